What follows belongs to an exercise in optimizing a design on an open flow for a short achievable clock period and few clock cycles; a production flow would make more cautious choices.
The RTL was checked by simulation tests, not by an equivalence proof against the original design.
Order is by start time. A run may have started before the one above it ended, and the first run may already hold edits.
Some runs may be left out. An edit can pass the tests and still lose a function that they never use.
Power figures rest on the tool's default switching activity, not on a simulated workload.

==> flow/design.v <==
module egbc #(
    parameter integer WBUF_CAP = 4096         
) (
    input  wire        clk,
    input  wire        rst,                   
    input  wire        cmd_valid,
    output wire        cmd_ready,
    input  wire [31:0] cmd_word,
    input  wire [31:0] cmd_arg0,
    input  wire [31:0] cmd_arg1,
    output reg         rsp_valid,
    output reg  [7:0]  rsp_status,
    output reg  [31:0] rsp_result,
    output reg  [31:0] diag_count,
    output reg         wb_valid,
    output reg  [7:0]  wb_data,
    output wire        mem_rd,
    output wire [19:0] mem_addr,
    input  wire [7:0]  mem_rdata
);
    localparam [7:0] ST_OK          = 8'h00;
    localparam [7:0] ST_SKIP_NOP    = 8'h01;
    localparam [7:0] ST_UE_GUARD    = 8'h02;
    localparam [7:0] ST_ERR_ILLEGAL = 8'h10;
    localparam [7:0] ST_ERR_WIDTH   = 8'h11;
    localparam [7:0] ST_ERR_UERANGE = 8'h12;
    localparam [7:0] ST_ERR_NOMEM   = 8'h13;
    localparam [7:0] ST_ERR_OVERRUN = 8'h14;
    localparam [7:0] ST_ERR_RANGE   = 8'h15;
    localparam [7:0] OP_W_INIT      = 8'h01;
    localparam [7:0] OP_W_PUT       = 8'h02;
    localparam [7:0] OP_W_PUT_UE    = 8'h03;
    localparam [7:0] OP_W_PUT_SE    = 8'h04;
    localparam [7:0] OP_W_ALIGN     = 8'h05;
    localparam [7:0] OP_W_TELL      = 8'h06;
    localparam [7:0] OP_W_CLEAR     = 8'h08;
    localparam [7:0] OP_R_INIT      = 8'h10;
    localparam [7:0] OP_R_GET_BITS  = 8'h11;
    localparam [7:0] OP_R_GET_UE    = 8'h12;
    localparam [7:0] OP_R_GET_SE    = 8'h13;
    localparam [7:0] OP_R_SKIP      = 8'h14;
    localparam [7:0] OP_R_COUNT     = 8'h15;
    localparam [7:0] OP_R_LEFT      = 8'h16;
    localparam [2:0] S_IDLE   = 3'd0;
    localparam [2:0] S_EXEC   = 3'd1;
    localparam [2:0] S_WBIT   = 3'd2;
    localparam [2:0] S_UECHK  = 3'd3;
    localparam [2:0] S_RFETCH = 3'd4;
    localparam [2:0] S_RLOAD  = 3'd5;
    localparam [2:0] S_RBIT   = 3'd6;
    localparam [1:0] M_BITS   = 2'd0;         
    localparam [1:0] M_PREFIX = 2'd1;         
    localparam [1:0] M_SUFFIX = 2'd2;         
    localparam integer WCNT_W = $clog2(WBUF_CAP + 1);
    reg [2:0]  state;
    reg [31:0] c_word;
    reg [31:0] c_arg0;
    reg [31:0] c_arg1;
    reg [7:0]        sr;
    reg [2:0]        pb;
    reg [WCNT_W-1:0] wcnt;
    reg [20:0] rbase;                         
    reg [23:0] rbits;
    reg [23:0] rcur;
    reg [31:0] wval;                          
    reg [5:0]  widx;                          
    reg [1:0]  rmode;
    reg        rse;                           
    reg [23:0] p;                             
    reg [5:0]  zl;                            
    reg [5:0]  cnt;                           
    reg [31:0] acc;
    reg [7:0]  rbyte;
    reg        rbyte_ok;
    assign cmd_ready = (state == S_IDLE);
    assign mem_rd   = (state == S_RFETCH);
    assign mem_addr = rbase[19:0] + {1'b0, p[23:3]};
    wire [7:0] opc    = c_word[31:24];
    wire       rsv_n  = (c_word[23:0] != 24'd0);
    wire       rsv_w  = (c_word[23:6] != 18'd0);
    wire [5:0] fw     = c_word[5:0];
    reg legal;
    always @(*) begin
        case (opc)
            OP_W_INIT, OP_W_PUT_UE, OP_W_PUT_SE, OP_W_ALIGN, OP_W_TELL,
            OP_W_CLEAR, OP_R_INIT, OP_R_GET_UE, OP_R_GET_SE, OP_R_SKIP,
            OP_R_COUNT, OP_R_LEFT:       legal = !rsv_n;
            OP_W_PUT, OP_R_GET_BITS:     legal = !rsv_w;
            default:                     legal = 1'b0;
        endcase
    end
    wire        se_neg  = c_arg0[31];
    wire        se_zero = (c_arg0 == 32'd0);
    wire [31:0] se_u    = (!se_neg && !se_zero) ? ({c_arg0[30:0], 1'b0} - 32'd1)
                                                : ({(~c_arg0[30:0]) + 31'd1, 1'b0});
    wire [31:0] ue_v    = (opc == OP_W_PUT_SE) ? se_u : c_arg0;
    wire        ue_bad  = (opc == OP_W_PUT_SE) ? (c_arg0 == 32'h8000_0000)
                                               : (c_arg0 == 32'hFFFF_FFFF);
    wire [31:0] ue_vp1  = ue_v + 32'd1;
    reg [4:0] ue_l;                           
    integer i;
    always @(*) begin
        ue_l = 5'd0;
        for (i = 0; i < 32; i = i + 1)
            if (ue_vp1[i]) ue_l = i[4:0];
    end
    wire [5:0] ue_len = {ue_l, 1'b1};         
    reg  [5:0] put_n;
    always @(*) begin
        case (opc)
            OP_W_PUT:                put_n = fw;
            OP_W_PUT_UE, OP_W_PUT_SE: put_n = ue_len;
            OP_W_ALIGN:              put_n = 6'd8 - {3'd0, pb};
            default:                 put_n = 6'd0;
        endcase
    end
    wire [6:0]  fill_bits = {4'd0, pb} + {1'b0, put_n};
    wire [WCNT_W:0] fits_sum = {1'b0, wcnt} + {{(WCNT_W-3){1'b0}}, fill_bits[6:3]};
    wire        fits = (fits_sum <= WBUF_CAP);
    wire [32:0] ceil8_nb   = ({1'b0, c_arg1} + 33'd7) >> 3;
    wire [33:0] init_end   = {2'b0, c_arg0} + {1'b0, ceil8_nb};
    wire        init_ok    = (init_end <= 34'h10_0000);
    wire [24:0] get_end    = {1'b0, rcur} + {19'd0, fw};
    wire        get_ok     = (get_end <= {1'b0, rbits});
    wire [32:0] skip_end   = {9'd0, rcur} + {1'b0, c_arg0};
    wire        skip_ok    = (skip_end <= {9'd0, rbits});
    wire        rbit       = rbyte[3'd7 - p[2:0]];
    wire [23:0] p1         = p + 24'd1;
    wire [31:0] acc1       = {acc[30:0], rbit};
    wire [24:0] suffix_end = {1'b0, p1} + {19'd0, zl};
    wire [31:0] ue_val     = ((32'd1 << zl) - 32'd1) + acc1;
    wire [31:0] se_val     = ue_val[0] ? ({1'b0, ue_val[31:1]} + 32'd1)
                                       : (32'd0 - {1'b0, ue_val[31:1]});
    task finish(input [7:0] code, input [31:0] result);
        begin
            rsp_valid  <= 1'b1;
            rsp_status <= code;
            rsp_result <= (code >= 8'h10) ? 32'd0 : result;
            if (code >= 8'h10)
                diag_count <= diag_count + 32'd1;
            state <= S_IDLE;
        end
    endtask
    always @(posedge clk) begin
        if (rst) begin
            state      <= S_IDLE;
            c_word     <= 32'd0;
            c_arg0     <= 32'd0;
            c_arg1     <= 32'd0;
            rsp_valid  <= 1'b0;
            rsp_status <= ST_OK;
            rsp_result <= 32'd0;
            diag_count <= 32'd0;
            wb_valid   <= 1'b0;
            wb_data    <= 8'd0;
            sr         <= 8'd0;
            pb         <= 3'd0;
            wcnt       <= {WCNT_W{1'b0}};
            rbase      <= 21'd0;
            rbits      <= 24'd0;
            rcur       <= 24'd0;
            wval       <= 32'd0;
            widx       <= 6'd0;
            rmode      <= M_BITS;
            rse        <= 1'b0;
            p          <= 24'd0;
            zl         <= 6'd0;
            cnt        <= 6'd0;
            acc        <= 32'd0;
            rbyte      <= 8'd0;
            rbyte_ok   <= 1'b0;
        end else begin
            rsp_valid <= 1'b0;
            wb_valid  <= 1'b0;
            case (state)
            S_IDLE: begin
                if (cmd_valid) begin
                    c_word <= cmd_word;
                    c_arg0 <= cmd_arg0;
                    c_arg1 <= cmd_arg1;
                    state  <= S_EXEC;
                end
            end
            S_EXEC: begin
                if (!legal) begin
                    finish(ST_ERR_ILLEGAL, 32'd0);
                end else begin
                    case (opc)
                    OP_W_INIT, OP_W_CLEAR: begin
                        sr   <= 8'd0;
                        pb   <= 3'd0;
                        wcnt <= {WCNT_W{1'b0}};
                        finish(ST_OK, 32'd0);
                    end
                    OP_W_PUT: begin
                        if (fw > 6'd32)
                            finish(ST_ERR_WIDTH, 32'd0);
                        else if (!fits)
                            finish(ST_ERR_NOMEM, 32'd0);
                        else if (fw == 6'd0)
                            finish(ST_OK, 32'd0);
                        else begin
                            wval  <= c_arg0;
                            widx  <= fw - 6'd1;
                            state <= S_WBIT;
                        end
                    end
                    OP_W_PUT_UE, OP_W_PUT_SE: begin
                        if (ue_bad)
                            finish(ST_ERR_UERANGE, 32'd0);
                        else if (!fits)
                            finish(ST_ERR_NOMEM, 32'd0);
                        else begin
                            wval  <= ue_vp1;
                            widx  <= ue_len - 6'd1;
                            state <= S_WBIT;
                        end
                    end
                    OP_W_ALIGN: begin
                        if (pb == 3'd0)
                            finish(ST_OK, 32'd0);
                        else if (!fits)
                            finish(ST_ERR_NOMEM, 32'd0);
                        else begin
                            wval  <= 32'd0;
                            widx  <= put_n - 6'd1;
                            state <= S_WBIT;
                        end
                    end
                    OP_W_TELL: begin
                        finish(ST_OK, {{(29-WCNT_W){1'b0}}, wcnt, pb});
                    end
                    OP_R_INIT: begin
                        if (!init_ok)
                            finish(ST_ERR_RANGE, 32'd0);
                        else begin
                            rbase <= c_arg0[20:0];
                            rbits <= c_arg1[23:0];
                            rcur  <= 24'd0;
                            finish(ST_OK, 32'd0);
                        end
                    end
                    OP_R_GET_BITS: begin
                        if (fw > 6'd32)
                            finish(ST_ERR_WIDTH, 32'd0);
                        else if (!get_ok)
                            finish(ST_ERR_OVERRUN, 32'd0);
                        else if (fw == 6'd0)
                            finish(ST_OK, 32'd0);
                        else begin
                            rmode <= M_BITS;
                            p     <= rcur;
                            cnt   <= fw;
                            acc   <= 32'd0;
                            state <= S_RFETCH;
                        end
                    end
                    OP_R_GET_UE, OP_R_GET_SE: begin
                        rmode    <= M_PREFIX;
                        rse      <= (opc == OP_R_GET_SE);
                        p        <= rcur;
                        zl       <= 6'd0;
                        acc      <= 32'd0;
                        rbyte_ok <= 1'b0;
                        state    <= S_UECHK;
                    end
                    OP_R_SKIP: begin
                        if (!skip_ok)
                            finish(ST_SKIP_NOP, 32'd0);
                        else begin
                            rcur <= skip_end[23:0];
                            finish(ST_OK, 32'd0);
                        end
                    end
                    OP_R_COUNT: finish(ST_OK, {8'd0, rcur});
                    OP_R_LEFT:  finish(ST_OK, {8'd0, rbits - rcur});
                    default:    finish(ST_ERR_ILLEGAL, 32'd0);
                    endcase
                end
            end
            S_WBIT: begin
                if (pb == 3'd7) begin
                    wb_valid <= 1'b1;
                    wb_data  <= {sr[6:0], (widx < 6'd32) ? wval[widx[4:0]] : 1'b0};
                    wcnt     <= wcnt + 1'b1;
                    sr       <= 8'd0;
                    pb       <= 3'd0;
                end else begin
                    sr <= {sr[6:0], (widx < 6'd32) ? wval[widx[4:0]] : 1'b0};
                    pb <= pb + 3'd1;
                end
                if (widx == 6'd0)
                    finish(ST_OK, 32'd0);
                else
                    widx <= widx - 6'd1;
            end
            S_UECHK: begin
                if (zl == 6'd32) begin
                    rcur <= p;
                    finish(ST_UE_GUARD, 32'd0);
                end else if (p >= rbits)
                    finish(ST_ERR_OVERRUN, 32'd0);
                else if (rbyte_ok)
                    state <= S_RBIT;
                else
                    state <= S_RFETCH;
            end
            S_RFETCH: begin
                state <= S_RLOAD;
            end
            S_RLOAD: begin
                rbyte    <= mem_rdata;
                rbyte_ok <= 1'b1;
                state    <= S_RBIT;
            end
            S_RBIT: begin
                p <= p1;
                if (p1[2:0] == 3'd0)
                    rbyte_ok <= 1'b0;
                case (rmode)
                M_PREFIX: begin
                    if (rbit) begin
                        if (suffix_end > {1'b0, rbits})
                            finish(ST_ERR_OVERRUN, 32'd0);
                        else if (zl == 6'd0) begin
                            rcur <= p1;
                            finish(ST_OK, 32'd0);
                        end else begin
                            rmode <= M_SUFFIX;
                            cnt   <= zl;
                            state <= (p1[2:0] == 3'd0) ? S_RFETCH : S_RBIT;
                        end
                    end else begin
                        zl    <= zl + 6'd1;
                        state <= S_UECHK;
                    end
                end
                default: begin
                    acc <= acc1;
                    cnt <= cnt - 6'd1;
                    if (cnt == 6'd1) begin
                        rcur <= p1;
                        if (rmode == M_BITS)
                            finish(ST_OK, acc1);
                        else
                            finish(ST_OK, rse ? se_val : ue_val);
                    end else
                        state <= (p1[2:0] == 3'd0) ? S_RFETCH : S_RBIT;
                end
                endcase
            end
            default: state <= S_IDLE;
            endcase
        end
    end
endmodule
==> flow/run.sh <==
#!/bin/bash
# synth_recipe.tcl (not shown) runs the flow's synth.tcl, then flattens the netlist and writes it again
# the make line also repeats each setting of config.mk as NAME=value (left out here)
make -C /OpenROAD-flow-scripts/flow DESIGN_CONFIG=/design/flow/config.mk WORK_HOME=/design/flow/orfs CLKGATE_MAP_FILE= SYNTH_SCRIPT=/design/flow/synth_recipe.tcl finish
==> flow/config.mk <==
export PLATFORM = sky130hd
export DESIGN_NAME = egbc
export DESIGN_NICKNAME = egbc
export VERILOG_FILES = /design/flow/design.v
export SDC_FILE = /design/flow/constraint.sdc
export NUM_CORES = 4
export LEC_CHECK = 0
export CAP_MARGIN = 20
export CORE_MARGIN = 2
export CORE_UTILIZATION = 40
export PLACE_DENSITY = 0.6
export SLEW_MARGIN = 20
==> flow/constraint.sdc <==
create_clock -name core_clock -period 12.0 [get_ports {clk}]
set_input_delay 2.4000 -clock core_clock [delete_from_list [all_inputs] [get_ports {clk}]]
set_output_delay 2.4000 -clock core_clock [all_outputs]
set_load 0.01 [all_outputs]
==> impl_metrics.yaml, run 1 <==
die:
  start_util_pct: 40.17
  design.core.area_um2: 87970
  design.die.area_um2: 90740
  row_count: 109
  boundaryPins: 211
  die_w_um: 301.2
  dieHeight_um: 301.2
timing:
  slew_viol_final: 0
  period_needed_ns: 11.19
  setup_viol: 0
  slew_headroom_pct: 25.16
  setup_slack_ns: 0.8148
  fmax_mhz: 89.40
  worstMarginPinSlew_ns: 1.114
  rsz0062_at_grt: "no"
  hold_viol: 0
  final.setup.tns_ns: 0
  min_period_over_period_pct: 93.21
  clock_skew_ns: 0.01665
placement:
  hpwl_mm: 106.1
  place.gp.congestion: 1.010
  port_buffers: 210
  dpl.cell_count: 5988
  dpl_worst_slack_ns: 1.170
clock_tree:
  cts_setup_buffers: 0
  clock_latency_ns: 0.61
  cts_resized: 0
  clockBufferDepth: 3
  cts_buffers: 48
  cts_root_buffer: "clkbuf_16"
  ctsHtreeMaxLevel: 2
  cts_tree: "built"
  clock-sinks: 389
  clk_pin_slew_worst_paths_ns: 0.06
  hold_buffers: 0
routing:
  vias_per_cell: 6.075
  drt_iter0_drc: 3992
  ant_nets: 0
  drc_errors: 0
  first_pass_iters: 9
  vias: 36910
  routedWlPerCell_um: 22.50
  finalWirelength_mm: 136.7
critical_path:
  cp-end-kind: "flop"
  critical_path_arrival_ns: 11.65
  cpMaxStageDelayCell: "a211oi_1"
  path_common_cell: "a21oi_1"
  path_class: "flop to flop"
  slowest_delay_ns: 0.61
  path_max_fanout: 18
  required_ns: 12.47
  cp-start-kind: "flop"
global_routing:
  grt_pass1_wl_mm: 207.2
  grt_pass1_vias: 34110
  grt_usage_pct: 29.12
  antenna_found_initial: 2
  grt-ovfl-total: 0
  grt_max_degree: 175
logic_synthesis:
  ys_warn_count: 1
  ys_seq_elements: 389
  synth-edff-count: 0
  yosysSeqAreaShare_pct: 22.04
  synth_cell_types: 102
  async_reset_ff_share_pct: 0
  syn_area_um2: 35340
  synthFlopType: "dfxtp_1"
  synthCells: 4836
  avgSynthCellArea_um2: 7.307
layout:
  diodes: 0
  nets: 5282
  finalNonFillerCells: 6076
  mostFrequentLayoutCell: "nand2_1"
  final_cell_mix: "nand2_1 (550), nor2_1 (514), dfxtp_1 (388)"
  syn2layout_area_growth_pct: 13.19
  drive_gt1_share_pct: 5.009
outcome:
  status: "complete, no violations"
power:
  ir_drop_uv: 129.4
  power_density_nw_per_um2: 160.8
  p_leak_nw: 15.39
flow_run:
  maxCapViolCount: 0
worst_hold_path:
  hold_path_class: "flop to flop"
## routing by layer
metal | GRT usage [%] | part of all wire [%]
met1 | 39.29 | 43
met2 | 46.76 | 45
met3 | 4.438 | 7.7
met4 | 10.80 | 4.2
met5 | 0 | 0.013
## cell families after synthesis
logic type | count (synthesis) | share of synthesized area, %
buf+inv | 529 | 5.760
flops | 389 | 22.04
compound gates | 1341 | 25.24
simple gates | 1880 | 25.54
xor+xnor | 303 | 7.510
fa+ha+maj | 304 | 10.92
mux | 90 | 2.995
## sequential cells by signal (all words and copies together), names as in the netlist, 13 cells and up
name,count
acc,31
c_arg0,32
c_arg1,32
c_word,32
diag_count,32
p,24
rbase,20
rbits,24
rcur,24
rsp_result,32
wcnt,13
wval,32
## final cells by class
class | count | area (µm²)
Fill cell | 9008 | 47960
Multi-Input combinational cell | 3918 | 25600
Sequential cell | 389 | 7789
Timing Repair Buffer | 276 | 2615
Tap cell | 1165 | 1458
Clock buffer | 64 | 1351
Inverter | 240 | 900.9
Clock inverter | 24 | 290.3
## path summary, 6_finish.rpt
kind	endpoint	slack, ns	startpoint	depth (start not counted)
max	rsp_result[2]	0.81	c_arg0[0]	42
min	c_word[22]	0.45	c_word[22]	2
max reg2reg	rsp_result[2]	0.81	c_arg0[0]	42
min reg2reg	c_word[22]	0.45	c_word[22]	2
## through the flow
step / total power [W] / util [%] / hold WS [ns] / cell area (µm²)
detailed placement: 0.004840 / 43.61 / 0.4440 / 38360
floorplan: 0.003802 / - / 0.4308 / 35340
global placement: 0.004828 / 43.61 / 0.4394 / 38360
CTS: 0.006388 / 45.47 / 0.4527 / 40000
finish: 0.006432 / 45.47 / 0.4482 / 40000
global route: 0.006776 / 45.47 / 0.4716 / 40000
## report_power, final
part / switching [W] / leakage (nW) / internal, W / total (W)
Sequential: 0.000338 / 3.16 / 0.00146 / 0.00180
Combinational: 0.00195 / 11.4 / 0.00115 / 0.00310
Clock: 0.000632 / 0.809 / 0.000903 / 0.00154
Total: 0.00292 / 15.4 / 0.00351 / 0.00643
## cells in the mapped netlist, types with 42 or more instances
master	n	area, µm²
nand2_1	552	2072
nor2_1	517	1941
dfxtp_1	389	7787
a21oi_1	376	1882
ha_1	294	3679
clkbuf_1	259	972.2
inv_1	239	897.1
o21ai_0	239	1196
xnor2_1	197	1725
nand3_1	165	825.8
nor3_1	133	665.6
xor2_1	106	928.4
a21o_1	92	690.7
a211oi_1	86	645.6
nand4_1	81	506.7
mux2i_1	72	720.7
and3_1	69	431.7
a22oi_1	58	435.4
nor4_1	57	356.6
a221oi_1	48	420.4
or3_1	46	287.8
and2_1	44	275.3
nand2b_1	44	275.3
nor2b_1	43	269.0
o21a_1	42	315.3
## worst max-delay path, delay by kind of cell, from the launching register on
kind                       cells  cell delay [ns]
AOI/OAI and AO/OA             18             4.36
xor gates and xnor gates       2             0.38
adders and majority gates      4             1.08
buffers and inverters          2             0.28
DFF                            1             0.50
and+or+nand+nor               16             4.44
Testbench counts, summed over its fixed seeds: cycles 60,276.
==> run 2: changes to the inputs <==
==> flow/design.v (replaced) <==
module egbc #(
    parameter integer WBUF_CAP = 4096         
) (
    input  wire        clk,
    input  wire        rst,                   
    input  wire        cmd_valid,
    output wire        cmd_ready,
    input  wire [31:0] cmd_word,
    input  wire [31:0] cmd_arg0,
    input  wire [31:0] cmd_arg1,
    output reg         rsp_valid,
    output reg  [7:0]  rsp_status,
    output reg  [31:0] rsp_result,
    output reg  [31:0] diag_count,
    output reg         wb_valid,
    output reg  [7:0]  wb_data,
    output wire        mem_rd,
    output wire [19:0] mem_addr,
    input  wire [7:0]  mem_rdata
);
    localparam integer QW = 128;              
    localparam integer AW = 128;              
    localparam integer CD = 8;                
    localparam integer RD = 16;               
    localparam [7:0] ST_OK          = 8'h00;
    localparam [7:0] ST_SKIP_NOP    = 8'h01;
    localparam [7:0] ST_UE_GUARD    = 8'h02;
    localparam [7:0] ST_ERR_ILLEGAL = 8'h10;
    localparam [7:0] ST_ERR_WIDTH   = 8'h11;
    localparam [7:0] ST_ERR_UERANGE = 8'h12;
    localparam [7:0] ST_ERR_NOMEM   = 8'h13;
    localparam [7:0] ST_ERR_OVERRUN = 8'h14;
    localparam [7:0] ST_ERR_RANGE   = 8'h15;
    localparam integer K_WINIT = 0;           
    localparam integer K_PUT   = 1;
    localparam integer K_UE    = 2;           
    localparam integer K_SE    = 3;           
    localparam integer K_AL    = 4;
    localparam integer K_TELL  = 5;
    localparam integer K_RI    = 6;
    localparam integer K_GET   = 7;
    localparam integer K_RUE   = 8;
    localparam integer K_RSE   = 9;
    localparam integer K_SK    = 10;
    localparam integer K_CNT   = 11;
    localparam integer K_LEFT  = 12;
    localparam integer NK      = 13;
    reg        rdy;
    reg [3:0]  ccnt;                          
    reg        i_v;
    reg [31:0] i_w, i_a0, i_a1;
    assign cmd_ready = rdy;
    wire acc = cmd_valid & rdy;
    always @(posedge clk) begin
        i_w  <= cmd_word;
        i_a0 <= cmd_arg0;
        i_a1 <= cmd_arg1;
    end
    wire [7:0] op   = i_w[31:24];
    wire       nz_n = |i_w[23:0];
    wire       nz_w = |i_w[23:6];
    wire [5:0] fw   = i_w[5:0];
    reg [NK-1:0] k1;
    reg          ill1;
    always @(*) begin
        k1 = {NK{1'b0}};
        ill1 = 1'b0;
        case (op)
            8'h01, 8'h08: k1[K_WINIT] = 1'b1;
            8'h02:        k1[K_PUT]   = 1'b1;
            8'h03:        k1[K_UE]    = 1'b1;
            8'h04:        k1[K_SE]    = 1'b1;
            8'h05:        k1[K_AL]    = 1'b1;
            8'h06:        k1[K_TELL]  = 1'b1;
            8'h10:        k1[K_RI]    = 1'b1;
            8'h11:        k1[K_GET]   = 1'b1;
            8'h12:        k1[K_RUE]   = 1'b1;
            8'h13:        k1[K_RSE]   = 1'b1;
            8'h14:        k1[K_SK]    = 1'b1;
            8'h15:        k1[K_CNT]   = 1'b1;
            8'h16:        k1[K_LEFT]  = 1'b1;
            default:      ill1 = 1'b1;
        endcase
        if ((k1[K_PUT] | k1[K_GET]) ? nz_w : nz_n) ill1 = 1'b1;
        if (ill1) k1 = {NK{1'b0}};
    end
    wire [31:0] a0p1  = i_a0 + 32'd1;
    wire [31:0] a0neg = (~i_a0) + 32'd1;
    wire        se_pos = !i_a0[31] && (i_a0 != 32'd0);
    wire [31:0] vp1   = k1[K_SE] ? (se_pos ? {i_a0[30:0], 1'b0} : {a0neg[30:0], 1'b1})
                                 : a0p1;
    wire        ue_bad = k1[K_SE] ? (i_a0 == 32'h8000_0000) : (i_a0 == 32'hFFFF_FFFF);
    wire [31:0] pmask  = fw[5] ? 32'hFFFF_FFFF : ~(32'hFFFF_FFFF << fw[4:0]);
    wire        w_big  = (fw > 6'd32);
    reg              p1_v;
    reg [NK-1:0]     p1_k;
    reg              p1_ill, p1_wbig, p1_uebad;
    reg [5:0]        p1_fw;
    reg [31:0]       p1_val;                  
    reg [31:0]       p1_a0, p1_a1;
    reg [29:0]       p1_c8;                   
    always @(posedge clk) begin
        p1_k     <= k1;
        p1_ill   <= ill1;
        p1_wbig  <= w_big;
        p1_uebad <= ue_bad;
        p1_fw    <= fw;
        p1_val   <= (k1[K_UE] | k1[K_SE]) ? vp1 : (i_a0 & pmask);
        p1_a0    <= i_a0;
        p1_a1    <= i_a1;
        p1_c8    <= ({1'b0, i_a1[31:3]} + {29'd0, |i_a1[2:0]});
    end
    reg [4:0] lg;                             
    integer li;
    always @(*) begin
        lg = 5'd0;
        for (li = 0; li < 32; li = li + 1)
            if (p1_val[li]) lg = li[4:0];
    end
    wire        p1_code = p1_k[K_UE] | p1_k[K_SE];
    wire [5:0]  n2 = p1_code ? {lg, 1'b1} : (p1_k[K_PUT] ? p1_fw : 6'd0);
    wire [33:0] ri_end = {2'b0, p1_a0} + {4'b0, p1_c8};
    wire        ri_bad = (ri_end > 34'h10_0000);
    reg        perr2;
    reg [7:0]  pst2;
    always @(*) begin
        perr2 = 1'b1;
        pst2  = ST_OK;
        if (p1_ill)                                         pst2 = ST_ERR_ILLEGAL;
        else if ((p1_k[K_PUT] | p1_k[K_GET]) && p1_wbig)    pst2 = ST_ERR_WIDTH;
        else if (p1_code && p1_uebad)                       pst2 = ST_ERR_UERANGE;
        else if (p1_k[K_RI] && ri_bad)                      pst2 = ST_ERR_RANGE;
        else                                                perr2 = 1'b0;
    end
    reg              p2_v;
    reg [NK-1:0]     p2_k;
    reg              p2_perr;
    reg [7:0]        p2_st;
    reg [5:0]        p2_n, p2_fw;
    reg [31:0]       p2_val, p2_a0;
    reg [23:0]       p2_a1;
    always @(posedge clk) begin
        p2_k    <= p1_k;
        p2_perr <= perr2;
        p2_st   <= pst2;
        p2_n    <= n2;
        p2_fw   <= p1_fw;
        p2_val  <= p1_val;
        p2_a0   <= p1_a0;
        p2_a1   <= p1_a1[23:0];
    end
    wire [6:0]  sh3 = 7'd64 - {1'b0, p2_n};
    wire [63:0] wv3 = {32'd0, p2_val} << sh3;
    wire        wcls3 = p2_k[K_PUT] | p2_k[K_UE] | p2_k[K_SE] | p2_k[K_AL];
    reg              p3_v;
    reg [NK-1:0]     p3_k;
    reg              p3_perr;
    reg [7:0]        p3_st;
    reg [5:0]        p3_n, p3_fw;
    reg [63:0]       p3_d;                    
    reg              p3_skbig, p3_sk64;
    always @(posedge clk) begin
        p3_k     <= p2_k;
        p3_perr  <= p2_perr;
        p3_st    <= p2_st;
        p3_n     <= p2_n;
        p3_fw    <= p2_fw;
        p3_d     <= wcls3 ? wv3 : {p2_a0, 8'd0, p2_a1};
        p3_skbig <= |p2_a0[31:24];
        p3_sk64  <= (p2_a0[31:7] == 25'd0) && (p2_a0[6:0] <= 7'd64);
    end
    localparam integer EW = NK + 1 + 8 + 6 + 6 + 64 + 2;
    wire [EW-1:0] p3_e = {p3_k, p3_perr, p3_st, p3_n, p3_fw, p3_d, p3_skbig, p3_sk64};
    reg [EW-1:0] cq [0:CD-1];
    reg [3:0]    cqn;
    wire [EW-1:0] h = cq[0];
    wire          hv = (cqn != 4'd0);
    wire [NK-1:0] hk;
    wire          h_perr;
    wire [7:0]    h_st;
    wire [5:0]    h_n, h_fw;
    wire [63:0]   h_d;
    wire          h_skbig, h_sk64;
    assign {hk, h_perr, h_st, h_n, h_fw, h_d, h_skbig, h_sk64} = h;
    wire [31:0]   h_a0 = h_d[63:32];
    wire [23:0]   h_a1 = h_d[23:0];
    reg [AW-1:0]  wacc;                       
    reg [7:0]     wq;                         
    reg [12:0]    wcnt;                       
    reg [12:0]    room;                       
    reg [7:0]     cb;                         
    reg [7:0]     eb;                         
    wire [2:0]  pb    = wq[2:0];
    wire        w_app = hk[K_PUT] | hk[K_UE] | hk[K_SE];
    wire        w_cls = w_app | hk[K_AL];
    wire [5:0]  nn    = hk[K_AL] ? {3'd0, 3'd0 - pb} : h_n;
    wire [6:0]  s7    = {4'd0, pb} + {1'b0, nn};
    wire [3:0]  kb    = s7[6:3];
    wire        room_big = |room[12:3];
    wire        fits  = room_big | (kb <= room[3:0]);
    wire        w_stall = w_cls & (wq > 8'd64);
    wire        emit  = |wq[7:3];
    reg [QW-1:0]  rq;                         
    reg [7:0]     qcnt;                       
    reg [23:0]    rleft;                      
    reg [23:0]    rbits;
    reg [23:0]    cpos;                       
    reg [2:0]     drop;                       
    reg           frd;                        
    reg [19:0]    fadr;                       
    reg [19:0]    fnext;                      
    reg           fd;                         
    reg           r1_v;                       
    reg [7:0]     rbyte;
    assign mem_rd   = frd;
    assign mem_addr = fadr;
    wire        rl_big = |rleft[23:7];
    wire [6:0]  rl7    = rl_big ? 7'd127 : rleft[6:0];
    wire [7:0]  qa     = qcnt;
    wire        g_cls  = hk[K_GET] & !h_perr;
    wire        g_ovr  = ({1'b0, h_fw} > rl7);
    wire        g_stall = g_cls & !g_ovr & ({2'b0, h_fw} > qa);
    wire        u_cls  = hk[K_RUE] | hk[K_RSE];
    wire        u_stall = u_cls & (qa < 8'd65) & (qa < {1'b0, rl7});
    wire [31:0] top32  = rq[QW-1:QW-32];
    wire        zero32 = (top32 == 32'd0);
    reg  [4:0]  zc;
    integer zi;
    always @(*) begin
        zc = 5'd0;
        for (zi = 0; zi < 32; zi = zi + 1)
            if (top32[zi]) zc = 5'd31 - zi[4:0];
    end
    wire [6:0]  c_ue   = zero32 ? 7'd32 : {1'b0, zc, 1'b1};
    wire        ue_ovr = zero32 ? (rl7 < 7'd32) : (c_ue > rl7);
    wire        sk_ok  = !h_skbig && (h_a0[23:0] <= rleft);
    wire        sk_inq = sk_ok & h_sk64 & ({1'b0, h_a0[6:0]} <= qa);
    reg [4:0]   rcred;                        
    wire        rf_full = (rcred >= RD);
    wire        stall   = rf_full | w_stall | g_stall | u_stall;
    wire        go      = hv & !stall;
    wire        do_w    = go & w_cls & !h_perr & fits;
    wire        do_init = go & hk[K_WINIT];
    wire        do_ri   = go & hk[K_RI] & !h_perr;
    wire        do_get  = go & g_cls & !g_ovr;
    wire        do_ue   = go & u_cls & !ue_ovr;
    wire        do_skq  = go & hk[K_SK] & sk_inq;
    wire        do_skf  = go & hk[K_SK] & sk_ok & !sk_inq;
    wire        flush   = do_ri | do_skf;
    reg [7:0]   st;
    always @(*) begin
        if (h_perr)                     st = h_st;
        else if (w_cls & !fits)         st = ST_ERR_NOMEM;
        else if (hk[K_GET] & g_ovr)     st = ST_ERR_OVERRUN;
        else if (u_cls)                 st = ue_ovr ? ST_ERR_OVERRUN :
                                                 (zero32 ? ST_UE_GUARD : ST_OK);
        else if (hk[K_SK] & !sk_ok)     st = ST_SKIP_NOP;
        else                            st = ST_OK;
    end
    wire [7:0]    ins_b   = rbyte << drop;
    wire [3:0]    ins_n   = r1_v ? (4'd8 - {1'b0, drop}) : 4'd0;
    wire [QW-1:0] ins     = r1_v ? ({ins_b, {(QW-8){1'b0}}} >> qcnt) : {QW{1'b0}};
    wire [QW-1:0] rqi     = rq | ins;
    wire [7:0]    qci     = qcnt + {4'd0, ins_n};
    wire [6:0]    c_o     = hk[K_GET] ? {1'b0, h_fw} : h_a0[6:0];
    wire [23:0]   c_o24   = hk[K_GET] ? {18'd0, h_fw} : h_a0[23:0];
    wire [QW-1:0] rq_ue   = rqi << c_ue;
    wire [QW-1:0] rq_o    = rqi << c_o;
    wire [23:0]   rl_ue   = rleft - {17'd0, c_ue};
    wire [23:0]   rl_o    = rleft - c_o24;
    wire [23:0]   cp_ue   = cpos + {17'd0, c_ue};
    wire [23:0]   cp_o    = cpos + c_o24;
    wire [7:0]    fbud    = qcnt + {1'b0, r1_v, 3'd0} + {1'b0, fd, 3'd0} + {1'b0, frd, 3'd0};
    wire          f_issue = (fbud <= QW - 8);
    wire [7:0]    wq8     = {wq[7:3], 3'd0};
    wire [AW-1:0] keep    = ~({AW{1'b1}} >> wq8);
    wire [AW-1:0] wins    = do_w ? ({h_d, {(AW-64){1'b0}}} >> wq) : {AW{1'b0}};
    wire [AW-1:0] wacc1   = (do_init ? (wacc & keep) : wacc) | wins;
    reg        x_v;
    reg [7:0]  x_st;
    reg [1:0]  x_kind;                        
    reg [31:0] x_raw;
    reg [64:0] x_win;
    reg [5:0]  x_z;
    reg [7:0]  x_tgt;
    reg [1:0]  kind_e;
    reg [31:0] raw_e;
    always @(*) begin
        kind_e = 2'd0;
        raw_e  = 32'd0;
        if (!h_perr) begin
            if (hk[K_TELL]) raw_e = {16'd0, wcnt, pb};
            if (hk[K_CNT])  raw_e = {8'd0, rbits - rleft};
            if (hk[K_LEFT]) raw_e = {8'd0, rleft};
            if (g_cls & !g_ovr) kind_e = 2'd1;
            if (u_cls & !ue_ovr & !zero32) kind_e = hk[K_RSE] ? 2'd3 : 2'd2;
        end
    end
    reg        y_v;
    reg [7:0]  y_st;
    reg [1:0]  y_kind;
    reg [31:0] y_res;
    reg [32:0] y_norm;
    reg [5:0]  y_z;
    reg [7:0]  y_tgt;
    wire [64:0] x_sh = x_win << x_z[4:0];
    wire [31:0] x_fld = x_win[64:33] >> (6'd32 - x_z);
    reg        z_v;
    reg [7:0]  z_st;
    reg [1:0]  z_kind;
    reg [31:0] z_res;
    reg [7:0]  z_tgt;
    wire [32:0] y_v1 = y_norm >> (6'd32 - y_z);
    wire [31:0] z_half = {1'b0, z_res[31:1]};
    wire [31:0] z_fin  = (z_kind == 2'd2) ? (z_res - 32'd1) :
                         (z_kind == 2'd3) ? (z_res[0] ? (32'd0 - z_half) : z_half) :
                         z_res;
    reg        w3_v;
    reg [7:0]  w3_st;
    reg [31:0] w3_res;
    reg [7:0]  w3_tgt;
    localparam integer FW = 8 + 32 + 8;
    reg [FW-1:0] rf [0:RD-1];
    reg [4:0]    rfn;
    wire [7:0]   eb_n   = eb + {7'd0, emit};
    wire [7:0]   f_st   = rf[0][FW-1:FW-8];
    wire [31:0]  f_res  = rf[0][39:8];
    wire [7:0]   f_tgt  = rf[0][7:0];
    wire [7:0]   f_gap  = eb_n - f_tgt;
    wire         pop    = (rfn != 5'd0) && !f_gap[7];
    integer qi;
    always @(posedge clk) begin
        if (rst) begin
            rdy   <= 1'b1;
            ccnt  <= 4'd0;
            i_v   <= 1'b0;
            p1_v  <= 1'b0;
            p2_v  <= 1'b0;
            p3_v  <= 1'b0;
            cqn   <= 4'd0;
            wacc  <= {AW{1'b0}};
            wq    <= 8'd0;
            wcnt  <= 13'd0;
            room  <= WBUF_CAP;
            cb    <= 8'd0;
            eb    <= 8'd0;
            rq    <= {QW{1'b0}};
            qcnt  <= 8'd0;
            rleft <= 24'd0;
            rbits <= 24'd0;
            cpos  <= 24'd0;
            drop  <= 3'd0;
            frd   <= 1'b0;
            fadr  <= 20'd0;
            fnext <= 20'd0;
            fd    <= 1'b0;
            r1_v  <= 1'b0;
            rcred <= 5'd0;
            x_v   <= 1'b0;
            y_v   <= 1'b0;
            z_v   <= 1'b0;
            w3_v  <= 1'b0;
            rfn   <= 5'd0;
            rsp_valid  <= 1'b0;
            diag_count <= 32'd0;
            wb_valid   <= 1'b0;
        end else begin
            i_v  <= acc;
            p1_v <= i_v;
            p2_v <= p1_v;
            p3_v <= p2_v;
            ccnt <= ccnt + {3'd0, acc} - {3'd0, go};
            rdy  <= (ccnt + {3'd0, acc} - {3'd0, go}) < CD;
            for (qi = 0; qi < CD; qi = qi + 1) begin
                if (p3_v && ({28'd0, cqn} - {31'd0, go}) == qi)
                    cq[qi] <= p3_e;
                else if (go && qi < CD - 1)
                    cq[qi] <= cq[qi + 1];
            end
            cqn <= cqn + {3'd0, p3_v} - {3'd0, go};
            wacc <= emit ? (wacc1 << 8) : wacc1;
            wq   <= (do_init ? wq8 : wq) + (do_w ? {2'd0, nn} : 8'd0) - (emit ? 8'd8 : 8'd0);
            if (do_init) begin
                wcnt <= 13'd0;
                room <= WBUF_CAP;
            end else if (do_w) begin
                wcnt <= wcnt + {9'd0, kb};
                room <= room - {9'd0, kb};
            end
            if (do_w) cb <= cb + {4'd0, kb};
            eb <= eb_n;
            wb_valid <= emit;
            wb_data  <= wacc[AW-1:AW-8];
            if (flush) begin
                rq   <= {QW{1'b0}};
                qcnt <= 8'd0;
            end else if (do_ue) begin
                rq   <= rq_ue;
                qcnt <= qci - {1'b0, c_ue};
            end else if (do_get | do_skq) begin
                rq   <= rq_o;
                qcnt <= qci - {1'b0, c_o};
            end else begin
                rq   <= rqi;
                qcnt <= qci;
            end
            if (do_ri) begin
                rleft <= h_a1;
                rbits <= h_a1;
                cpos  <= {h_a0[20:0], 3'd0};
            end else if (do_ue) begin
                rleft <= rl_ue;
                cpos  <= cp_ue;
            end else if (do_get | do_skq | do_skf) begin
                rleft <= rl_o;
                cpos  <= cp_o;
            end
            rbyte <= mem_rdata;
            r1_v  <= fd & !flush;
            fd    <= frd & !flush;
            if (flush) begin
                frd   <= 1'b1;
                fadr  <= do_ri ? h_a0[19:0] : cp_o[22:3];
                fnext <= (do_ri ? h_a0[19:0] : cp_o[22:3]) + 20'd1;
                drop  <= do_ri ? 3'd0 : cp_o[2:0];
            end else begin
                frd <= f_issue;
                if (f_issue) begin
                    fadr  <= fnext;
                    fnext <= fnext + 20'd1;
                end
                if (r1_v) drop <= 3'd0;
            end
            x_v    <= go;
            x_st   <= st;
            x_kind <= kind_e;
            x_raw  <= raw_e;
            x_win  <= rq[QW-1:QW-65];
            x_z    <= hk[K_GET] ? h_fw : {1'b0, zc};
            x_tgt  <= do_w ? cb + {4'd0, kb} : cb;
            y_v    <= x_v;
            y_st   <= x_st;
            y_kind <= x_kind;
            y_res  <= (x_kind == 2'd1) ? x_fld : x_raw;
            y_norm <= x_sh[64:32];
            y_z    <= x_z;
            y_tgt  <= x_tgt;
            z_v    <= y_v;
            z_st   <= y_st;
            z_kind <= y_kind;
            z_res  <= y_kind[1] ? y_v1[31:0] : y_res;
            z_tgt  <= y_tgt;
            w3_v   <= z_v;
            w3_st  <= z_st;
            w3_res <= z_fin;
            w3_tgt <= z_tgt;
            for (qi = 0; qi < RD; qi = qi + 1) begin
                if (w3_v && ({27'd0, rfn} - {31'd0, pop}) == qi)
                    rf[qi] <= {w3_st, w3_res, w3_tgt};
                else if (pop && qi < RD - 1)
                    rf[qi] <= rf[qi + 1];
            end
            rfn   <= rfn + {4'd0, w3_v} - {4'd0, pop};
            rcred <= rcred + {4'd0, go} - {4'd0, pop};
            rsp_valid  <= pop;
            rsp_status <= f_st;
            rsp_result <= f_res;
            if (pop && f_st[4])
                diag_count <= diag_count + 32'd1;
        end
    end
endmodule
==> run 2 against run 1 <==
Against the previous run: maximum frequency increased by 28%; flip-flop and latch count increased by 2359; largest cell class unchanged; cell count increased to 3.2 times the previous value; synthesized cell count increased to 2.9 times the previous value; clock skew increased by 0.075 ns; sequential share of layout area increased by 24 points; synthesized area increased to 4.2 times the previous value; register-to-register slack improved by 2.5 ns; critical path depth decreased by 14; first-iteration DRC count increased to 3.8 times the previous value.
==> impl_metrics.yaml, run 2 <==
routing:
  routedWlPerCell_um: 32.12
  drt_iter0_drc: 15140
  finalWirelength_mm: 618.4
  drc_errors: 0
  first_pass_iters: 9
  vias: 119600
  vias_per_cell: 6.212
  ant_nets: 0
critical_path:
  r2r_end: "rleft[21]"
  required_ns: 12.77
  worstSetupStartpoint: "wq[1]"
  cpMaxStageDelayCell: "a311oi_1"
  path_class: "flop to flop"
  cp-end-kind: "flop"
  cp-start-kind: "flop"
  critical_path_arrival_ns: 9.49
  path_max_fanout: 43
  cp-endpoint: "rleft[21]"
  path_common_cell: "a21oi_1"
  r2r_start: "wq[1]"
  slowest_delay_ns: 0.91
  r2r_cells: 28
  r2r_setup_slack_ns: 3.28
global_routing:
  grt_usage_pct: 31.50
  grt_pass1_vias: 112400
  grt_pass1_wl_mm: 867.1
  grt_max_degree: 119
  antenna_found_initial: 46
  grt-ovfl-total: 0
layout:
  finish.utilization_pct: 45.32
  syn2layout_area_growth_pct: 12.76
  largest_reg_flops: 760
  final_cell_mix: "edfxtp_1 (1799), mux2_2 (1459), nand2_1 (1457)"
  fillers: 34750
  drive_gt1_share_pct: 19.71
  seqCellArea_um2: 73030
  top_register: "cq"
  nets: 14400
  multi_input_area_um2: 73030
  mostFrequentLayoutCell: "edfxtp_1"
timing:
  hold_viol: 0
  period_needed_ns: 8.722
  slew_viol_final: 0
  final.setup.tns_ns: 0
  clock_skew_ns: 0.09125
  min_period_over_period_pct: 72.69
  slew_headroom_pct: 13.08
  setup_viol: 0
  worstMarginPinSlew_ns: 1.298
  rsz0062_at_grt: "no"
  fmax_mhz: 114.6
die:
  die_w_um: 615.8
  design.core.area_um2: 372500
  dieHeight_um: 615.8
  row_count: 224
  start_util_pct: 40.19
  design.die.area_um2: 379200
  boundaryPins: 211
clock_tree:
  hold_buffers: 0
  ctsHtreeMaxLevel: 5
  cts_setup_buffers: 0
  cts_tree: "built"
  clock_latency_ns: 0.96
  clockBufferDepth: 4
  cts_resized: 0
  clk_pin_slew_worst_paths_ns: 0.08
  cts_root_buffer: "clkbuf_16"
  clock-sinks: 2748
  cts_buffers: 309
worst_hold_path:
  hold_path_class: "flop to flop"
logic_synthesis:
  avgSynthCellArea_um2: 10.66
  ys_seq_elements: 2748
  synth_adder_area_share_pct: 2.415
  synth.area.mux_share_pct: 17.49
  synth.area.top_cells: "edfxtp_1 (36%), dfxtp_1 (13%), mux2_2 (11%)"
  synth_xor_area_share_pct: 1.919
  synth-edff-count: 1799
  synthSimpleGateAreaFrac_pct: 11.47
  synth_comb_area_leader: "multiplexers"
  synth.most_common_cell: "edfxtp_1"
  synth_top_area_share_pct: 36.08
  synth_top_cells_by_count: "edfxtp_1 (1799), nand2_1 (1463), mux2_2 (1459)"
  ys_warn_count: 3
  synth_cell_types: 122
  synthFlopType: "edfxtp_1"
  syn_area_um2: 149700
  synth_top_area_cell: "edfxtp_1"
  synth_compound_area_share_pct: 14.79
  synthCells: 14050
  yosysSeqAreaShare_pct: 48.77
  async_reset_ff_share_pct: 0
flow_run:
  maxCapViolCount: 0
placement:
  hpwl_mm: 457.8
  place.gp.congestion: 1.051
  port_buffers: 206
outcome:
  status: "complete, no violations"
## run 2: cell types whose count changed in the layout (fill, tap and decap cells not counted), moves of 387 or more
cell      change
mux2_2     +1453
mux2i_1     +612
nor2_1      +736
nand2_1     +907
edfxtp_1   +1799
a21oi_1     +387
dfxtp_1     +555
## run 2: worst max-delay path: cells and delay by family, from the launching register on
family,cells,cell delay [ns]
AO/OA/AOI/OAI,17,5.53
buffers and inverters,4,1.58
AND/OR/NAND/NOR,4,0.50
flip-flops,1,0.31
adder cells (fa/ha/maj),2,0.46
XOR/XNOR,1,0.14
## run 2: cell families after synthesis
logic type      after synthesis
xor+xnor                    328
flops                      2748
compound gates             3273
simple gates               3919
other cells                   1
buf+inv                    1225
mux                        2277
fa+ha+maj                   279
## run 2: how the worst min path moves through the flow
stage | to | cells after the start | start
floorplan | p2_a1[0] | 0 | p1_a1[0]
global placement | p2_a1[10] | 0 | p1_a1[10]
detailed placement | p2_a1[20] | 0 | p1_a1[20]
CTS | p2_val[0] | 0 | p1_val[0]
global route | p3_st[2] | 0 | p2_st[2]
finish | p2_val[0] | 0 | p1_val[0]
## run 2: per-layer routing
metal | GRT usage (%) | routed length (µm)
met4 | 19.15 | 44280
met3 | 6.582 | 53770
met5 | 0 | 172
met1 | 42.11 | 256300
met2 | 46.79 | 263800
## run 2: per-stage QoR
stage | worst slack (ns) | area (µm²) | hold slack (ns) | cells
3_5_place_dp | 3.433 | 158700 | 0.3121 | 18670
2_1_floorplan | 1.897 | 149700 | 0.3096 | 14050
3_3_place_gp | 3.459 | 158500 | 0.3103 | 18660
6_report | 3.278 | 168800 | 0.3184 | 19260
4_1_cts | 3.392 | 168600 | 0.3103 | 19230
5_1_grt | 2.672 | 168800 | 0.3202 | 19240
## run 2: cell type report
cell class	count	share of cell area [%]
diodes	18	0.02668
flip-flops and latches	2748	43.26
repair buffers	657	3.372
well taps	4972	3.685
multi-input cells	10080	43.26
inverters	219	0.4996
clock buffers	385	4.881
clock inverters	176	1.013
Testbench counts for the RTL of run 2, summed over its fixed seeds: cycles 5,659.
Power of run 2 is not shown: default switching activity piles up to over one toggle a cycle in this logic, so the estimate is an artifact.
==> run 3: changes to the inputs <==
==> flow/design.v (replaced) <==
module egbc #(
    parameter integer WBUF_CAP = 4096         
) (
    input  wire        clk,
    input  wire        rst,                   
    input  wire        cmd_valid,
    output wire        cmd_ready,
    input  wire [31:0] cmd_word,
    input  wire [31:0] cmd_arg0,
    input  wire [31:0] cmd_arg1,
    output reg         rsp_valid,
    output reg  [7:0]  rsp_status,
    output reg  [31:0] rsp_result,
    output reg  [31:0] diag_count,
    output reg         wb_valid,
    output reg  [7:0]  wb_data,
    output wire        mem_rd,
    output wire [19:0] mem_addr,
    input  wire [7:0]  mem_rdata
);
    localparam integer QW = 128;              
    localparam integer AW = 192;              
    localparam integer CD = 8;                
    localparam integer RD = 16;               
    localparam [7:0] ST_OK          = 8'h00;
    localparam [7:0] ST_SKIP_NOP    = 8'h01;
    localparam [7:0] ST_UE_GUARD    = 8'h02;
    localparam [7:0] ST_ERR_ILLEGAL = 8'h10;
    localparam [7:0] ST_ERR_WIDTH   = 8'h11;
    localparam [7:0] ST_ERR_UERANGE = 8'h12;
    localparam [7:0] ST_ERR_NOMEM   = 8'h13;
    localparam [7:0] ST_ERR_OVERRUN = 8'h14;
    localparam [7:0] ST_ERR_RANGE   = 8'h15;
    localparam integer K_WINIT = 0;           
    localparam integer K_PUT   = 1;
    localparam integer K_UE    = 2;           
    localparam integer K_SE    = 3;           
    localparam integer K_AL    = 4;
    localparam integer K_TELL  = 5;
    localparam integer K_RI    = 6;
    localparam integer K_GET   = 7;
    localparam integer K_RUE   = 8;
    localparam integer K_RSE   = 9;
    localparam integer K_SK    = 10;
    localparam integer K_CNT   = 11;
    localparam integer K_LEFT  = 12;
    localparam integer NK      = 13;
    reg        rst_r;
    reg        rdy;
    reg [3:0]  ccnt;                          
    reg        i_v;
    reg [31:0] i_w, i_a0, i_a1;
    assign cmd_ready = rdy;
    wire acc = cmd_valid & rdy;
    always @(posedge clk) begin
        i_w  <= cmd_word;
        i_a0 <= cmd_arg0;
        i_a1 <= cmd_arg1;
    end
    wire [7:0] op   = i_w[31:24];
    wire       nz_n = |i_w[23:0];
    wire       nz_w = |i_w[23:6];
    wire [5:0] fw   = i_w[5:0];
    reg [NK-1:0] k1;
    reg          ill1;
    always @(*) begin
        k1 = {NK{1'b0}};
        ill1 = 1'b0;
        case (op)
            8'h01, 8'h08: k1[K_WINIT] = 1'b1;
            8'h02:        k1[K_PUT]   = 1'b1;
            8'h03:        k1[K_UE]    = 1'b1;
            8'h04:        k1[K_SE]    = 1'b1;
            8'h05:        k1[K_AL]    = 1'b1;
            8'h06:        k1[K_TELL]  = 1'b1;
            8'h10:        k1[K_RI]    = 1'b1;
            8'h11:        k1[K_GET]   = 1'b1;
            8'h12:        k1[K_RUE]   = 1'b1;
            8'h13:        k1[K_RSE]   = 1'b1;
            8'h14:        k1[K_SK]    = 1'b1;
            8'h15:        k1[K_CNT]   = 1'b1;
            8'h16:        k1[K_LEFT]  = 1'b1;
            default:      ill1 = 1'b1;
        endcase
        if ((k1[K_PUT] | k1[K_GET]) ? nz_w : nz_n) ill1 = 1'b1;
        if (ill1) k1 = {NK{1'b0}};
    end
    wire [31:0] a0p1  = i_a0 + 32'd1;
    wire [31:0] a0neg = (~i_a0) + 32'd1;
    wire        se_pos = !i_a0[31] && (i_a0 != 32'd0);
    wire [31:0] vp1   = k1[K_SE] ? (se_pos ? {i_a0[30:0], 1'b0} : {a0neg[30:0], 1'b1})
                                 : a0p1;
    wire        ue_bad = k1[K_SE] ? (i_a0 == 32'h8000_0000) : (i_a0 == 32'hFFFF_FFFF);
    wire [31:0] pmask  = fw[5] ? 32'hFFFF_FFFF : ~(32'hFFFF_FFFF << fw[4:0]);
    wire        w_big  = (fw > 6'd32);
    reg              p1_v;
    reg [NK-1:0]     p1_k;
    reg              p1_ill, p1_wbig, p1_uebad;
    reg [5:0]        p1_fw;
    reg [31:0]       p1_val;                  
    reg [31:0]       p1_a0, p1_a1;
    reg [29:0]       p1_c8;                   
    always @(posedge clk) begin
        p1_k     <= k1;
        p1_ill   <= ill1;
        p1_wbig  <= w_big;
        p1_uebad <= ue_bad;
        p1_fw    <= fw;
        p1_val   <= (k1[K_UE] | k1[K_SE]) ? vp1 : (i_a0 & pmask);
        p1_a0    <= i_a0;
        p1_a1    <= i_a1;
        p1_c8    <= ({1'b0, i_a1[31:3]} + {29'd0, |i_a1[2:0]});
    end
    reg [4:0] lg;                             
    integer li;
    always @(*) begin
        lg = 5'd0;
        for (li = 0; li < 32; li = li + 1)
            if (p1_val[li]) lg = li[4:0];
    end
    wire        p1_code = p1_k[K_UE] | p1_k[K_SE];
    wire [5:0]  n2 = p1_code ? {lg, 1'b1} : (p1_k[K_PUT] ? p1_fw : 6'd0);
    wire [33:0] ri_end = {2'b0, p1_a0} + {4'b0, p1_c8};
    wire        ri_bad = (ri_end > 34'h10_0000);
    reg        perr2;
    reg [7:0]  pst2;
    always @(*) begin
        perr2 = 1'b1;
        pst2  = ST_OK;
        if (p1_ill)                                         pst2 = ST_ERR_ILLEGAL;
        else if ((p1_k[K_PUT] | p1_k[K_GET]) && p1_wbig)    pst2 = ST_ERR_WIDTH;
        else if (p1_code && p1_uebad)                       pst2 = ST_ERR_UERANGE;
        else if (p1_k[K_RI] && ri_bad)                      pst2 = ST_ERR_RANGE;
        else                                                perr2 = 1'b0;
    end
    reg              p2_v;
    reg [NK-1:0]     p2_k;
    reg              p2_perr;
    reg [7:0]        p2_st;
    reg [5:0]        p2_n, p2_fw;
    reg [6:0]        p2_sh;
    reg [31:0]       p2_val, p2_a0;
    reg [23:0]       p2_a1;
    always @(posedge clk) begin
        p2_k    <= p1_k;
        p2_perr <= perr2;
        p2_st   <= pst2;
        p2_n    <= n2;
        p2_sh   <= 7'd64 - {1'b0, n2};
        p2_fw   <= p1_fw;
        p2_val  <= p1_val;
        p2_a0   <= p1_a0;
        p2_a1   <= p1_a1[23:0];
    end
    wire [63:0] wv3 = {32'd0, p2_val} << p2_sh;
    wire        wcls3 = p2_k[K_PUT] | p2_k[K_UE] | p2_k[K_SE] | p2_k[K_AL];
    reg              p3_v;
    reg [NK-1:0]     p3_k;
    reg              p3_perr;
    reg [7:0]        p3_st;
    reg [5:0]        p3_n, p3_fw;
    reg [63:0]       p3_d;                    
    reg              p3_skbig, p3_sk64;
    reg [63:0]       p3_oh;                   
    wire [5:0]       need3 = p2_k[K_GET] ? p2_fw : p2_a0[5:0];
    wire             oh3_v = (p2_k[K_GET] & !p2_perr & (p2_fw != 6'd0)) |
                             (p2_k[K_SK] & (p2_a0[31:7] == 25'd0) & (p2_a0[6:0] != 7'd0) &
                              (p2_a0[6:0] <= 7'd64));
    always @(posedge clk) begin
        p3_oh    <= oh3_v ? (64'd1 << (need3 - 6'd1)) : 64'd0;
        p3_k     <= p2_k;
        p3_perr  <= p2_perr;
        p3_st    <= p2_st;
        p3_n     <= p2_n;
        p3_fw    <= p2_fw;
        p3_d     <= wcls3 ? wv3 : {p2_a0, 8'd0, p2_a1};
        p3_skbig <= |p2_a0[31:24];
        p3_sk64  <= (p2_a0[31:7] == 25'd0) && (p2_a0[6:0] <= 7'd64);
    end
    localparam integer EW = NK + 1 + 8 + 6 + 6 + 64 + 2 + 64;
    wire [EW-1:0] p3_e = {p3_k, p3_perr, p3_st, p3_n, p3_fw, p3_d, p3_skbig, p3_sk64, p3_oh};
    reg [EW-1:0] cq [0:CD-1];
    reg [2:0]    cq_wp, cq_rp;
    reg [3:0]    cq_n;
    reg           hv;
    reg [EW-1:0]  h;
    wire [NK-1:0] hk;
    wire          h_perr;
    wire [7:0]    h_st;
    wire [5:0]    h_n, h_fw;
    wire [63:0]   h_d;
    wire          h_skbig, h_sk64;
    wire [63:0]   h_oh;
    assign {hk, h_perr, h_st, h_n, h_fw, h_d, h_skbig, h_sk64, h_oh} = h;
    wire [31:0]   h_a0 = h_d[63:32];
    wire [23:0]   h_a1 = h_d[23:0];
    reg [AW-1:0]  wacc;                       
    reg [7:0]     wq;                         
    reg [12:0]    wcnt;                       
    reg [12:0]    room;                       
    reg [7:0]     cb;                         
    reg [7:0]     eb;                         
    wire [2:0]  pb    = wq[2:0];
    wire        w_app = hk[K_PUT] | hk[K_UE] | hk[K_SE];
    wire        w_cls = w_app | hk[K_AL];
    wire [6:0]  s7    = {4'd0, pb} + {1'b0, h_n};
    wire [3:0]  kb    = hk[K_AL] ? {3'd0, |pb} : s7[6:3];
    wire        room_big = |room[12:3];
    wire        fits  = room_big | (kb <= room[3:0]);
    wire        w_stall = w_cls & wq[7] & (|wq[6:0]);      
    wire        emit  = |wq[7:3];
    reg [QW-1:0]  rq;
    reg [QW-1:0]  rv;
    reg [23:0]    rleft_r;                    
    reg [23:0]    cpos_r;                     
    reg [6:0]     cl;
    reg [23:0]    rbits;
    reg           rfar;                       
    reg [2:0]     drop;                       
    reg           frd;                        
    reg [19:0]    fadr;                       
    reg [19:0]    fnext;                      
    reg           fd;                         
    reg           r1_v;                       
    reg [7:0]     rbyte;
    assign mem_rd   = frd;
    assign mem_addr = fadr;
    wire [31:0] top32  = rq[QW-1:QW-32];
    wire        zero32 = (top32 == 32'd0);
    reg  [4:0]  zc;
    integer zi;
    always @(*) begin
        zc = 5'd0;
        for (zi = 0; zi < 32; zi = zi + 1)
            if (top32[zi]) zc = 5'd31 - zi[4:0];
    end
    wire [6:0]  c_ue   = zero32 ? 7'd32 : {1'b0, zc, 1'b1};
    wire [31:0] por;
    genvar gk;
    generate
        for (gk = 0; gk < 32; gk = gk + 1) begin : g_por
            assign por[gk] = |top32[31:31-gk];
        end
    endgenerate
    reg u_known;
    integer uk;
    always @(*) begin
        u_known = rv[QW-65] | (zero32 & rv[QW-32]);
        for (uk = 1; uk <= 32; uk = uk + 1)
            u_known = u_known | (por[uk-1] & rv[QW-(2*uk-1)]);
    end
    reg  [63:0] rvv;                          
    integer vi;
    always @(*)
        for (vi = 0; vi < 64; vi = vi + 1) rvv[vi] = rv[QW-1-vi];
    wire        oh_ok  = (h_oh == 64'd0) | (|(h_oh & rvv));
    wire        fw_ok  = oh_ok;
    wire [6:0]  skn    = h_a0[6:0];
    wire        skn_ok = oh_ok;
    wire        g_cls  = hk[K_GET] & !h_perr;
    wire        u_cls  = hk[K_RUE] | hk[K_RSE];
    wire        s_cls  = hk[K_SK];
    wire        rd_cls = g_cls | u_cls | s_cls;
    reg         pr;                           
    reg [7:0]   pr_st;
    reg [6:0]   pr_c;
    reg         pr_fl;
    reg         pr_fits;
    wire        s_fast  = h_sk64 & skn_ok;
    wire        fast_ok = rfar & ((g_cls & rv[QW-32]) | (u_cls & rv[QW-65]) |
                                  (s_cls & h_sk64 & rv[QW-64]));
    wire        slow    = hv & ((rd_cls & !fast_ok) | (w_cls & !h_perr & !room_big));
    wire [23:0] rlt     = rleft_r;              
    wire        rlt_big = |rlt[23:7];
    wire [6:0]  rlt7    = rlt[6:0];
    wire        all_in  = !rlt_big & ((rlt7 == 7'd0) | rv[QW - {1'b0, rlt7}]);
    wire        pg_ovr  = !rlt_big & ({1'b0, h_fw} > rlt7);
    wire        pu_ovr  = !rlt_big & (zero32 ? (rlt7 < 7'd32) : (c_ue > rlt7));
    wire        ps_ok   = !h_skbig & (h_a0[23:0] <= rlt);
    reg         p_known;
    reg [7:0]   p_st;
    reg [6:0]   p_c;
    reg         p_fl;
    always @(*) begin
        p_known = 1'b1;
        p_st    = ST_OK;
        p_c     = 7'd0;
        p_fl    = 1'b0;
        if (w_cls) begin
            p_st    = fits ? ST_OK : ST_ERR_NOMEM;
        end else if (g_cls) begin
            p_known = pg_ovr | fw_ok;
            p_st    = pg_ovr ? ST_ERR_OVERRUN : ST_OK;
            p_c     = pg_ovr ? 7'd0 : {1'b0, h_fw};
        end else if (u_cls) begin
            p_known = u_known | all_in;
            p_st    = pu_ovr ? ST_ERR_OVERRUN : (zero32 ? ST_UE_GUARD : ST_OK);
            p_c     = pu_ovr ? 7'd0 : c_ue;
        end else begin
            p_st    = ps_ok ? ST_OK : ST_SKIP_NOP;
            p_c     = (ps_ok & s_fast) ? skn : 7'd0;
            p_fl    = ps_ok & !s_fast;
        end
    end
    reg [4:0]   rcred;                        
    wire        rf_full = rcred[4];
    wire        stall   = rf_full | w_stall | (slow & !pr);
    wire        go      = hv & !stall;
    wire        do_w    = go & w_cls & !h_perr & (!pr | pr_fits);
    wire        do_init = go & hk[K_WINIT];
    wire        do_ri   = go & hk[K_RI] & !h_perr;
    wire        do_uef  = go & u_cls & !pr;
    wire        do_o    = go & ((!pr & (g_cls | s_cls)) | (pr & !pr_fl & rd_cls));
    wire        do_skf  = go & pr & pr_fl;
    wire        flush   = do_ri | do_skf;
    reg [7:0]   st;
    always @(*) begin
        if (h_perr)                     st = h_st;
        else if (pr)                    st = pr_st;
        else if (u_cls)                 st = zero32 ? ST_UE_GUARD : ST_OK;
        else                            st = ST_OK;
    end
    wire [7:0]    ins_b   = rbyte << drop;
    wire [7:0]    ins_m   = 8'hFF << drop;
    wire [QW-1:0] bnd;                        
    generate
        for (gk = 0; gk < QW; gk = gk + 1) begin : g_bnd
            if (gk == QW - 1) assign bnd[gk] = !rv[gk];
            else              assign bnd[gk] = !rv[gk] & rv[gk + 1];
        end
    endgenerate
    reg [QW-1:0] ins, insv;
    integer ii, ij;
    always @(*) begin
        for (ii = 0; ii < QW; ii = ii + 1) begin
            ins[ii]  = 1'b0;
            insv[ii] = 1'b0;
            for (ij = 0; ij < 8; ij = ij + 1)
                if (ii + ij < QW) begin
                    ins[ii]  = ins[ii]  | (bnd[ii + ij] & ins_b[7 - ij]);
                    insv[ii] = insv[ii] | (bnd[ii + ij] & ins_m[7 - ij]);
                end
        end
    end
    wire [QW-1:0] rqi = r1_v ? (rq | ins)  : rq;
    wire [QW-1:0] rvi = r1_v ? (rv | insv) : rv;
    function [QW-1:0] ushift(input [QW-1:0] d, input [4:0] z, input g);
        reg [QW-1:0] t;
        begin
            t = d << 1;
            if (z[4]) t = t << 32;
            if (z[3]) t = t << 16;
            if (z[2]) t = t << 8;
            if (z[1]) t = t << 4;
            if (z[0]) t = t << 2;
            ushift = g ? (d << 32) : t;
        end
    endfunction
    wire [6:0]    c_o   = pr ? pr_c : (hk[K_GET] ? {1'b0, h_fw} : skn);
    wire [QW-1:0] rq_ue = ushift(rqi, zc, zero32);
    wire [QW-1:0] rv_ue = ushift(rvi, zc, zero32);
    wire [QW-1:0] rq_o  = rqi << c_o;
    wire [QW-1:0] rv_o  = rvi << c_o;
    wire [1:0]    infl    = {1'b0, r1_v} + {1'b0, fd} + {1'b0, frd};
    wire          f_issue = !rv[7 + 8 * infl];
    wire [23:0]   sk_pos  = cpos_r + h_a0[23:0];
    reg  [23:0]   sk_pos_r;                   
    wire [7:0]    wq8     = {wq[7:3], 3'd0};
    wire [AW-1:0] keep    = ~({AW{1'b1}} >> wq8);
    wire [AW-1:0] wins    = do_w ? ({h_d, {(AW-64){1'b0}}} >> wq) : {AW{1'b0}};
    wire [AW-1:0] wacc1   = (do_init ? (wacc & keep) : wacc) | wins;
    wire [4:0]    wqh_e   = wq[7:3] - {4'd0, emit};
    wire [7:0]    wq_e    = {wqh_e, pb};
    wire [7:0]    wq_p    = wq + {2'd0, h_n} - (emit ? 8'd8 : 8'd0);
    wire [7:0]    wq_a    = {wqh_e + {4'd0, |pb}, 3'd0};
    wire [7:0]    wq_w    = hk[K_AL] ? wq_a : wq_p;
    reg        x_v;
    reg [7:0]  x_st;
    reg [2:0]  x_kind;                        
    reg [31:0] x_raw;
    reg [64:0] x_win;
    reg [5:0]  x_z;
    reg [7:0]  x_tgt;
    reg [23:0] x_rl, x_rb;
    reg [6:0]  x_cl;
    reg [2:0]  kind_e;
    reg [31:0] raw_e;
    wire       e_ok = (st == ST_OK);
    always @(*) begin
        kind_e = 3'd0;
        raw_e  = 32'd0;
        if (!h_perr) begin
            if (hk[K_TELL]) raw_e = {16'd0, wcnt, pb};
            if (hk[K_CNT])  kind_e = 3'd4;
            if (hk[K_LEFT]) kind_e = 3'd5;
            if (g_cls & e_ok) kind_e = 3'd1;
            if (u_cls & e_ok) kind_e = hk[K_RSE] ? 3'd3 : 3'd2;
        end
    end
    reg        y_v;
    reg [7:0]  y_st;
    reg [2:0]  y_kind;
    reg [31:0] y_res;
    reg [32:0] y_norm;
    reg [5:0]  y_z, y_zs;
    reg [7:0]  y_tgt;
    reg [23:0] y_rl, y_rb;
    wire [64:0] x_sh  = x_win << x_z[4:0];
    wire [31:0] x_fld = x_win[64:33] >> (6'd32 - x_z);
    reg        z_v;
    reg [7:0]  z_st;
    reg [2:0]  z_kind;
    reg [31:0] z_res;
    reg [7:0]  z_tgt;
    wire [32:0] y_v1 = y_norm >> y_zs;
    wire [31:0] z_half = {1'b0, z_res[31:1]};
    wire [31:0] z_fin  = (z_kind == 3'd2) ? (z_res - 32'd1) :
                         (z_kind == 3'd3) ? (z_res[0] ? (32'd0 - z_half) : z_half) :
                         z_res;
    reg        w3_v;
    reg [7:0]  w3_st;
    reg [31:0] w3_res;
    reg [7:0]  w3_tgt;
    localparam integer FW = 8 + 32 + 8;
    reg [FW-1:0] rf [0:RD-1];
    reg [4:0]    rf_wp, rf_rp;
    reg          pop_d;
    wire [FW-1:0] rfh   = rf[rf_rp[3:0]];
    wire [7:0]   eb_n   = eb + {7'd0, emit};
    wire [7:0]   f_st   = rfh[FW-1:FW-8];
    wire [31:0]  f_res  = rfh[39:8];
    wire [7:0]   f_tgt  = rfh[7:0];
    wire [7:0]   f_gap  = eb_n - f_tgt;
    wire         pop    = (rf_wp != rf_rp) && !f_gap[7];
    wire         hload  = (!hv | go) & (cq_n != 4'd0);
    always @(posedge clk) begin
        if (rst_r) begin
            ccnt  <= 4'd0;
            i_v   <= 1'b0;
            p1_v  <= 1'b0;
            p2_v  <= 1'b0;
            p3_v  <= 1'b0;
            cq_wp <= 3'd0;
            cq_rp <= 3'd0;
            cq_n  <= 4'd0;
            hv    <= 1'b0;
            wacc  <= {AW{1'b0}};
            wq    <= 8'd0;
            wcnt  <= 13'd0;
            room  <= WBUF_CAP;
            cb    <= 8'd0;
            eb    <= 8'd0;
            rq    <= {QW{1'b0}};
            rv    <= {QW{1'b0}};
            rleft_r <= 24'd0;
            cpos_r  <= 24'd0;
            cl    <= 7'd0;
            rbits <= 24'd0;
            rfar  <= 1'b0;
            pr    <= 1'b0;
            drop  <= 3'd0;
            frd   <= 1'b0;
            fadr  <= 20'd0;
            fnext <= 20'd0;
            fd    <= 1'b0;
            r1_v  <= 1'b0;
            rcred <= 5'd0;
            x_v   <= 1'b0;
            y_v   <= 1'b0;
            z_v   <= 1'b0;
            w3_v  <= 1'b0;
            rf_wp <= 5'd0;
            rf_rp <= 5'd0;
            pop_d <= 1'b0;
            diag_count <= 32'd0;
        end else begin
            i_v  <= acc;
            p1_v <= i_v;
            p2_v <= p1_v;
            p3_v <= p2_v;
            ccnt <= ccnt + {3'd0, acc} - {3'd0, go};
            if (p3_v) begin
                cq[cq_wp] <= p3_e;
                cq_wp <= cq_wp + 3'd1;
            end
            if (hload) begin
                h     <= cq[cq_rp];
                cq_rp <= cq_rp + 3'd1;
            end
            cq_n <= cq_n + {3'd0, p3_v} - {3'd0, hload};
            if (!hv | go) hv <= (cq_n != 4'd0);
            wacc <= emit ? (wacc1 << 8) : wacc1;
            wq   <= do_init ? (wq8 - (emit ? 8'd8 : 8'd0)) : do_w ? wq_w : wq_e;
            if (do_init) begin
                wcnt <= 13'd0;
                room <= WBUF_CAP;
            end else if (do_w) begin
                wcnt <= wcnt + {9'd0, kb};
                room <= room - {9'd0, kb};
            end
            if (do_w) cb <= cb + {4'd0, kb};
            eb <= eb_n;
            wb_data <= wacc[AW-1:AW-8];
            if (go)
                pr <= 1'b0;
            else if (slow & !pr & p_known & ((cl == 7'd0) | (rfar & !s_cls)))
                pr <= 1'b1;
            if (!pr) begin
                pr_st    <= p_st;
                pr_c     <= p_c;
                pr_fl    <= p_fl;
                pr_fits  <= fits;
                sk_pos_r <= sk_pos;
            end
            if (flush) begin
                rq <= {QW{1'b0}};
                rv <= {QW{1'b0}};
            end else if (do_uef) begin
                rq <= rq_ue;
                rv <= rv_ue;
            end else if (do_o) begin
                rq <= rq_o;
                rv <= rv_o;
            end else begin
                rq <= rqi;
                rv <= rvi;
            end
            if (do_ri) begin
                rleft_r <= h_a1;
                rbits   <= h_a1;
                cpos_r  <= {h_a0[20:0], 3'd0};
                cl      <= 7'd0;
                rfar    <= |h_a1[23:9];
            end else if (do_skf) begin
                rleft_r <= rleft_r - h_a0[23:0];
                cpos_r  <= sk_pos_r;
                cl      <= 7'd0;
                rfar    <= 1'b0;
            end else begin
                rleft_r <= rleft_r - {17'd0, cl};
                cpos_r  <= cpos_r + {17'd0, cl};
                cl      <= do_uef ? c_ue : (do_o ? c_o : 7'd0);
                rfar    <= |rleft_r[23:9];
            end
            rbyte <= mem_rdata;
            r1_v  <= fd & !flush;
            fd    <= frd & !flush;
            if (flush) begin
                frd   <= 1'b1;
                fadr  <= do_ri ? h_a0[19:0] : sk_pos_r[22:3];
                fnext <= do_ri ? (h_a0[19:0] + 20'd1) : (sk_pos_r[22:3] + 20'd1);
                drop  <= do_ri ? 3'd0 : sk_pos_r[2:0];
            end else begin
                frd <= f_issue;
                if (f_issue) begin
                    fadr  <= fnext;
                    fnext <= fnext + 20'd1;
                end
                if (r1_v) drop <= 3'd0;
            end
            x_v    <= go;
            x_st   <= st;
            x_kind <= kind_e;
            x_raw  <= raw_e;
            x_win  <= rq[QW-1:QW-65];
            x_z    <= hk[K_GET] ? h_fw : {1'b0, zc};
            x_tgt  <= do_w ? cb + {4'd0, kb} : cb;
            x_rl   <= rleft_r;
            x_cl   <= cl;
            x_rb   <= rbits;
            y_v    <= x_v;
            y_st   <= x_st;
            y_kind <= x_kind;
            y_res  <= (x_kind == 3'd1) ? x_fld : x_raw;
            y_norm <= x_sh[64:32];
            y_z    <= x_z;
            y_zs   <= 6'd32 - x_z;
            y_tgt  <= x_tgt;
            y_rl   <= x_rl - {17'd0, x_cl};
            y_rb   <= x_rb;
            z_v    <= y_v;
            z_st   <= y_st;
            z_kind <= y_kind;
            z_res  <= (y_kind == 3'd2 || y_kind == 3'd3) ? y_v1[31:0] :
                      (y_kind == 3'd4) ? {8'd0, y_rb - y_rl} :
                      (y_kind == 3'd5) ? {8'd0, y_rl} : y_res;
            z_tgt  <= y_tgt;
            w3_v   <= z_v;
            w3_st  <= z_st;
            w3_res <= z_fin;
            w3_tgt <= z_tgt;
            if (w3_v) begin
                rf[rf_wp[3:0]] <= {w3_st, w3_res, w3_tgt};
                rf_wp <= rf_wp + 5'd1;
            end
            if (pop) rf_rp <= rf_rp + 5'd1;
            pop_d <= pop;
            rcred <= rcred + {4'd0, go} - {4'd0, pop_d};
            rsp_status <= f_st;
            rsp_result <= f_res;
            if (pop && f_st[4])
                diag_count <= diag_count + 32'd1;
        end
    end
    always @(posedge clk) begin
        rst_r     <= rst;
        rsp_valid <= !rst & !rst_r & pop;
        wb_valid  <= !rst & !rst_r & emit;
        if (rst)
            rdy <= 1'b0;
        else if (rst_r)
            rdy <= 1'b1;
        else
            rdy <= (ccnt + {3'd0, acc} - {3'd0, go}) < CD;
    end
endmodule
==> flow/flow/run.sh (new file) <==
#!/bin/bash
set -uo pipefail
bash standard.sh SETUP_SLACK_MARGIN=8.5 finish > standard_flow.log 2>&1
==> flow/standard.sh (new file) <==
#!/bin/bash
# synth_recipe.tcl (not shown) runs the flow's synth.tcl, then flattens the netlist and writes it again
# the make line also repeats each setting of config.mk as NAME=value (left out here)
make -C /OpenROAD-flow-scripts/flow DESIGN_CONFIG=/design/flow/config.mk WORK_HOME=/design/flow/orfs CLKGATE_MAP_FILE= SYNTH_SCRIPT=/design/flow/synth_recipe.tcl "${@:-finish}"
--- a/flow/config.mk
+++ b/flow/config.mk
@@ -5,8 +5,10 @@
 export SDC_FILE = /design/flow/constraint.sdc
 export NUM_CORES = 4
 export LEC_CHECK = 0
+export ABC_CLOCK_PERIOD_IN_PS = 3000
 export CAP_MARGIN = 20
 export CORE_MARGIN = 2
-export CORE_UTILIZATION = 40
-export PLACE_DENSITY = 0.6
+export CORE_UTILIZATION = 50
+export PLACE_DENSITY = 0.65
 export SLEW_MARGIN = 20
+export TNS_END_PERCENT = 10
removed: flow/run.sh
==> run 3 against run 2 <==
Against the previous run: the flow now stops in global routing; synthesized area up 45%; synthesized cell count rose by 48%.
==> impl_metrics.yaml, run 3 <==
die:
  dieHeight_um: 662.9
  die_w_um: 662.9
  start_util_pct: 50.31
  boundaryPins: 211
  row_count: 241
outcome:
  status: "did not finish"
  haltStage: "global routing"
  error_line: "[ERROR GRT-0232] Routing congestion too high. Check the congestion heatmap in the GUI."
clock_tree:
  clock-sinks: 3834
  cts_root_buffer: "clkbuf_16"
  cts_buffers: 389
  clockBufferDepth: 4
  hold_buffers: 0
  ctsHtreeMaxLevel: 5
global_routing:
  grt_usage_pct: 61.57
  grt_max_degree: 153
  grt-ovfl-total: 3
logic_synthesis:
  synth_top_area_share_pct: 36.02
  synth.area.top_cells: "edfxtp_1 (36%), dfxtp_1 (11%), mux4_2 (7.2%)"
  syn_area_um2: 217100
  synthCells: 20850
  synth-edff-count: 2604
  async_reset_ff_share_pct: 0
  ys_warn_count: 1
  synth_top_cells_by_count: "edfxtp_1 (2604), nor2_1 (1964), nand2_1 (1732)"
  synth.most_common_cell: "edfxtp_1"
  synthFlopType: "edfxtp_1"
  synth_top_area_cell: "edfxtp_1"
  avgSynthCellArea_um2: 10.41
  ys_seq_elements: 3834
  synth_cell_types: 123
  yosysSeqAreaShare_pct: 47.36
placement:
  hpwl_mm: 872.1
  port_buffers: 206
  place.gp.congestion: 1.180
run 3: cell count changes after synthesis, sizes merged, moves of 569 or more:
cell    delta
mux4     +569
a21oi    +666
o21ai    +579
nor2     +667
edfxtp   +805
mux2    -1078
run 3: routing by layer:
layer  GRT overflow  GRT usage (%)
met1              0          67.59
met4              3          51.62
met3              0          40.09
met2              0          79.60
met5              0          22.04
run 3: worst min path at each step:
stage	startpoint	end	slack (ns)	cells after the start
after CTS	p1_a1[1]	p2_a1[1]	0.32	0
after floorplan	p1_a1[0]	p2_a1[0]	0.31	0
after global placement	p1_a1[17]	p2_a1[17]	0.31	0
after detailed placement	p1_a1[19]	p2_a1[19]	0.31	0
run 3: kinds of logic after synthesis:
| kind of cell | share of synthesized area [%] |
|---|---|
| AO/OA/AOI/OAI | 19.81 |
| other | 0.001727 |
| flip-flops | 47.36 |
| adder cells (fa/ha/maj) | 1.377 |
| XOR/XNOR | 1.323 |
| buffers and inverters | 4.013 |
| multiplexers | 13.79 |
| AND/OR/NAND/NOR | 12.32 |
run 3: through the flow:
| stage | util [%] | hold WS [ns] | setup WS (ns) | instance area [µm²] | cells |
|---|---|---|---|---|---|
| after global placement | 52.69 | 0.3105 | 4.537 | 227400 | 25810 |
| after CTS | 60.98 | 0.3195 | 7.249 | 263100 | 27430 |
| after floorplan | - | 0.3096 | 5.735 | 217300 | 20850 |
| after detailed placement | 52.74 | 0.3121 | 4.857 | 227600 | 25820 |
run 3: timing repair:
action                                  4_1_cts
setup buffers                               770
gates cloned                                110
pin swaps                                   407
resized for setup                          2480
endpoints found under the setup margin     1298
Testbench counts for the RTL of run 3, summed over its fixed seeds: cycles 5,401.
==> run 4: changes to the inputs <==
--- a/flow/design.v
+++ b/flow/design.v
@@ -85,12 +85,15 @@
         if ((k1[K_PUT] | k1[K_GET]) ? nz_w : nz_n) ill1 = 1'b1;
         if (ill1) k1 = {NK{1'b0}};
     end
-    wire [31:0] a0p1  = i_a0 + 32'd1;
-    wire [31:0] a0neg = (~i_a0) + 32'd1;
+    wire [31:0] a0p1, a0neg;
+    egbc_add #(32) u_a0p1  (.a(i_a0),  .b(32'd0), .ci(1'b1), .s(a0p1),  .co());
+    egbc_add #(32) u_a0neg (.a(~i_a0), .b(32'd0), .ci(1'b1), .s(a0neg), .co());
     wire        se_pos = !i_a0[31] && (i_a0 != 32'd0);
-    wire [31:0] vp1   = k1[K_SE] ? (se_pos ? {i_a0[30:0], 1'b0} : {a0neg[30:0], 1'b1})
+    wire        op_se = (op == 8'h04);
+    wire        op_code = (op == 8'h03) | op_se;
+    wire [31:0] vp1   = op_se ? (se_pos ? {i_a0[30:0], 1'b0} : {a0neg[30:0], 1'b1})
                                  : a0p1;
-    wire        ue_bad = k1[K_SE] ? (i_a0 == 32'h8000_0000) : (i_a0 == 32'hFFFF_FFFF);
+    wire        ue_bad = op_se ? (i_a0 == 32'h8000_0000) : (i_a0 == 32'hFFFF_FFFF);
     wire [31:0] pmask  = fw[5] ? 32'hFFFF_FFFF : ~(32'hFFFF_FFFF << fw[4:0]);
     wire        w_big  = (fw > 6'd32);
     reg              p1_v;
@@ -100,13 +103,15 @@
     reg [31:0]       p1_val;                  
     reg [31:0]       p1_a0, p1_a1;
     reg [29:0]       p1_c8;                   
+    reg [6:0]        p1_psh;                  
     always @(posedge clk) begin
         p1_k     <= k1;
         p1_ill   <= ill1;
         p1_wbig  <= w_big;
         p1_uebad <= ue_bad;
         p1_fw    <= fw;
-        p1_val   <= (k1[K_UE] | k1[K_SE]) ? vp1 : (i_a0 & pmask);
+        p1_psh   <= 7'd64 - {1'b0, fw};
+        p1_val   <= op_code ? vp1 : (i_a0 & pmask);
         p1_a0    <= i_a0;
         p1_a1    <= i_a1;
         p1_c8    <= ({1'b0, i_a1[31:3]} + {29'd0, |i_a1[2:0]});
@@ -120,7 +125,8 @@
     end
     wire        p1_code = p1_k[K_UE] | p1_k[K_SE];
     wire [5:0]  n2 = p1_code ? {lg, 1'b1} : (p1_k[K_PUT] ? p1_fw : 6'd0);
-    wire [33:0] ri_end = {2'b0, p1_a0} + {4'b0, p1_c8};
+    wire [33:0] ri_end;
+    egbc_add #(34) u_riend (.a({2'b0, p1_a0}), .b({4'b0, p1_c8}), .ci(1'b0), .s(ri_end), .co());
     wire        ri_bad = (ri_end > 34'h10_0000);
     reg        perr2;
     reg [7:0]  pst2;
@@ -133,27 +139,35 @@
         else if (p1_k[K_RI] && ri_bad)                      pst2 = ST_ERR_RANGE;
         else                                                perr2 = 1'b0;
     end
+    wire [6:0]  sh2   = p1_code ? (7'd63 - {1'b0, lg, 1'b0}) : p1_psh;
+    wire        wcls2 = p1_k[K_PUT] | p1_k[K_UE] | p1_k[K_SE] | p1_k[K_AL];
+    wire        sk64_2 = (p1_a0[31:7] == 25'd0) && (p1_a0[6:0] <= 7'd64);
     reg              p2_v;
     reg [NK-1:0]     p2_k;
     reg              p2_perr;
     reg [7:0]        p2_st;
     reg [5:0]        p2_n, p2_fw;
     reg [6:0]        p2_sh;
-    reg [31:0]       p2_val, p2_a0;
-    reg [23:0]       p2_a1;
+    reg [31:0]       p2_val;
+    reg [63:0]       p2_dr;
+    reg              p2_wsh, p2_skbig, p2_sk64, p2_n16;
     always @(posedge clk) begin
-        p2_k    <= p1_k;
-        p2_perr <= perr2;
-        p2_st   <= pst2;
-        p2_n    <= n2;
-        p2_sh   <= 7'd64 - {1'b0, n2};
-        p2_fw   <= p1_fw;
-        p2_val  <= p1_val;
-        p2_a0   <= p1_a0;
-        p2_a1   <= p1_a1[23:0];
+        p2_k     <= p1_k;
+        p2_perr  <= perr2;
+        p2_st    <= pst2;
+        p2_n     <= n2;
+        p2_fw    <= p1_fw;
+        p2_sh    <= sh2;
+        p2_val   <= p1_val;
+        p2_dr    <= wcls2 ? 64'd0 : {p1_a0, 8'd0, p1_a1[23:0]};
+        p2_wsh   <= wcls2 & !p1_k[K_AL];
+        p2_skbig <= |p1_a0[31:24];
+        p2_sk64  <= sk64_2;
+        p2_n16   <= p1_k[K_GET] ? (p1_fw <= 6'd16) : ((p1_a0[31:5] == 27'd0) && (p1_a0[4:0] <= 5'd16));
     end
     wire [63:0] wv3 = {32'd0, p2_val} << p2_sh;
-    wire        wcls3 = p2_k[K_PUT] | p2_k[K_UE] | p2_k[K_SE] | p2_k[K_AL];
+    wire        g3  = p2_k[K_GET] & !p2_perr;
+    wire        wc3 = p2_k[K_PUT] | p2_k[K_UE] | p2_k[K_SE] | p2_k[K_AL];
     reg              p3_v;
     reg [NK-1:0]     p3_k;
     reg              p3_perr;
@@ -161,24 +175,30 @@
     reg [5:0]        p3_n, p3_fw;
     reg [63:0]       p3_d;                    
     reg              p3_skbig, p3_sk64;
-    reg [63:0]       p3_oh;                   
-    wire [5:0]       need3 = p2_k[K_GET] ? p2_fw : p2_a0[5:0];
-    wire             oh3_v = (p2_k[K_GET] & !p2_perr & (p2_fw != 6'd0)) |
-                             (p2_k[K_SK] & (p2_a0[31:7] == 25'd0) & (p2_a0[6:0] != 7'd0) &
-                              (p2_a0[6:0] <= 7'd64));
+    reg              p3_n16;                  
+    reg [6:0]        p3_co;                   
+    reg [6:0]        p3_f;                    
     always @(posedge clk) begin
-        p3_oh    <= oh3_v ? (64'd1 << (need3 - 6'd1)) : 64'd0;
         p3_k     <= p2_k;
         p3_perr  <= p2_perr;
         p3_st    <= p2_st;
         p3_n     <= p2_n;
         p3_fw    <= p2_fw;
-        p3_d     <= wcls3 ? wv3 : {p2_a0, 8'd0, p2_a1};
-        p3_skbig <= |p2_a0[31:24];
-        p3_sk64  <= (p2_a0[31:7] == 25'd0) && (p2_a0[6:0] <= 7'd64);
+        p3_d     <= p2_wsh ? wv3 : p2_dr;
+        p3_skbig <= p2_skbig;
+        p3_sk64  <= p2_sk64;
+        p3_n16   <= p2_n16;
+        p3_co    <= p2_k[K_GET] ? {1'b0, p2_fw} : p2_dr[38:32];
+        p3_f     <= {g3 | p2_k[K_RUE] | p2_k[K_RSE] | p2_k[K_SK],       
+                     wc3 & !p2_perr,                                     
+                     wc3,                                                
+                     p2_k[K_SK] & p2_sk64 & p2_n16,                      
+                     p2_k[K_SK] & p2_sk64,                               
+                     g3 & p2_n16,                                        
+                     g3};                                                
     end
-    localparam integer EW = NK + 1 + 8 + 6 + 6 + 64 + 2 + 64;
-    wire [EW-1:0] p3_e = {p3_k, p3_perr, p3_st, p3_n, p3_fw, p3_d, p3_skbig, p3_sk64, p3_oh};
+    localparam integer EW = NK + 1 + 8 + 6 + 6 + 64 + 3 + 7 + 7;
+    wire [EW-1:0] p3_e = {p3_k, p3_perr, p3_st, p3_n, p3_fw, p3_d, p3_skbig, p3_sk64, p3_n16, p3_f, p3_co};
     reg [EW-1:0] cq [0:CD-1];
     reg [2:0]    cq_wp, cq_rp;
     reg [3:0]    cq_n;
@@ -189,9 +209,10 @@
     wire [7:0]    h_st;
     wire [5:0]    h_n, h_fw;
     wire [63:0]   h_d;
-    wire          h_skbig, h_sk64;
-    wire [63:0]   h_oh;
-    assign {hk, h_perr, h_st, h_n, h_fw, h_d, h_skbig, h_sk64, h_oh} = h;
+    wire          h_skbig, h_sk64, h_n16;
+    wire [6:0]    h_f;
+    wire [6:0]    h_co;
+    assign {hk, h_perr, h_st, h_n, h_fw, h_d, h_skbig, h_sk64, h_n16, h_f, h_co} = h;
     wire [31:0]   h_a0 = h_d[63:32];
     wire [23:0]   h_a1 = h_d[23:0];
     reg [AW-1:0]  wacc;                       
@@ -206,8 +227,12 @@
     wire [6:0]  s7    = {4'd0, pb} + {1'b0, h_n};
     wire [3:0]  kb    = hk[K_AL] ? {3'd0, |pb} : s7[6:3];
     wire        room_big = |room[12:3];
+    reg         room_big_r;                   
     wire        fits  = room_big | (kb <= room[3:0]);
-    wire        w_stall = w_cls & wq[7] & (|wq[6:0]);      
+    reg         w_block;                  
+    wire        w_stall = h_f[4] & w_block;
+    wire [7:0]  wq_up   = wq + ((hv & w_cls) ? (hk[K_AL] ? 8'd7 : {2'd0, h_n}) : 8'd0)
+                             - (emit ? 8'd8 : 8'd0);
     wire        emit  = |wq[7:3];
     reg [QW-1:0]  rq;
     reg [QW-1:0]  rv;
@@ -222,7 +247,8 @@
     reg [19:0]    fnext;                      
     reg           fd;                         
     reg           r1_v;                       
-    reg [7:0]     rbyte;
+    reg [7:0]     rbyte;                      
+    reg [7:0]     rmask;                      
     assign mem_rd   = frd;
     assign mem_addr = fadr;
     wire [31:0] top32  = rq[QW-1:QW-32];
@@ -253,10 +279,9 @@
     integer vi;
     always @(*)
         for (vi = 0; vi < 64; vi = vi + 1) rvv[vi] = rv[QW-1-vi];
-    wire        oh_ok  = (h_oh == 64'd0) | (|(h_oh & rvv));
-    wire        fw_ok  = oh_ok;
+    wire        fw_ok  = (h_fw == 6'd0) | rv[QW - {1'b0, h_fw}];
     wire [6:0]  skn    = h_a0[6:0];
-    wire        skn_ok = oh_ok;
+    wire        skn_ok = (skn == 7'd0) | rv[QW - {1'b0, skn}];
     wire        g_cls  = hk[K_GET] & !h_perr;
     wire        u_cls  = hk[K_RUE] | hk[K_RSE];
     wire        s_cls  = hk[K_SK];
@@ -267,16 +292,19 @@
     reg         pr_fl;
     reg         pr_fits;
     wire        s_fast  = h_sk64 & skn_ok;
-    wire        fast_ok = rfar & ((g_cls & rv[QW-32]) | (u_cls & rv[QW-65]) |
-                                  (s_cls & h_sk64 & rv[QW-64]));
-    wire        slow    = hv & ((rd_cls & !fast_ok) | (w_cls & !h_perr & !room_big));
+    wire        fast_ok = rfar & ((h_f[0] & rv[QW-32]) | (h_f[1] & rv[QW-16]) |
+                                  (u_cls & rv[QW-65]) | (u_cls & rv[QW-33] & por[15]) |
+                                  (h_f[2] & rv[QW-64]) | (h_f[3] & rv[QW-16]));
+    wire        slow    = hv & ((h_f[6] & !fast_ok) | (h_f[5] & !room_big_r));
     wire [23:0] rlt     = rleft_r;              
     wire        rlt_big = |rlt[23:7];
     wire [6:0]  rlt7    = rlt[6:0];
     wire        all_in  = !rlt_big & ((rlt7 == 7'd0) | rv[QW - {1'b0, rlt7}]);
     wire        pg_ovr  = !rlt_big & ({1'b0, h_fw} > rlt7);
-    wire        pu_ovr  = !rlt_big & (zero32 ? (rlt7 < 7'd32) : (c_ue > rlt7));
-    wire        ps_ok   = !h_skbig & (h_a0[23:0] <= rlt);
+    reg  [6:0]  c_ue_r;
+    reg         zero32_r, uk_r, uk_ok;
+    wire        pu_ovr  = !rlt_big & (zero32_r ? (rlt7 < 7'd32) : (c_ue_r > rlt7));
+    wire        ps_ok   = !h_skbig & rl_sk_c;
     reg         p_known;
     reg [7:0]   p_st;
     reg [6:0]   p_c;
@@ -293,9 +321,15 @@
             p_st    = pg_ovr ? ST_ERR_OVERRUN : ST_OK;
             p_c     = pg_ovr ? 7'd0 : {1'b0, h_fw};
         end else if (u_cls) begin
-            p_known = u_known | all_in;
-            p_st    = pu_ovr ? ST_ERR_OVERRUN : (zero32 ? ST_UE_GUARD : ST_OK);
-            p_c     = pu_ovr ? 7'd0 : c_ue;
+            if (rfar) begin
+                p_known = u_known;
+                p_st    = zero32 ? ST_UE_GUARD : ST_OK;
+                p_c     = c_ue;
+            end else begin
+                p_known = uk_r & uk_ok;
+                p_st    = pu_ovr ? ST_ERR_OVERRUN : (zero32_r ? ST_UE_GUARD : ST_OK);
+                p_c     = pu_ovr ? 7'd0 : c_ue_r;
+            end
         end else begin
             p_st    = ps_ok ? ST_OK : ST_SKIP_NOP;
             p_c     = (ps_ok & s_fast) ? skn : 7'd0;
@@ -320,8 +354,8 @@
         else if (u_cls)                 st = zero32 ? ST_UE_GUARD : ST_OK;
         else                            st = ST_OK;
     end
-    wire [7:0]    ins_b   = rbyte << drop;
-    wire [7:0]    ins_m   = 8'hFF << drop;
+    wire [7:0]    ins_b   = rbyte;
+    wire [7:0]    ins_m   = rmask;
     wire [QW-1:0] bnd;                        
     generate
         for (gk = 0; gk < QW; gk = gk + 1) begin : g_bnd
@@ -344,26 +378,37 @@
     end
     wire [QW-1:0] rqi = r1_v ? (rq | ins)  : rq;
     wire [QW-1:0] rvi = r1_v ? (rv | insv) : rv;
-    function [QW-1:0] ushift(input [QW-1:0] d, input [4:0] z, input g);
+    function [QW-1:0] cshift(input [QW-1:0] d, input [6:0] a);
         reg [QW-1:0] t;
         begin
-            t = d << 1;
-            if (z[4]) t = t << 32;
-            if (z[3]) t = t << 16;
-            if (z[2]) t = t << 8;
-            if (z[1]) t = t << 4;
-            if (z[0]) t = t << 2;
-            ushift = g ? (d << 32) : t;
+            t = d;
+            if (a[0]) t = t << 1;
+            if (a[6]) t = t << 64;
+            if (a[5]) t = t << 32;
+            if (a[4]) t = t << 16;
+            if (a[3]) t = t << 8;
+            if (a[2]) t = t << 4;
+            if (a[1]) t = t << 2;
+            cshift = t;
         end
     endfunction
-    wire [6:0]    c_o   = pr ? pr_c : (hk[K_GET] ? {1'b0, h_fw} : skn);
-    wire [QW-1:0] rq_ue = ushift(rqi, zc, zero32);
-    wire [QW-1:0] rv_ue = ushift(rvi, zc, zero32);
-    wire [QW-1:0] rq_o  = rqi << c_o;
-    wire [QW-1:0] rv_o  = rvi << c_o;
+    wire [6:0]    c_o   = pr ? pr_c : h_co;
+    wire          ue_sel = u_cls & !pr;
+    wire [6:0]    amt   = ue_sel ? {1'b0, zc[4] | zero32, zc[3:0], !zero32} : c_o;
+    wire [QW-1:0] rq_s  = cshift(rqi, amt);
+    wire [QW-1:0] rv_s  = cshift(rvi, amt);
     wire [1:0]    infl    = {1'b0, r1_v} + {1'b0, fd} + {1'b0, frd};
     wire          f_issue = !rv[7 + 8 * infl];
-    wire [23:0]   sk_pos  = cpos_r + h_a0[23:0];
+    wire [23:0]   sk_pos, rl_sk, rl_fold, cp_fold;
+    wire          rl_sk_c;
+    egbc_add #(24) u_skpos (.a(cpos_r),  .b(h_a0[23:0]),     .ci(1'b0), .s(sk_pos),  .co());
+    egbc_add #(24) u_rlsk  (.a(rleft_r), .b(~h_a0[23:0]),    .ci(1'b1), .s(rl_sk),   .co(rl_sk_c));
+    egbc_add #(24) u_rlfld (.a(rleft_r), .b(~{17'd0, cl}),   .ci(1'b1), .s(rl_fold), .co());
+    egbc_add #(24) u_cpfld (.a(cpos_r),  .b({17'd0, cl}),    .ci(1'b0), .s(cp_fold), .co());
+    wire [19:0]   fn_inc, fn_ri, fn_sk;
+    egbc_add #(20) u_fninc (.a(fnext),            .b(20'd0), .ci(1'b1), .s(fn_inc), .co());
+    egbc_add #(20) u_fnri  (.a(h_a0[19:0]),       .b(20'd0), .ci(1'b1), .s(fn_ri),  .co());
+    egbc_add #(20) u_fnsk  (.a(sk_pos_r[22:3]),   .b(20'd0), .ci(1'b1), .s(fn_sk),  .co());
     reg  [23:0]   sk_pos_r;                   
     wire [7:0]    wq8     = {wq[7:3], 3'd0};
     wire [AW-1:0] keep    = ~({AW{1'b1}} >> wq8);
@@ -379,7 +424,7 @@
     reg [2:0]  x_kind;                        
     reg [31:0] x_raw;
     reg [64:0] x_win;
-    reg [5:0]  x_z;
+    reg [6:0]  x_a;                           
     reg [7:0]  x_tgt;
     reg [23:0] x_rl, x_rb;
     reg [6:0]  x_cl;
@@ -401,38 +446,34 @@
     reg [7:0]  y_st;
     reg [2:0]  y_kind;
     reg [31:0] y_res;
-    reg [32:0] y_norm;
-    reg [5:0]  y_z, y_zs;
     reg [7:0]  y_tgt;
-    reg [23:0] y_rl, y_rb;
-    wire [64:0] x_sh  = x_win << x_z[4:0];
-    wire [31:0] x_fld = x_win[64:33] >> (6'd32 - x_z);
-    reg        z_v;
-    reg [7:0]  z_st;
-    reg [2:0]  z_kind;
-    reg [31:0] z_res;
-    reg [7:0]  z_tgt;
-    wire [32:0] y_v1 = y_norm >> y_zs;
-    wire [31:0] z_half = {1'b0, z_res[31:1]};
-    wire [31:0] z_fin  = (z_kind == 3'd2) ? (z_res - 32'd1) :
-                         (z_kind == 3'd3) ? (z_res[0] ? (32'd0 - z_half) : z_half) :
-                         z_res;
-    reg        w3_v;
-    reg [7:0]  w3_st;
-    reg [31:0] w3_res;
-    reg [7:0]  w3_tgt;
-    localparam integer FW = 8 + 32 + 8;
+    wire [64:0] x_val = x_win >> x_a;
+    wire [23:0] x_left = x_rl;
+    wire [23:0] x_cnt;
+    egbc_add #(24) u_xcnt (.a(x_rb), .b(~x_left), .ci(1'b1), .s(x_cnt), .co());
+    wire [31:0] y_half = {1'b0, y_res[31:1]};
+    wire [31:0] y_dec, y_neg;
+    egbc_add #(32) u_ydec (.a(y_res), .b(32'hFFFF_FFFF), .ci(1'b0), .s(y_dec), .co());
+    egbc_add #(32) u_yneg (.a(~y_half), .b(32'd0), .ci(1'b1), .s(y_neg), .co());
+    wire [31:0] y_fin  = (y_kind == 3'd2) ? y_dec :
+                         (y_kind == 3'd3) ? (y_res[0] ? y_neg : y_half) :
+                         y_res;
+    localparam integer FW = 4 + 32 + 8;        
+    reg [31:0]   diag_p1;                     
+    wire [31:0]  diag_p2;
+    egbc_add #(32) u_diag (.a(diag_p1), .b(32'd0), .ci(1'b1), .s(diag_p2), .co());
     reg [FW-1:0] rf [0:RD-1];
     reg [4:0]    rf_wp, rf_rp;
     reg          pop_d;
     wire [FW-1:0] rfh   = rf[rf_rp[3:0]];
     wire [7:0]   eb_n   = eb + {7'd0, emit};
-    wire [7:0]   f_st   = rfh[FW-1:FW-8];
+    wire [7:0]   f_st   = {3'd0, rfh[43], 1'b0, rfh[42:40]};
     wire [31:0]  f_res  = rfh[39:8];
     wire [7:0]   f_tgt  = rfh[7:0];
     wire [7:0]   f_gap  = eb_n - f_tgt;
     wire         pop    = (rf_wp != rf_rp) && !f_gap[7];
-    wire         hload  = (!hv | go) & (cq_n != 4'd0);
+    wire         cq_e   = (cq_n == 4'd0);
+    wire         hload  = (!hv | go) & (!cq_e | p3_v);
     always @(posedge clk) begin
         if (rst_r) begin
             ccnt  <= 4'd0;
@@ -446,8 +487,10 @@
             hv    <= 1'b0;
             wacc  <= {AW{1'b0}};
             wq    <= 8'd0;
+            w_block <= 1'b0;
             wcnt  <= 13'd0;
             room  <= WBUF_CAP;
+            room_big_r <= 1'b1;
             cb    <= 8'd0;
             eb    <= 8'd0;
             rq    <= {QW{1'b0}};
@@ -467,12 +510,11 @@
             rcred <= 5'd0;
             x_v   <= 1'b0;
             y_v   <= 1'b0;
-            z_v   <= 1'b0;
-            w3_v  <= 1'b0;
             rf_wp <= 5'd0;
             rf_rp <= 5'd0;
             pop_d <= 1'b0;
             diag_count <= 32'd0;
+            diag_p1    <= 32'd1;
         end else begin
             i_v  <= acc;
             p1_v <= i_v;
@@ -484,11 +526,11 @@
                 cq_wp <= cq_wp + 3'd1;
             end
             if (hload) begin
-                h     <= cq[cq_rp];
+                h     <= cq_e ? p3_e : cq[cq_rp];
                 cq_rp <= cq_rp + 3'd1;
             end
             cq_n <= cq_n + {3'd0, p3_v} - {3'd0, hload};
-            if (!hv | go) hv <= (cq_n != 4'd0);
+            if (!hv | go) hv <= !cq_e | p3_v;
             wacc <= emit ? (wacc1 << 8) : wacc1;
             wq   <= do_init ? (wq8 - (emit ? 8'd8 : 8'd0)) : do_w ? wq_w : wq_e;
             if (do_init) begin
@@ -499,12 +541,18 @@
                 room <= room - {9'd0, kb};
             end
             if (do_w) cb <= cb + {4'd0, kb};
+            room_big_r <= |room[12:4];
             eb <= eb_n;
+            w_block <= (wq_up > 8'd128);
             wb_data <= wacc[AW-1:AW-8];
             if (go)
                 pr <= 1'b0;
             else if (slow & !pr & p_known & ((cl == 7'd0) | (rfar & !s_cls)))
                 pr <= 1'b1;
+            c_ue_r   <= c_ue;
+            zero32_r <= zero32;
+            uk_r     <= u_known | all_in;
+            uk_ok    <= !(flush | do_uef | do_o);
             if (!pr) begin
                 pr_st    <= p_st;
                 pr_c     <= p_c;
@@ -515,12 +563,9 @@
             if (flush) begin
                 rq <= {QW{1'b0}};
                 rv <= {QW{1'b0}};
-            end else if (do_uef) begin
-                rq <= rq_ue;
-                rv <= rv_ue;
-            end else if (do_o) begin
-                rq <= rq_o;
-                rv <= rv_o;
+            end else if (do_uef | do_o) begin
+                rq <= rq_s;
+                rv <= rv_s;
             end else begin
                 rq <= rqi;
                 rv <= rvi;
@@ -532,29 +577,30 @@
                 cl      <= 7'd0;
                 rfar    <= |h_a1[23:9];
             end else if (do_skf) begin
-                rleft_r <= rleft_r - h_a0[23:0];
+                rleft_r <= rl_sk;
                 cpos_r  <= sk_pos_r;
                 cl      <= 7'd0;
                 rfar    <= 1'b0;
             end else begin
-                rleft_r <= rleft_r - {17'd0, cl};
-                cpos_r  <= cpos_r + {17'd0, cl};
+                rleft_r <= rl_fold;
+                cpos_r  <= cp_fold;
                 cl      <= do_uef ? c_ue : (do_o ? c_o : 7'd0);
                 rfar    <= |rleft_r[23:9];
             end
-            rbyte <= mem_rdata;
+            rbyte <= mem_rdata << (r1_v ? 3'd0 : drop);
+            rmask <= 8'hFF << (r1_v ? 3'd0 : drop);
             r1_v  <= fd & !flush;
             fd    <= frd & !flush;
             if (flush) begin
                 frd   <= 1'b1;
                 fadr  <= do_ri ? h_a0[19:0] : sk_pos_r[22:3];
-                fnext <= do_ri ? (h_a0[19:0] + 20'd1) : (sk_pos_r[22:3] + 20'd1);
+                fnext <= do_ri ? fn_ri : fn_sk;
                 drop  <= do_ri ? 3'd0 : sk_pos_r[2:0];
             end else begin
                 frd <= f_issue;
                 if (f_issue) begin
                     fadr  <= fnext;
-                    fnext <= fnext + 20'd1;
+                    fnext <= fn_inc;
                 end
                 if (r1_v) drop <= 3'd0;
             end
@@ -563,34 +609,20 @@
             x_kind <= kind_e;
             x_raw  <= raw_e;
             x_win  <= rq[QW-1:QW-65];
-            x_z    <= hk[K_GET] ? h_fw : {1'b0, zc};
+            x_a    <= hk[K_GET] ? (7'd65 - {1'b0, h_fw}) : (7'd64 - {1'b0, zc, 1'b0});
             x_tgt  <= do_w ? cb + {4'd0, kb} : cb;
-            x_rl   <= rleft_r;
+            x_rl   <= rl_fold;
             x_cl   <= cl;
             x_rb   <= rbits;
             y_v    <= x_v;
             y_st   <= x_st;
             y_kind <= x_kind;
-            y_res  <= (x_kind == 3'd1) ? x_fld : x_raw;
-            y_norm <= x_sh[64:32];
-            y_z    <= x_z;
-            y_zs   <= 6'd32 - x_z;
+            y_res  <= (x_kind == 3'd1 || x_kind == 3'd2 || x_kind == 3'd3) ? x_val[31:0] :
+                      (x_kind == 3'd4) ? {8'd0, x_cnt} :
+                      (x_kind == 3'd5) ? {8'd0, x_left} : x_raw;
             y_tgt  <= x_tgt;
-            y_rl   <= x_rl - {17'd0, x_cl};
-            y_rb   <= x_rb;
-            z_v    <= y_v;
-            z_st   <= y_st;
-            z_kind <= y_kind;
-            z_res  <= (y_kind == 3'd2 || y_kind == 3'd3) ? y_v1[31:0] :
-                      (y_kind == 3'd4) ? {8'd0, y_rb - y_rl} :
-                      (y_kind == 3'd5) ? {8'd0, y_rl} : y_res;
-            z_tgt  <= y_tgt;
-            w3_v   <= z_v;
-            w3_st  <= z_st;
-            w3_res <= z_fin;
-            w3_tgt <= z_tgt;
-            if (w3_v) begin
-                rf[rf_wp[3:0]] <= {w3_st, w3_res, w3_tgt};
+            if (y_v) begin
+                rf[rf_wp[3:0]] <= {y_st[4], y_st[2:0], y_fin, y_tgt};
                 rf_wp <= rf_wp + 5'd1;
             end
             if (pop) rf_rp <= rf_rp + 5'd1;
@@ -598,8 +630,10 @@
             rcred <= rcred + {4'd0, go} - {4'd0, pop_d};
             rsp_status <= f_st;
             rsp_result <= f_res;
-            if (pop && f_st[4])
-                diag_count <= diag_count + 32'd1;
+            if (pop & f_st[4]) begin
+                diag_count <= diag_p1;
+                diag_p1    <= diag_p2;
+            end
         end
     end
     always @(posedge clk) begin
@@ -614,3 +648,35 @@
             rdy <= (ccnt + {3'd0, acc} - {3'd0, go}) < CD;
     end
 endmodule
+module egbc_add #(
+    parameter integer W = 24
+) (
+    input  wire [W-1:0] a,
+    input  wire [W-1:0] b,
+    input  wire         ci,
+    output wire [W-1:0] s,
+    output wire         co
+);
+    localparam integer L = (W <= 1) ? 1 : $clog2(W);
+    wire [W-1:0] g [0:L];
+    wire [W-1:0] p [0:L];
+    wire [W-1:0] p0 = a ^ b;
+    assign g[0] = (a & b) | {{(W-1){1'b0}}, p0[0] & ci};
+    assign p[0] = p0;
+    genvar l, i;
+    generate
+        for (l = 0; l < L; l = l + 1) begin : g_lvl
+            for (i = 0; i < W; i = i + 1) begin : g_bit
+                if (i >= (1 << l)) begin : g_op
+                    assign g[l+1][i] = g[l][i] | (p[l][i] & g[l][i - (1 << l)]);
+                    assign p[l+1][i] = p[l][i] & p[l][i - (1 << l)];
+                end else begin : g_pass
+                    assign g[l+1][i] = g[l][i];
+                    assign p[l+1][i] = p[l][i];
+                end
+            end
+        end
+    endgenerate
+    assign s  = p0 ^ {g[L][W-2:0], ci};
+    assign co = g[L][W-1];
+endmodule
==> flow/flow/run.sh (replaced) <==
#!/bin/bash
set -uo pipefail
bash standard.sh SETUP_SLACK_MARGIN=7.5 "BUFFER_PORTS_ARGS=-buffer_cell sky130_fd_sc_hd__buf_6" finish > standard_flow.log 2>&1
--- a/flow/config.mk
+++ b/flow/config.mk
@@ -6,9 +6,9 @@
 export NUM_CORES = 4
 export LEC_CHECK = 0
 export ABC_CLOCK_PERIOD_IN_PS = 3000
-export CAP_MARGIN = 20
+export CAP_MARGIN = 30
 export CORE_MARGIN = 2
-export CORE_UTILIZATION = 50
-export PLACE_DENSITY = 0.65
+export CORE_UTILIZATION = 40
+export PLACE_DENSITY = 0.6
 export SLEW_MARGIN = 20
 export TNS_END_PERCENT = 10
==> run 4 against run 3 <==
Against the previous run: the run now finishes clean; synthesized cell count fell by 23%; synthesized area is 20% lower.
==> impl_metrics.yaml, run 4 <==
logic_synthesis:
  synth_cell_types: 115
  ys_warn_count: 5
  ys_seq_elements: 3218
  syn_area_um2: 174400
  synthFlopType: "edfxtp_1"
  synth_top_area_share_pct: 34.22
  synth_top_cells_by_count: "edfxtp_1 (1987), nand2_1 (1331), nor2_1 (1259)"
  synth_top_area_cell: "edfxtp_1"
  synthCells: 16100
  synth.most_common_cell: "edfxtp_1"
  yosysSeqAreaShare_pct: 48.35
  synth-edff-count: 1987
  async_reset_ff_share_pct: 0
  avgSynthCellArea_um2: 10.83
  synth.area.top_cells: "edfxtp_1 (34%), dfxtp_1 (14%), mux4_2 (8.6%)"
timing:
  hold_viol: 0
  period_needed_ns: 4.878
  final.setup.tns_ns: 0
  slew_headroom_pct: 24.08
  rsz0062_at_grt: "yes"
  slew_viol_final: 0
  clock_skew_ns: 0.1002
  worstMarginPinSlew_ns: 1.136
  fmax_mhz: 205.0
  setup_viol: 0
  min_period_over_period_pct: 40.65
routing:
  highest_layer: "met5"
  wl_met3_mm: 76.59
  wl_met2_mm: 287.4
  drt-met1-wl_mm: 279.5
  vias_per_cell: 6.552
  ant_nets: 0
  finalWirelength_mm: 683.0
  vias: 142400
  first_pass_iters: 12
  drt_iter0_drc: 21920
  routedWlPerCell_um: 31.43
  drc_errors: 0
die:
  dieHeight_um: 664.3
  start_util_pct: 40.16
  die_w_um: 664.3
  row_count: 242
  design.core.area_um2: 434200
  boundaryPins: 211
  design.die.area_um2: 441200
global_routing:
  grt_max_degree: 165
  grt_pass1_wl_mm: 963.0
  grt_pass1_vias: 132400
  grt-ovfl-total: 0
  antenna_found_initial: 36
  grt_usage_pct: 29.24
worst_hold_path:
  hold_path_class: "flop to flop"
  whs_path_depth: 0
critical_path:
  path_max_fanout: 55
  critical_path.top_delay_family: "compound AO/OA/AOI/OAI gates"
  cp-start-kind: "flop"
  slowest_delay_ns: 0.96
  cpMaxStageDelayCell: "o21ai_1"
  worstSetupPathDepth: 11
  path_class: "flop to flop"
  r2r_cells: 11
  path_common_cell: "mux2i_1"
  critical_path_arrival_ns: 5.71
  cp-end-kind: "flop"
  required_ns: 12.83
  path_buf_inv: 1
  path_cells: "nor4_4, nand4_4, o31a_2, buf_6, o21ai_1, mux2i_1, o2bb2ai_1, a2bb2oi_1, mux2i_1, o22ai_1, a211oi_1"
flow_run:
  maxCapViolCount: 0
layout:
  finish.utilization_pct: 45.14
  largest_reg_flops: 872
  mostFrequentLayoutCell: "edfxtp_1"
  final_cell_mix: "edfxtp_1 (1987), nand2_1 (1307), nor2_1 (1227)"
  drive_gt1_share_pct: 15.05
  fillers: 40170
  top_register: "cq"
  nets: 16040
  syn2layout_area_growth_pct: 12.39
clock_tree:
  cts_root_buffer: "clkbuf_16"
  clockBufferDepth: 4
  clock-sinks: 3218
  cts_tree: "built"
  clock_latency_ns: 0.99
  cts_buffers: 345
  clk_pin_slew_worst_paths_ns: 0.06
  ctsHtreeMaxLevel: 5
placement:
  port_buffers: 206
  place.gp.congestion: 1.031
  hpwl_mm: 457.9
outcome:
  status: "complete, no violations"
run 4: metrics by stage:
step | instances | setup slack [ns] | hold WS, ns | area [µm²]
final | 21730 | 7.122 | 0.2910 | 196000
after CTS | 21640 | 7.232 | 0.2768 | 194500
after global routing | 21720 | 7.284 | 0.2666 | 195900
after global placement | 20950 | 5.979 | 0.3099 | 181700
after floorplan | 16110 | 5.794 | 0.3096 | 174500
after detailed placement | 20980 | 6.043 | 0.3121 | 182100
run 4: kinds of logic after synthesis:
| kind of cell | share of synthesized area [%] |
|---|---|
| buffers and inverters | 3.912 |
| AOI/OAI and AO/OA | 17.69 |
| DFF | 48.35 |
| other | 0.002150 |
| muxes | 13.70 |
| xor gates and xnor gates | 1.758 |
| adders and majority gates | 1.769 |
| and+or+nand+nor | 12.82 |
run 4: metal layers:
metal	track usage [%]	vias up
li1	-	61320
met2	42.49	8731
met1	40.97	70640
met3	7.061	1684
met4	13.78	20
met5	0.08681	-
run 4: worst reg2reg max path: cells and delay by family (launching register included):
kind | cells | cell delay [ns]
buffers and inverters | 1 | 0.22
flip-flops | 1 | 0.46
AND/OR/NAND/NOR | 2 | 0.73
AO/OA/AOI/OAI | 6 | 2.90
multiplexers | 2 | 0.45
run 4: final cells by class:
type                       instances  area, µm²  area share [%]
multi-input combinational      11170      84630           43.18
clock inverter                   185       2153           1.099
sequential                      3218      84360           43.05
tap                             5734       7174           3.661
timing repair buffer             692       7176           3.661
antenna                           15      37.54         0.01915
clock buffer                     451       9418           4.806
inverter                         269       1025          0.5229
run 4: worst paths after layout:
kind	slack, ns	endpoint	startpoint
min reg2reg	0.29	p3_n[5]	p2_n[5]
max reg2reg	7.12	rq[41]	rq[123]
max	7.12	rq[41]	rq[123]
min	0.29	p3_n[5]	p2_n[5]
run 4: timing repair:
| action | CTS | global route |
|---|---|---|
| cloned | 8 | 11 |
| hold endpoints to repair | 0 | 0 |
| gates resized for setup | 129 | 157 |
| setup buffers | 16 | 29 |
| setup endpoints to repair | 353 | 443 |
| hold buffers | 0 | 0 |
| pin swaps | 16 | 10 |
Testbench counts for the RTL of run 4, summed over its fixed seeds: cycles 5,249.
Power of run 4 is not shown: the default activity estimate is doubtful for this run.
==> run 5: changes to the inputs <==
--- a/flow/config.mk
+++ b/flow/config.mk
@@ -6,9 +6,9 @@
 export NUM_CORES = 4
 export LEC_CHECK = 0
 export ABC_CLOCK_PERIOD_IN_PS = 3000
-export CAP_MARGIN = 30
+export CAP_MARGIN = 40
 export CORE_MARGIN = 2
 export CORE_UTILIZATION = 40
 export PLACE_DENSITY = 0.6
-export SLEW_MARGIN = 20
+export SLEW_MARGIN = 40
 export TNS_END_PERCENT = 10
==> run 5 against run 4 <==
Against the previous run: critical path depth unchanged; cell count down 0.25%; critical endpoint is now rq[113]; sequential share of layout area about the same; still clean.
==> impl_metrics.yaml, run 5 <==
timing:
  period_needed_ns: 4.753
  slew_viol_final: 0
  fmax_mhz: 210.4
  min_period_over_period_pct: 39.60
  worstMarginPinSlew_ns: 1.067
  setup_viol: 0
  hold_viol: 0
  final.setup.tns_ns: 0
  clock_skew_ns: 0.09725
  rsz0062_at_grt: "yes"
  slew_headroom_pct: 28.24
layout:
  finish.utilization_pct: 45.15
  largest_reg_flops: 872
  fillers: 40110
  syn2layout_area_growth_pct: 12.41
  top_register: "cq"
  drive_gt1_share_pct: 15.44
  mostFrequentLayoutCell: "edfxtp_1"
  nets: 15990
  final_cell_mix: "edfxtp_1 (1987), nand2_1 (1303), nor2_1 (1224)"
  seqCellArea_um2: 84370
  multi_input_area_um2: 85000
  finalNonFillerCells: 21680
die:
  dieHeight_um: 664.3
  boundaryPins: 211
  start_util_pct: 40.16
  design.core.area_um2: 434200
  design.die.area_um2: 441200
  row_count: 242
  die_w_um: 664.3
critical_path:
  cp-end-kind: "flop"
  path_cells: "or4_4, o21ai_0, a21oi_1, o21ai_4, a21o_4, buf_6, nand2_2, o221ai_1, nand2_1, and3_1, a211oi_1"
  path_class: "flop to flop"
  path_max_fanout: 46
  slowest_delay_ns: 0.63
  required_ns: 12.79
  cp-start-kind: "flop"
  critical_path_arrival_ns: 5.54
  cpMaxStageDelayCell: "o221ai_1"
global_routing:
  grt_pass1_vias: 132400
  grt-ovfl-total: 0
  antenna_found_initial: 33
  grt_max_degree: 165
  grt_pass1_wl_mm: 964.6
  grt_usage_pct: 29.28
logic_synthesis:
  synthCells: 16100
  synth_top_cells_by_count: "edfxtp_1 (1987), nand2_1 (1331), nor2_1 (1259)"
  synth.area.top_cells: "edfxtp_1 (34%), dfxtp_1 (14%), mux4_2 (8.6%)"
  ys_warn_count: 5
  avgSynthCellArea_um2: 10.83
  synth_top_area_share_pct: 34.22
  synth-edff-count: 1987
  async_reset_ff_share_pct: 0
  synth.most_common_cell: "edfxtp_1"
  synth_top_area_cell: "edfxtp_1"
  synthFlopType: "edfxtp_1"
  synth_cell_types: 115
  yosysSeqAreaShare_pct: 48.35
  ys_seq_elements: 3218
  syn_area_um2: 174400
routing:
  first_pass_iters: 14
  vias: 142500
  drt_iter0_drc: 22060
  ant_nets: 0
  vias_per_cell: 6.572
  routedWlPerCell_um: 31.29
  finalWirelength_mm: 678.3
  drc_errors: 0
clock_tree:
  cts_root_buffer: "clkbuf_16"
  clock-sinks: 3218
  hold_buffers: 0
  clockBufferDepth: 4
  cts_tree: "built"
  clock_latency_ns: 1.00
  clk_pin_slew_worst_paths_ns: 0.06
  cts_buffers: 344
  ctsHtreeMaxLevel: 5
placement:
  dpl.cell_count: 20960
  hpwl_mm: 458.0
  place.gp.congestion: 1.031
  port_buffers: 206
worst_hold_path:
  hold_path_class: "flop to flop"
outcome:
  status: "complete, no violations"
flow_run:
  maxCapViolCount: 0
## run 5: worst paths after layout
path	to	cells past startpoint	start	slack (ns)
min	p3_n[5]	0	p2_n[5]	0.27
max reg2reg	rq[113]	11	rq[103]	7.25
max	rq[113]	11	rq[103]	7.25
min reg2reg	p3_n[5]	0	p2_n[5]	0.27
## run 5: what timing repair did
action	CTS	global route
setup endpoints to repair	361	476
setup buffers	10	42
resized for setup	133	141
cloned	10	4
pin swaps	12	16
## run 5: logic make-up (layout without fill, tap and decap cells)
kind of cell	Yosys count	after routing	share of synthesized area [%]
AOI/OAI and AO/OA	4451	4453	17.69
xor gates and xnor gates	350	350	1.758
adders and majority gates	237	237	1.769
buffers and inverters	1727	1553	3.912
DFF	3218	3218	48.35
muxes	1543	1543	13.70
other	1	10	0.002150
and+or+nand+nor	4577	4579	12.82
## run 5: layout make-up
| class | count | share of cell area, % |
|---|---|---|
| multi-input combinational | 11170 | 43.36 |
| inverter | 269 | 0.5272 |
| clock buffer | 478 | 4.939 |
| clock inverter | 158 | 0.9064 |
| sequential | 3218 | 43.04 |
| antenna | 6 | 0.007659 |
| tap | 5734 | 3.660 |
| timing repair buffer | 648 | 3.560 |
## run 5: worst max-delay path, delay by kind of cell, from the launching register on
family,cells,cell delay [ns]
AO/OA/AOI/OAI,6,2.35
buffers and inverters,1,0.51
flip-flops,1,0.44
AND/OR/NAND/NOR,4,1.22
## run 5: metal layers
| metal | GRT usage [%] | vias up | routed length (µm) |
|---|---|---|---|
| li1 | - | 61170 | - |
| met1 | 41.28 | 70700 | 279700 |
| met2 | 42.47 | 8932 | 284400 |
| met3 | 6.967 | 1648 | 75330 |
| met4 | 13.52 | 14 | 38810 |
| met5 | 0 | - | 92 |
## run 5: stage by stage
step	cell area, µm²	worst slack, ns	hold WS (ns)
detailed placement	182300	6.380	0.3121
global placement	181700	5.979	0.3099
global route	196000	7.342	0.2579
floorplan	174500	5.794	0.3096
CTS	194700	7.271	0.2458
finish	196000	7.248	0.2702
Power of run 5 is not shown: the default activity estimate is doubtful for this run.

static timing again, ports no longer ideal:
In the flow no input, the clock included, has a driving cell. The finished layouts below were timed again as built, in two steps. Step 1: set_driving_cell puts a clkbuf_16 on clk and a buf_2 on each other input, an assumption about the parent block. Step 2 times the ports against the registers' clock, not the clock port: input delays grow and output delays shrink by t, the midpoint of the rising clock arrivals with the driver on. Three values: no drivers, after step 1, after step 2; two values: the first two.
run	shift t [ns]	setup WS [ns]	worst setup path at the end	cell pins on the clock port's net
run 1	0.673	0.815 / 0.815 / 0.815	register to register	1
run 2	1.025	3.278 / 3.278 / 3.278	register to register	1
run 4	1.057	7.122 / 7.122 / 7.122	register to register	1
run 5	1.075	7.247 / 7.247 / 7.247	register to register	1
After both steps every run listed still meets setup and hold.
